From an optimization exercise on the open Yosys and OpenROAD flow, aimed at small area and few clock cycles; shortcuts taken in it are not production practice.
The RTL was checked by simulation tests, not by an equivalence proof against the original design.
The runs stand in the order in which they began. Some may have run side by side, so a run need not build on the results above it, and the first need not be the original design.
Some runs may be left out. An edit can pass the tests and still lose a function that they never use.
Power is estimated from default activity; no workload was simulated.

==> design.v <==
module jnge_channel (
    input  wire        clk,
    input  wire        rst,
    input  wire        clear,
    input  wire        rx_valid,
    output wire        rx_ready,
    input  wire [7:0]  rx_data,
    output wire        tx_valid,
    input  wire        tx_ready,
    output wire [7:0]  tx_data,
    output wire        tx_last,
    output wire        diag_valid,
    output wire [1:0]  diag_kind,
    output wire [63:0] diag_frame,
    input  wire        rs_mode,
    input  wire        rs_ac,
    input  wire [15:0] rs_bat,
    input  wire [15:0] rs_on,
    input  wire [15:0] rs_off,
    output wire        wr_on,
    output wire        wr_off,
    output wire [15:0] wr_value
);
    localparam [8*79-1:0] TPL_RUN   = 632'h061248D1D2D3D4559F05437978049AF212AA4D4F2622AA9EBEFFD372E294DA39C445C0F259B2668EF0F267DBA87028328D89DBB5C3EB8E86E84D8CEF00CA64EE9D5DC13D3822A55224E67E75CFA82D;
    localparam [8*85-1:0] TPL_BASIC = 680'h06164ED1D2D3D447D9E75B63D3A021C2D6CE263B91874E6824D617F7E0530C3675F1A0D159DA899FC96D0388B515880D95C9CFD627CFB3ACDA74E5035411AE37675BD60F3451E4CB6A99832F2E1E643EAFF5AA39B4;
    localparam [6:0] LEN_RUN   = 7'd79;
    localparam [6:0] LEN_BASIC = 7'd85;
    localparam [15:0] PV_POWER_DAY   = 16'h2EE0;
    localparam [15:0] PV_VOLT_DAY    = 16'h0708;
    localparam [15:0] PV_POWER_NIGHT = 16'h0000;
    localparam [15:0] PV_VOLT_NIGHT  = 16'h0032;
    localparam [15:0] AC_VOLT_OK     = 16'h08FC;
    localparam [15:0] AC_VOLT_LOST   = 16'h0000;
    localparam [1:0] K_RUN   = 2'd0;
    localparam [1:0] K_BASIC = 2'd1;
    localparam [1:0] K_ACK   = 2'd2;
    localparam [1:0] K_EXC   = 2'd3;
    localparam [1:0] EV_CRC     = 2'd0;
    localparam [1:0] EV_UNKNOWN = 2'd1;
    localparam [1:0] EV_ILLEGAL = 2'd2;
    function [15:0] crc_byte;
        input [15:0] crc;
        input [7:0]  data;
        integer i;
        reg [15:0] c;
        begin
            c = crc ^ {8'h00, data};
            for (i = 0; i < 8; i = i + 1)
                c = c[0] ? ((c >> 1) ^ 16'hA001) : (c >> 1);
            crc_byte = c;
        end
    endfunction
    reg [7:0] rx_buf [0:7];
    reg [3:0] rx_count;
    assign rx_ready = (rx_count < 4'd8);
    wire rx_take = rx_valid && rx_ready;
    reg        tx_active;
    reg [1:0]  tx_kind;
    reg [6:0]  tx_idx;
    reg [15:0] tx_crc;
    reg [47:0] tx_hdr;      
    reg        snap_mode;
    reg        snap_ac;
    reg [15:0] snap_bat;
    reg [15:0] snap_on;
    reg [15:0] snap_off;
    wire dispatch = (rx_count == 4'd8) && !tx_active && !clear && !rst;
    wire [47:0] hdr = {rx_buf[0], rx_buf[1], rx_buf[2], rx_buf[3], rx_buf[4], rx_buf[5]};
    wire [15:0] crc_rx = {rx_buf[7], rx_buf[6]};
    reg [15:0] crc_calc;
    integer k;
    always @(*) begin
        crc_calc = 16'hFFFF;
        for (k = 0; k < 6; k = k + 1)
            crc_calc = crc_byte(crc_calc, rx_buf[k]);
    end
    wire crc_ok    = (crc_calc == crc_rx);
    wire is_run    = (hdr == 48'h061210000024);
    wire is_basic  = (hdr == 48'h061610240027);
    wire is_write  = (hdr[47:32] == 16'h0618);
    wire [15:0] wr_addr = hdr[31:16];
    wire is_wr_on  = is_write && (wr_addr == 16'h1037);
    wire is_wr_off = is_write && (wr_addr == 16'h1038);
    wire is_wr_ill = is_write && !is_wr_on && !is_wr_off;
    wire answered  = crc_ok && (is_run || is_basic || is_write);
    assign wr_on    = dispatch && crc_ok && is_wr_on;
    assign wr_off   = dispatch && crc_ok && is_wr_off;
    assign wr_value = hdr[15:0];
    assign diag_valid = dispatch && !(crc_ok && (is_run || is_basic || is_wr_on || is_wr_off));
    assign diag_kind  = !crc_ok ? EV_CRC : (is_wr_ill ? EV_ILLEGAL : EV_UNKNOWN);
    assign diag_frame = {hdr, rx_buf[6], rx_buf[7]};
    reg [6:0] body_len;
    always @(*) begin
        case (tx_kind)
            K_RUN:   body_len = LEN_RUN;
            K_BASIC: body_len = LEN_BASIC;
            K_ACK:   body_len = 7'd6;
            default: body_len = 7'd3;
        endcase
    end
    wire [15:0] ac_volt = snap_ac   ? AC_VOLT_LOST   : AC_VOLT_OK;
    wire [15:0] pv_volt = snap_mode ? PV_VOLT_NIGHT  : PV_VOLT_DAY;
    wire [15:0] pv_pow  = snap_mode ? PV_POWER_NIGHT : PV_POWER_DAY;
    reg [7:0] body_byte;
    always @(*) begin
        body_byte = 8'h00;
        case (tx_kind)
            K_RUN: begin
                case (tx_idx)
                    7'd9:    body_byte = ac_volt[15:8];
                    7'd10:   body_byte = ac_volt[7:0];
                    7'd19:   body_byte = snap_bat[15:8];
                    7'd20:   body_byte = snap_bat[7:0];
                    7'd71:   body_byte = pv_volt[15:8];
                    7'd72:   body_byte = pv_volt[7:0];
                    7'd77:   body_byte = pv_pow[15:8];
                    7'd78:   body_byte = pv_pow[7:0];
                    default: if (tx_idx < LEN_RUN)
                                 body_byte = TPL_RUN[8*(7'd78-tx_idx) +: 8];
                endcase
            end
            K_BASIC: begin
                case (tx_idx)
                    7'd45:   body_byte = snap_on[15:8];
                    7'd46:   body_byte = snap_on[7:0];
                    7'd47:   body_byte = snap_off[15:8];
                    7'd48:   body_byte = snap_off[7:0];
                    default: if (tx_idx < LEN_BASIC)
                                 body_byte = TPL_BASIC[8*(7'd84-tx_idx) +: 8];
                endcase
            end
            K_ACK: begin
                if (tx_idx < 7'd6)
                    body_byte = tx_hdr[8*(5-tx_idx) +: 8];
            end
            default: begin
                case (tx_idx)
                    7'd0:    body_byte = tx_hdr[47:40];
                    7'd1:    body_byte = tx_hdr[39:32] | 8'h80;
                    default: body_byte = 8'h02;
                endcase
            end
        endcase
    end
    wire in_body = (tx_idx < body_len);
    assign tx_valid = tx_active;
    assign tx_data  = in_body ? body_byte :
                      (tx_idx == body_len) ? tx_crc[7:0] : tx_crc[15:8];
    assign tx_last  = (tx_idx == body_len + 7'd1);
    wire tx_take = tx_active && tx_ready;
    always @(posedge clk) begin
        if (rst || clear) begin
            rx_count  <= 4'd0;
            tx_active <= 1'b0;
        end else begin
            if (dispatch)
                rx_count <= 4'd0;
            else if (rx_take) begin
                rx_buf[rx_count[2:0]] <= rx_data;
                rx_count <= rx_count + 4'd1;
            end
            if (dispatch) begin
                tx_active <= answered;
                tx_idx    <= 7'd0;
                tx_crc    <= 16'hFFFF;
                tx_hdr    <= hdr;
                if (is_run)
                    tx_kind <= K_RUN;
                else if (is_basic)
                    tx_kind <= K_BASIC;
                else if (is_wr_ill)
                    tx_kind <= K_EXC;
                else
                    tx_kind <= K_ACK;
                snap_mode <= rs_mode;
                snap_ac   <= rs_ac;
                snap_bat  <= rs_bat;
                snap_on   <= rs_on;
                snap_off  <= rs_off;
            end else if (tx_take) begin
                if (in_body)
                    tx_crc <= crc_byte(tx_crc, body_byte);
                tx_idx <= tx_idx + 7'd1;
                if (tx_last)
                    tx_active <= 1'b0;
            end
        end
    end
endmodule
module jnge_engine (
    input  wire         clk,
    input  wire         rst,
    input  wire [3:0]   rx_valid,
    output wire [3:0]   rx_ready,
    input  wire [31:0]  rx_data,
    output wire [3:0]   tx_valid,
    input  wire [3:0]   tx_ready,
    output wire [31:0]  tx_data,
    output wire [3:0]   tx_last,
    input  wire [3:0]   ch_clear,
    input  wire         h_valid,
    input  wire [2:0]   h_op,
    input  wire [15:0]  h_wdata,
    output wire [49:0]  h_rdata,
    output wire [3:0]   diag_valid,
    output wire [7:0]   diag_kind,
    output wire [255:0] diag_frame
);
    localparam integer NCHAN = 4;
    localparam        INIT_MODE     = 1'b0;       
    localparam        INIT_AC_STATE = 1'b0;       
    localparam [15:0] INIT_BAT_VOLT = 16'h0208;
    localparam [15:0] INIT_ON_THR   = 16'h0104;
    localparam [15:0] INIT_OFF_THR  = 16'h00F0;
    localparam [2:0] HSET_MODE = 3'd1;
    localparam [2:0] HSET_AC   = 3'd2;
    localparam [2:0] HSET_BAT  = 3'd3;
    localparam [2:0] HSET_ON   = 3'd4;
    localparam [2:0] HSET_OFF  = 3'd5;
    reg        rs_mode;
    reg        rs_ac;
    reg [15:0] rs_bat;
    reg [15:0] rs_on;
    reg [15:0] rs_off;
    assign h_rdata = {rs_mode, rs_ac, rs_bat, rs_on, rs_off};
    wire [NCHAN-1:0] wr_on;
    wire [NCHAN-1:0] wr_off;
    wire [16*NCHAN-1:0] wr_value;
    genvar c;
    generate
        for (c = 0; c < NCHAN; c = c + 1) begin : ch
            jnge_channel u_chan (
                .clk        (clk),
                .rst        (rst),
                .clear      (ch_clear[c]),
                .rx_valid   (rx_valid[c]),
                .rx_ready   (rx_ready[c]),
                .rx_data    (rx_data[8*c +: 8]),
                .tx_valid   (tx_valid[c]),
                .tx_ready   (tx_ready[c]),
                .tx_data    (tx_data[8*c +: 8]),
                .tx_last    (tx_last[c]),
                .diag_valid (diag_valid[c]),
                .diag_kind  (diag_kind[2*c +: 2]),
                .diag_frame (diag_frame[64*c +: 64]),
                .rs_mode    (rs_mode),
                .rs_ac      (rs_ac),
                .rs_bat     (rs_bat),
                .rs_on      (rs_on),
                .rs_off     (rs_off),
                .wr_on      (wr_on[c]),
                .wr_off     (wr_off[c]),
                .wr_value   (wr_value[16*c +: 16])
            );
        end
    endgenerate
    reg [15:0] next_on;
    reg [15:0] next_off;
    integer i;
    always @(*) begin
        next_on  = rs_on;
        next_off = rs_off;
        for (i = 0; i < NCHAN; i = i + 1) begin
            if (wr_on[i])
                next_on = wr_value[16*i +: 16];
            if (wr_off[i])
                next_off = wr_value[16*i +: 16];
        end
        if (h_valid && h_op == HSET_ON)
            next_on = h_wdata;
        if (h_valid && h_op == HSET_OFF)
            next_off = h_wdata;
    end
    always @(posedge clk) begin
        if (rst) begin
            rs_mode <= INIT_MODE;
            rs_ac   <= INIT_AC_STATE;
            rs_bat  <= INIT_BAT_VOLT;
            rs_on   <= INIT_ON_THR;
            rs_off  <= INIT_OFF_THR;
        end else begin
            if (h_valid && h_op == HSET_MODE)
                rs_mode <= h_wdata[0];
            if (h_valid && h_op == HSET_AC)
                rs_ac <= h_wdata[0];
            if (h_valid && h_op == HSET_BAT)
                rs_bat <= h_wdata;
            rs_on  <= next_on;
            rs_off <= next_off;
        end
    end
endmodule
==> run.sh <==
#!/bin/bash
# synth_recipe.tcl (not shown) runs the flow's synth.tcl, then flattens the netlist and writes it again
# the make line also repeats each setting of config.mk as NAME=value (left out here)
make -C /OpenROAD-flow-scripts/flow DESIGN_CONFIG=/design/flow/config.mk WORK_HOME=/design/flow/orfs CLKGATE_MAP_FILE= SYNTH_SCRIPT=/design/flow/synth_recipe.tcl finish
==> config.mk <==
export PLATFORM = sky130hd
export DESIGN_NAME = jnge_engine
export DESIGN_NICKNAME = jnge_engine
export VERILOG_FILES = /design/flow/design.v
export SDC_FILE = /design/flow/constraint.sdc
export NUM_CORES = 4
export LEC_CHECK = 0
export CAP_MARGIN = 20
export CORE_MARGIN = 2
export CORE_UTILIZATION = 40
export SLEW_MARGIN = 20
==> constraint.sdc <==
create_clock -name core_clock -period 10.0 [get_ports {clk}]
set_input_delay 2.0000 -clock core_clock [delete_from_list [all_inputs] [get_ports {clk}]]
set_output_delay 2.0000 -clock core_clock [all_outputs]
set_load 0.01 [all_outputs]
==> flow_summary.toml, run 1 <==
[status]
status = "complete, no violations"

[cts]
cts_setup_buffers = 0
cts_resized = 0
cts.sinks = 818
cts_buffer_depth = 3
ctsHoldBuffers = 0
cts_max_level = 3
cts_buffers = 87
clk_latency_ns = 0.71
clk_pin_slew_ns = 0.06
cts_tree = "done"
cts-root-buf = "clkbuf_16"

[floorplan]
floorplan.rows = 142
fp.dieH_um = 391.2
pin_count = 428
core_um2 = 149400
fp.dieW_um = 391.2
die_area_um2 = 153000
start_util = 0.4013

[worst_setup_path]
crit_top_cell = "o21ai_0"
crit_fanout = 34
arrival_ns = 6.81
cp_slowest_cell = "xor2_1"
critical_path_buf_inv_count = 3
worstSetupPathType = "register to output port"
r2r_cells = 17
cp.depth = 14
path_delay_family = "compound AO/OA/AOI/OAI gates"
cp.required_ns = 8.00
critPathLaunchType = "register"
path_cells = "clkinv_1 > ha_1 > buf_4 > nor2b_1 > o21ai_0 > xor2_1 > o21ai_0 > a311o_1 > a2111oi_0 > nor4_1 > o22ai_1 > nand2_1 > o21ai_0 > clkdlybuf4s50_1"
endpoint_kind = "output port"
crit_path_max_incr_delay_ns = 0.83
reg2reg_from = "ch[3].u_chan.tx_idx[0]"
startpoint = "ch[1].u_chan.tx_idx[1]"

[logic_synthesis]
syn_area_um2 = 59960
ys_top_cells_by_area = "edfxtp_1, xnor2_1, o21ai_0"
synthArstFlopShare = 0
synth-edff-count = 748
synthesis.nets = 6580
avgSynthCellArea_um2 = 9.371
ys_seq_area_frac = 0.3980
synth_top_cell_by_area = "edfxtp_1"
synth_top_area_frac = 0.3746
synth_cell_types = 103
yosysWarnings = 2
synthesis.instances = 6398
ys_ff_latch = 818
ys.flop_type = "edfxtp_1"

[timing]
rsz0062_at_grt = "no"
skew_ns = 0.04401
period_needed_ns = 8.814
fin_ws_ns = 1.186
worst_pin_slew_ns = 1.196
hold_viol = 0
finalMaxSlewViolations = 0
slew_headroom = 0.1995
fin_setup_tns_ns = 0
max_freq_mhz = 113.5
setup_viol = 0
final.period_utilization = 0.8814

[cells_and_area]
area_growth_pct = 15.28
nets = 6743
final_cell_mix = "edfxtp_1, nand2_1, o21ai_0, nor2_1, clkdlybuf4s50_1"
fin_util = 0.4626
final_common_cell = "edfxtp_1"
layout-drive-gt1-share = 0.07421

[min_path]
hold_depth = 0
holdCritPathClass = "register to register"
hold_start = "rs_bat[0]"

[placed_design]
place_hpwl_um = 195300
post-place-ws_ns = 2.041
routabilityCongestion = 1.015
port_buffers = 427

[grt]
overflow = 0
grt_pass1_wl_um = 384200
grt_max_degree = 146
track_usage = 0.3378
antenna_found_initial = 34
grt_pass1_vias = 53125

[pwr]
p_leak_uw = 0.02360
ir_drop_mv = 0.1305
powerDensity_nw_per_um2 = 107.0

[drt]
drt_iter0_drc = 8988
detail-route-antenna-nets = 0
num_vias = 57366
drc = 0
via_per_inst = 6.625
routed_wl_um = 268200
routedWlPerCell_um = 30.97
drtPass1Iterations = 8

[run]
maxCapViolCount = 0
## per-layer routing
metal,part of all wire,wire length (um),global-route usage,vias to the layer above
met3,0.11,30080,0.07756,560
met5,0.00049,132,0,-
met1,0.41,109400,0.4676,28351
met2,0.44,118600,0.5157,3729
met4,0.037,9963,0.1205,22
li1,-,-,-,24704
## worst register-to-register path: cells and delay by family, from the launching register on
family	cells	cell delay (ns)
flip-flops	1	0.54
adder cells (fa/ha/maj)	1	0.76
AO/OA/AOI/OAI	5	1.76
buffers and inverters	4	1.40
AND/OR/NAND/NOR	3	0.62
XOR/XNOR	4	1.31
## where the power goes
| group | switching, uW | internal [uW] |
|---|---|---|
| clock network | 1430 | 1900 |
| registers | 38.3 | 3720 |
| logic | 155 | 156 |
## synth_stat cells (116+ instances only)
cell type and number:
inv_1 134, clkbuf_1 363, xor2_1 145, ha_1 116, xnor2_1 372, edfxtp_1 748, nor3_1 165, nand2b_1 126
a21oi_1 416, o21ai_0 480, nand3_1 154, nor2_1 462, nand2_1 551
## area by class of cell
class / instances / area [um^2]
clock inverter: 43 / 501.7
sequential: 818 / 23860
inverter: 149 / 569.3
fill: 14231 / 80300
tap: 2016 / 2522
timing repair buffer: 608 / 5680
antenna: 13 / 32.53
clock buffer: 115 / 2417
multi-input combinational: 4897 / 33530
## metrics by stage
| stage | hold WS, ns | instances | power (uW) | instance area [um^2] |
|---|---|---|---|---|
| after detailed placement | 0.4196 | 8488 | 4130 | 66120 |
| after global routing | 0.4437 | 8651 | 7578 | 69100 |
| after global placement | 0.4192 | 8488 | 4126 | 66110 |
| final | 0.4335 | 8659 | 7399 | 69120 |
| after floorplan | 0.4639 | 6398 | 3988 | 59960 |
| after CTS | 0.4347 | 8646 | 7424 | 69040 |
## flip-flops by register name (all words and copies together), names as in the netlist
name	flops
ch.u_chan.snap_ac	4
ch.u_chan.rx_buf	256
ch.u_chan.snap_on	64
ch.u_chan.snap_off	64
rs_bat	16
ch.u_chan.tx_hdr	192
rs_off	16
ch.u_chan.tx_crc	64
ch.u_chan.snap_bat	64
ch.u_chan.snap_mode	4
ch.u_chan.tx_idx	28
rs_mode	1
ch.u_chan.rx_count	16
ch.u_chan.tx_kind	8
ch.u_chan.tx_active	4
rs_on	16
rs_ac	1
## kinds of logic after synthesis
| group | Yosys count | share of synthesized area |
|---|---|---|
| AO/OA/AOI/OAI | 2030 | 0.2279 |
| AND/OR/NAND/NOR | 1993 | 0.1661 |
| flip-flops | 818 | 0.3980 |
| buffers and inverters | 683 | 0.04524 |
| XOR/XNOR | 592 | 0.1037 |
| multiplexers | 163 | 0.03435 |
| adder cells (fa/ha/maj) | 119 | 0.02471 |
## path summary, 6_finish.rpt
| path | slack [ns] | end |
|---|---|---|
| min reg2reg | 0.43 | ch[3].u_chan.snap_bat[0] |
| max reg2reg | 3.46 | ch[3].u_chan.tx_crc[0] |
| min | 0.43 | ch[3].u_chan.snap_bat[0] |
| max | 1.19 | tx_data[11] |
Testbench counts, summed over its fixed seeds: cycles 84,636.
==> run 2, diff against run 1 <==
--- a/design.v
+++ b/design.v
@@ -23,14 +23,6 @@
 );
     localparam [8*79-1:0] TPL_RUN   = 632'h061248D1D2D3D4559F05437978049AF212AA4D4F2622AA9EBEFFD372E294DA39C445C0F259B2668EF0F267DBA87028328D89DBB5C3EB8E86E84D8CEF00CA64EE9D5DC13D3822A55224E67E75CFA82D;
     localparam [8*85-1:0] TPL_BASIC = 680'h06164ED1D2D3D447D9E75B63D3A021C2D6CE263B91874E6824D617F7E0530C3675F1A0D159DA899FC96D0388B515880D95C9CFD627CFB3ACDA74E5035411AE37675BD60F3451E4CB6A99832F2E1E643EAFF5AA39B4;
-    localparam [6:0] LEN_RUN   = 7'd79;
-    localparam [6:0] LEN_BASIC = 7'd85;
-    localparam [15:0] PV_POWER_DAY   = 16'h2EE0;
-    localparam [15:0] PV_VOLT_DAY    = 16'h0708;
-    localparam [15:0] PV_POWER_NIGHT = 16'h0000;
-    localparam [15:0] PV_VOLT_NIGHT  = 16'h0032;
-    localparam [15:0] AC_VOLT_OK     = 16'h08FC;
-    localparam [15:0] AC_VOLT_LOST   = 16'h0000;
     localparam [1:0] K_RUN   = 2'd0;
     localparam [1:0] K_BASIC = 2'd1;
     localparam [1:0] K_ACK   = 2'd2;
@@ -50,37 +42,50 @@
             crc_byte = c;
         end
     endfunction
-    reg [7:0] rx_buf [0:7];
-    reg [3:0] rx_count;
-    assign rx_ready = (rx_count < 4'd8);
-    wire rx_take = rx_valid && rx_ready;
+    function [7:0] tpl_byte;
+        input       k;
+        input [6:0] idx;
+        begin
+            tpl_byte = 8'hxx;
+            if (!k) begin
+                if (idx < 7'd79)
+                    tpl_byte = TPL_RUN[8*(7'd78-idx) +: 8];
+            end else begin
+                if (idx < 7'd85)
+                    tpl_byte = TPL_BASIC[8*(7'd84-idx) +: 8];
+            end
+        end
+    endfunction
+    reg [7:0]  rx_buf [0:7];
+    reg [3:0]  rx_ptr;       
+    reg [15:0] rx_crc;       
+    wire full = rx_ptr[3];
     reg        tx_active;
     reg [1:0]  tx_kind;
     reg [6:0]  tx_idx;
     reg [15:0] tx_crc;
-    reg [47:0] tx_hdr;      
-    reg        snap_mode;
-    reg        snap_ac;
-    reg [15:0] snap_bat;
-    reg [15:0] snap_on;
-    reg [15:0] snap_off;
-    wire dispatch = (rx_count == 4'd8) && !tx_active && !clear && !rst;
-    wire [47:0] hdr = {rx_buf[0], rx_buf[1], rx_buf[2], rx_buf[3], rx_buf[4], rx_buf[5]};
-    wire [15:0] crc_rx = {rx_buf[7], rx_buf[6]};
-    reg [15:0] crc_calc;
-    integer k;
+    reg        f_ac;         
+    reg        f_mode;       
+    reg hold;
     always @(*) begin
-        crc_calc = 16'hFFFF;
-        for (k = 0; k < 6; k = k + 1)
-            crc_calc = crc_byte(crc_calc, rx_buf[k]);
+        case (tx_kind)
+            K_RUN:   hold = (tx_idx < 7'd21);
+            K_BASIC: hold = (tx_idx < 7'd49);
+            K_ACK:   hold = (tx_idx < 7'd6);
+            default: hold = 1'b0;
+        endcase
+        hold = hold && tx_active;
     end
-    wire crc_ok    = (crc_calc == crc_rx);
+    assign rx_ready = full ? !tx_active : (!rx_ptr[2] || !hold);
+    wire rx_take = rx_valid && rx_ready;
+    wire dispatch = full && !tx_active && !clear && !rst;
+    wire [47:0] hdr = {rx_buf[0], rx_buf[1], rx_buf[2], rx_buf[3], rx_buf[4], rx_buf[5]};
+    wire crc_ok    = (rx_crc == 16'h0000);
     wire is_run    = (hdr == 48'h061210000024);
     wire is_basic  = (hdr == 48'h061610240027);
     wire is_write  = (hdr[47:32] == 16'h0618);
-    wire [15:0] wr_addr = hdr[31:16];
-    wire is_wr_on  = is_write && (wr_addr == 16'h1037);
-    wire is_wr_off = is_write && (wr_addr == 16'h1038);
+    wire is_wr_on  = is_write && (hdr[31:16] == 16'h1037);
+    wire is_wr_off = is_write && (hdr[31:16] == 16'h1038);
     wire is_wr_ill = is_write && !is_wr_on && !is_wr_off;
     wire answered  = crc_ok && (is_run || is_basic || is_write);
     assign wr_on    = dispatch && crc_ok && is_wr_on;
@@ -92,78 +97,89 @@
     reg [6:0] body_len;
     always @(*) begin
         case (tx_kind)
-            K_RUN:   body_len = LEN_RUN;
-            K_BASIC: body_len = LEN_BASIC;
+            K_RUN:   body_len = 7'd79;
+            K_BASIC: body_len = 7'd85;
             K_ACK:   body_len = 7'd6;
             default: body_len = 7'd3;
         endcase
     end
-    wire [15:0] ac_volt = snap_ac   ? AC_VOLT_LOST   : AC_VOLT_OK;
-    wire [15:0] pv_volt = snap_mode ? PV_VOLT_NIGHT  : PV_VOLT_DAY;
-    wire [15:0] pv_pow  = snap_mode ? PV_POWER_NIGHT : PV_POWER_DAY;
     reg [7:0] body_byte;
     always @(*) begin
-        body_byte = 8'h00;
+        body_byte = 8'hxx;
         case (tx_kind)
             K_RUN: begin
                 case (tx_idx)
-                    7'd9:    body_byte = ac_volt[15:8];
-                    7'd10:   body_byte = ac_volt[7:0];
-                    7'd19:   body_byte = snap_bat[15:8];
-                    7'd20:   body_byte = snap_bat[7:0];
-                    7'd71:   body_byte = pv_volt[15:8];
-                    7'd72:   body_byte = pv_volt[7:0];
-                    7'd77:   body_byte = pv_pow[15:8];
-                    7'd78:   body_byte = pv_pow[7:0];
-                    default: if (tx_idx < LEN_RUN)
-                                 body_byte = TPL_RUN[8*(7'd78-tx_idx) +: 8];
+                    7'd9:    body_byte = f_ac   ? 8'h00 : 8'h08;
+                    7'd10:   body_byte = f_ac   ? 8'h00 : 8'hFC;
+                    7'd19:   body_byte = rx_buf[4];
+                    7'd20:   body_byte = rx_buf[5];
+                    7'd71:   body_byte = f_mode ? 8'h00 : 8'h07;
+                    7'd72:   body_byte = f_mode ? 8'h32 : 8'h08;
+                    7'd77:   body_byte = f_mode ? 8'h00 : 8'h2E;
+                    7'd78:   body_byte = f_mode ? 8'h00 : 8'hE0;
+                    default: body_byte = tpl_byte(1'b0, tx_idx);
                 endcase
             end
             K_BASIC: begin
                 case (tx_idx)
-                    7'd45:   body_byte = snap_on[15:8];
-                    7'd46:   body_byte = snap_on[7:0];
-                    7'd47:   body_byte = snap_off[15:8];
-                    7'd48:   body_byte = snap_off[7:0];
-                    default: if (tx_idx < LEN_BASIC)
-                                 body_byte = TPL_BASIC[8*(7'd84-tx_idx) +: 8];
+                    7'd45:   body_byte = rx_buf[4];
+                    7'd46:   body_byte = rx_buf[5];
+                    7'd47:   body_byte = rx_buf[6];
+                    7'd48:   body_byte = rx_buf[7];
+                    default: body_byte = tpl_byte(1'b1, tx_idx);
                 endcase
             end
             K_ACK: begin
-                if (tx_idx < 7'd6)
-                    body_byte = tx_hdr[8*(5-tx_idx) +: 8];
+                case (tx_idx)
+                    7'd0:    body_byte = 8'h06;
+                    7'd1:    body_byte = 8'h18;
+                    7'd2:    body_byte = 8'h10;
+                    7'd3:    body_byte = f_ac ? 8'h38 : 8'h37;
+                    7'd4:    body_byte = rx_buf[4];
+                    7'd5:    body_byte = rx_buf[5];
+                    default: body_byte = 8'hxx;
+                endcase
             end
             default: begin
                 case (tx_idx)
-                    7'd0:    body_byte = tx_hdr[47:40];
-                    7'd1:    body_byte = tx_hdr[39:32] | 8'h80;
-                    default: body_byte = 8'h02;
+                    7'd0:    body_byte = 8'h06;
+                    7'd1:    body_byte = 8'h98;
+                    7'd2:    body_byte = 8'h02;
+                    default: body_byte = 8'hxx;
                 endcase
             end
         endcase
     end
     wire in_body = (tx_idx < body_len);
-    assign tx_valid = tx_active;
-    assign tx_data  = in_body ? body_byte :
-                      (tx_idx == body_len) ? tx_crc[7:0] : tx_crc[15:8];
-    assign tx_last  = (tx_idx == body_len + 7'd1);
+    assign tx_valid = tx_active || (dispatch && answered);
+    assign tx_data  = !tx_active ? 8'h06 : (in_body ? body_byte : tx_crc[7:0]);
+    assign tx_last  = tx_active && (tx_idx == body_len + 7'd1);
     wire tx_take = tx_active && tx_ready;
     always @(posedge clk) begin
+        if (rx_take) begin
+            rx_buf[rx_ptr[2:0]] <= rx_data;
+            rx_crc <= crc_byte((rx_ptr[2:0] == 3'd0) ? 16'hFFFF : rx_crc, rx_data);
+        end
+        if (dispatch && is_run) begin
+            rx_buf[4] <= rs_bat[15:8];
+            rx_buf[5] <= rs_bat[7:0];
+        end
+        if (dispatch && is_basic) begin
+            rx_buf[4] <= rs_on[15:8];
+            rx_buf[5] <= rs_on[7:0];
+            rx_buf[6] <= rs_off[15:8];
+            rx_buf[7] <= rs_off[7:0];
+        end
         if (rst || clear) begin
-            rx_count  <= 4'd0;
+            rx_ptr    <= 4'd0;
             tx_active <= 1'b0;
         end else begin
-            if (dispatch)
-                rx_count <= 4'd0;
-            else if (rx_take) begin
-                rx_buf[rx_count[2:0]] <= rx_data;
-                rx_count <= rx_count + 4'd1;
-            end
+            if (full && !tx_active)
+                rx_ptr <= {3'd0, rx_take};
+            else if (rx_take)
+                rx_ptr <= rx_ptr + 4'd1;
             if (dispatch) begin
                 tx_active <= answered;
-                tx_idx    <= 7'd0;
-                tx_crc    <= 16'hFFFF;
-                tx_hdr    <= hdr;
                 if (is_run)
                     tx_kind <= K_RUN;
                 else if (is_basic)
@@ -172,14 +188,17 @@
                     tx_kind <= K_EXC;
                 else
                     tx_kind <= K_ACK;
-                snap_mode <= rs_mode;
-                snap_ac   <= rs_ac;
-                snap_bat  <= rs_bat;
-                snap_on   <= rs_on;
-                snap_off  <= rs_off;
+                f_ac   <= is_run ? rs_ac : rx_buf[3][3];
+                f_mode <= rs_mode;
+                if (tx_ready) begin
+                    tx_idx <= 7'd1;
+                    tx_crc <= crc_byte(16'hFFFF, 8'h06);
+                end else begin
+                    tx_idx <= 7'd0;
+                    tx_crc <= 16'hFFFF;
+                end
             end else if (tx_take) begin
-                if (in_body)
-                    tx_crc <= crc_byte(tx_crc, body_byte);
+                tx_crc <= crc_byte(tx_crc, tx_data);
                 tx_idx <= tx_idx + 7'd1;
                 if (tx_last)
                     tx_active <= 1'b0;
==> run 2 against run 1 <==
Effect of this change:
- clock-buffer cell count shrank 46
- still clean on timing, DRC and antenna
- clock power shrank 29%
- register-to-register slack gained 0.20 ns
- total power shrank 31%
- non-clock buffer count grew 20
- die area shrank 16%
- core utilization shrank 0.36 points
- flip-flop and latch count shrank 320
- critical path depth shrank 1
- largest power group unchanged
- worst setup slack gained 0.79 ns
==> flow_summary.toml, run 2 <==
[status]
status = "complete, no violations"

[drt]
drtPass1Iterations = 7
num_vias = 58243
drt_iter0_drc = 9494
routedWlPerCell_um = 33.58
via_per_inst = 7.086
detail-route-antenna-nets = 0
routed_wl_um = 276000
drc = 0

[logic_synthesis]
synth-compound-area-share = 0.3041
yosysWarnings = 2
synthesis.nets = 6564
ys_ff_latch = 498
synth-edff-count = 428
ys_seq_area_frac = 0.2833
synth_top_area_frac = 0.2555
ys_top_cells_by_area = "edfxtp_1, nand2_1, a21oi_1"
synth_top_cell_by_area = "edfxtp_1"
synth_cell_types = 136
ys.flop_type = "edfxtp_1"
synth_most_common_cell = "nand2_1"
synth_xor_area_frac = 0.06236
synthMuxAreaShare = 0.02569
synth_comb_area_leader = "compound AO/OA/AOI/OAI gates"
synth_common_cells = "nand2_1, nor2_1, a21oi_1, edfxtp_1, o21ai_0"
synthArstFlopShare = 0
synthSimpleGateAreaFrac = 0.2410
synthesis.instances = 6430
syn_area_um2 = 50300
avgSynthCellArea_um2 = 7.823
synthAdderAreaFrac = 0.01691

[pwr]
total_power_uw = 5074
p_leak_uw = 0.01947
ir_drop_mv = 0.1610
powerDensity_nw_per_um2 = 88.27

[cts]
cts_buffers = 60
ctsHoldBuffers = 0
cts_tree = "done"
cts.sinks = 498
clk_pin_slew_ns = 0.07
cts_buffer_depth = 3
cts-root-buf = "clkbuf_16"
cts_resized = 0
cts_setup_buffers = 0
clk_latency_ns = 0.72
cts_max_level = 2

[placed_design]
port_buffers = 427
place_hpwl_um = 201300
routabilityCongestion = 1.042
post-place-ws_ns = 2.819

[grt]
grt_max_degree = 126
grt_pass1_vias = 53859
antenna_found_initial = 34
track_usage = 0.4112
overflow = 0
grt_pass1_wl_um = 393600

[cells_and_area]
largest_register_ffs = 256
final_cell_mix = "nand2_1, nor2_1, a21oi_1, edfxtp_1, clkdlybuf4s50_1"
area_growth_pct = 14.27
layout-drive-gt1-share = 0.07899
nets = 6640
final_common_cell = "nand2_1"

[timing]
hold_viol = 0
fin_ws_ns = 1.976
rsz0062_at_grt = "no"
skew_ns = 0.06997
finalMaxSlewViolations = 0
worst_pin_slew_ns = 1.243
final.period_utilization = 0.8024
slew_headroom = 0.1699
max_freq_mhz = 124.6
period_needed_ns = 8.024
fin_setup_tns_ns = 0
setup_viol = 0

[worst_setup_path]
endpoint_kind = "output port"
critPathLaunchType = "register"
arrival_ns = 6.02
crit_fanout = 73
worstSetupPathType = "register to output port"
cp.required_ns = 8.00

[floorplan]
die_area_um2 = 128600
pin_count = 428
start_util = 0.4016
core_um2 = 125200
floorplan.rows = 130
fp.dieW_um = 358.6
fp.dieH_um = 358.6

[run]
maxCapViolCount = 0

[min_path]
holdCritPathClass = "register to register"
[run 2: cell types whose count changed after synthesis, moves of 110 or more]
| cell | delta |
|---|---|
| buf_2 | +167 |
| nand2_1 | +213 |
| edfxtp_1 | -320 |
| clkbuf_1 | -110 |
| xnor2_1 | -153 |
| nor2_1 | +136 |
[run 2: cells by family after synthesis]
kind of cell,Yosys count
buf+inv,705
flops,498
simple gates,2464
compound gates,2239
xor+xnor,330
fa+ha+maj,68
mux,126
[run 2: routing by layer]
layer  up-vias  track usage  part of all wire
li1      24569            -                 -
met3      1039       0.1179              0.13
met2      4506       0.6228              0.43
met4        50       0.1989             0.060
met5         -            0            0.0016
met1     28079       0.5366              0.38
[run 2: final timing paths]
| path | start | end | slack (ns) | cells past startpoint |
|---|---|---|---|---|
| max | ch[2].u_chan.tx_idx[0] | tx_data[23] | 1.98 | 13 |
| min | ch[1].u_chan.tx_crc[9] | ch[1].u_chan.tx_crc[1] | 0.45 | 1 |
| max reg2reg | ch[0].u_chan.tx_idx[0] | ch[0].u_chan.tx_crc[15] | 3.66 | 18 |
| min reg2reg | ch[1].u_chan.tx_crc[9] | ch[1].u_chan.tx_crc[1] | 0.45 | 1 |
[run 2: layout make-up]
class / count / area (um^2)
Clock inverter: 45 / 514.2
Clock buffer: 69 / 1575
Tap cell: 1650 / 2064
Timing Repair Buffer: 628 / 5851
Fill cell: 12616 / 67760
Multi-Input combinational cell: 5227 / 32850
Sequential cell: 498 / 14250
Inverter: 91 / 341.6
Antenna cell: 11 / 27.53
[run 2: stage by stage]
stage / hold WS (ns) / util / std cells / area [um^2]
CTS: 0.4411 / 0.4583 / 8207 / 57400
global placement: 0.4785 / 0.4415 / 8093 / 55300
detailed placement: 0.4838 / 0.4416 / 8093 / 55310
floorplan: 0.4632 / - / 6430 / 50300
global route: 0.4901 / 0.4587 / 8208 / 57450
finish: 0.4530 / 0.4590 / 8219 / 57480
[run 2: power by group]
part / switching [uW] / internal (uW) / total [uW]
combinational: 185 / 152 / 337
sequential: 64.4 / 2320 / 2380
clock: 1010 / 1350 / 2350
[run 2: critical path, stage by stage (launching register included)]
cell	delay, ns
edfxtp_1	0.35
buf_4	0.64
ha_1	0.26
buf_4	0.47
nand2b_1	0.23
nor3_1	0.79
a221oi_1	0.23
a21o_1	0.26
or3_1	0.31
a2111oi_0	0.44
nor3_1	0.19
a31oi_1	0.35
o21a_1	0.17
clkdlybuf4s50_1	0.54
Testbench counts for the RTL of run 2, summed over its fixed seeds: cycles 83,580.
==> run 3, diff against run 2 <==
--- a/design.v
+++ b/design.v
@@ -19,10 +19,11 @@
     input  wire [15:0] rs_off,
     output wire        wr_on,
     output wire        wr_off,
-    output wire [15:0] wr_value
+    output wire [15:0] wr_value,
+    input  wire        slot,
+    output wire [6:0]  rom_addr,
+    input  wire [15:0] rom_data
 );
-    localparam [8*79-1:0] TPL_RUN   = 632'h061248D1D2D3D4559F05437978049AF212AA4D4F2622AA9EBEFFD372E294DA39C445C0F259B2668EF0F267DBA87028328D89DBB5C3EB8E86E84D8CEF00CA64EE9D5DC13D3822A55224E67E75CFA82D;
-    localparam [8*85-1:0] TPL_BASIC = 680'h06164ED1D2D3D447D9E75B63D3A021C2D6CE263B91874E6824D617F7E0530C3675F1A0D159DA899FC96D0388B515880D95C9CFD627CFB3ACDA74E5035411AE37675BD60F3451E4CB6A99832F2E1E643EAFF5AA39B4;
     localparam [1:0] K_RUN   = 2'd0;
     localparam [1:0] K_BASIC = 2'd1;
     localparam [1:0] K_ACK   = 2'd2;
@@ -42,30 +43,18 @@
             crc_byte = c;
         end
     endfunction
-    function [7:0] tpl_byte;
-        input       k;
-        input [6:0] idx;
-        begin
-            tpl_byte = 8'hxx;
-            if (!k) begin
-                if (idx < 7'd79)
-                    tpl_byte = TPL_RUN[8*(7'd78-idx) +: 8];
-            end else begin
-                if (idx < 7'd85)
-                    tpl_byte = TPL_BASIC[8*(7'd84-idx) +: 8];
-            end
-        end
-    endfunction
     reg [7:0]  rx_buf [0:7];
     reg [3:0]  rx_ptr;       
     reg [15:0] rx_crc;       
     wire full = rx_ptr[3];
     reg        tx_active;
     reg [1:0]  tx_kind;
-    reg [6:0]  tx_idx;
+    reg [6:0]  tx_idx;       
     reg [15:0] tx_crc;
     reg        f_ac;         
     reg        f_mode;       
+    reg [7:0]  nb;           
+    reg        nb_ok;
     reg hold;
     always @(*) begin
         case (tx_kind)
@@ -103,58 +92,68 @@
             default: body_len = 7'd3;
         endcase
     end
-    reg [7:0] body_byte;
+    assign rom_addr = {tx_kind[0], tx_idx[6:1]};
+    wire [7:0] rom_byte = tx_idx[0] ? rom_data[7:0] : rom_data[15:8];
+    reg [7:0] fix_byte;
+    reg       fix_ok;
     always @(*) begin
-        body_byte = 8'hxx;
-        case (tx_kind)
-            K_RUN: begin
-                case (tx_idx)
-                    7'd9:    body_byte = f_ac   ? 8'h00 : 8'h08;
-                    7'd10:   body_byte = f_ac   ? 8'h00 : 8'hFC;
-                    7'd19:   body_byte = rx_buf[4];
-                    7'd20:   body_byte = rx_buf[5];
-                    7'd71:   body_byte = f_mode ? 8'h00 : 8'h07;
-                    7'd72:   body_byte = f_mode ? 8'h32 : 8'h08;
-                    7'd77:   body_byte = f_mode ? 8'h00 : 8'h2E;
-                    7'd78:   body_byte = f_mode ? 8'h00 : 8'hE0;
-                    default: body_byte = tpl_byte(1'b0, tx_idx);
-                endcase
-            end
-            K_BASIC: begin
-                case (tx_idx)
-                    7'd45:   body_byte = rx_buf[4];
-                    7'd46:   body_byte = rx_buf[5];
-                    7'd47:   body_byte = rx_buf[6];
-                    7'd48:   body_byte = rx_buf[7];
-                    default: body_byte = tpl_byte(1'b1, tx_idx);
-                endcase
-            end
-            K_ACK: begin
-                case (tx_idx)
-                    7'd0:    body_byte = 8'h06;
-                    7'd1:    body_byte = 8'h18;
-                    7'd2:    body_byte = 8'h10;
-                    7'd3:    body_byte = f_ac ? 8'h38 : 8'h37;
-                    7'd4:    body_byte = rx_buf[4];
-                    7'd5:    body_byte = rx_buf[5];
-                    default: body_byte = 8'hxx;
-                endcase
-            end
-            default: begin
-                case (tx_idx)
-                    7'd0:    body_byte = 8'h06;
-                    7'd1:    body_byte = 8'h98;
-                    7'd2:    body_byte = 8'h02;
-                    default: body_byte = 8'hxx;
-                endcase
-            end
-        endcase
+        fix_ok   = 1'b1;
+        fix_byte = 8'hxx;
+        if (tx_idx >= body_len) begin
+            fix_byte = tx_crc[7:0];
+        end else begin
+            case (tx_kind)
+                K_RUN: begin
+                    case (tx_idx)
+                        7'd0:    fix_byte = 8'h06;
+                        7'd1:    fix_byte = 8'h12;
+                        7'd9:    fix_byte = f_ac   ? 8'h00 : 8'h08;
+                        7'd10:   fix_byte = f_ac   ? 8'h00 : 8'hFC;
+                        7'd19:   fix_byte = rx_buf[4];
+                        7'd20:   fix_byte = rx_buf[5];
+                        7'd71:   fix_byte = f_mode ? 8'h00 : 8'h07;
+                        7'd72:   fix_byte = f_mode ? 8'h32 : 8'h08;
+                        7'd77:   fix_byte = f_mode ? 8'h00 : 8'h2E;
+                        7'd78:   fix_byte = f_mode ? 8'h00 : 8'hE0;
+                        default: fix_ok = 1'b0;
+                    endcase
+                end
+                K_BASIC: begin
+                    case (tx_idx)
+                        7'd0:    fix_byte = 8'h06;
+                        7'd1:    fix_byte = 8'h16;
+                        7'd45:   fix_byte = rx_buf[4];
+                        7'd46:   fix_byte = rx_buf[5];
+                        7'd47:   fix_byte = rx_buf[6];
+                        7'd48:   fix_byte = rx_buf[7];
+                        default: fix_ok = 1'b0;
+                    endcase
+                end
+                K_ACK: begin
+                    case (tx_idx)
+                        7'd0:    fix_byte = 8'h06;
+                        7'd1:    fix_byte = 8'h18;
+                        7'd2:    fix_byte = 8'h10;
+                        7'd3:    fix_byte = f_ac ? 8'h38 : 8'h37;
+                        7'd4:    fix_byte = rx_buf[4];
+                        default: fix_byte = rx_buf[5];
+                    endcase
+                end
+                default: begin
+                    case (tx_idx)
+                        7'd0:    fix_byte = 8'h06;
+                        7'd1:    fix_byte = 8'h98;
+                        default: fix_byte = 8'h02;
+                    endcase
+                end
+            endcase
+        end
     end
-    wire in_body = (tx_idx < body_len);
-    assign tx_valid = tx_active || (dispatch && answered);
-    assign tx_data  = !tx_active ? 8'h06 : (in_body ? body_byte : tx_crc[7:0]);
+    wire byte_ok = fix_ok || nb_ok || slot;
+    assign tx_valid = tx_active ? byte_ok : (dispatch && answered);
+    assign tx_data  = !tx_active ? 8'h06 : fix_ok ? fix_byte : nb_ok ? nb : rom_byte;
     assign tx_last  = tx_active && (tx_idx == body_len + 7'd1);
-    wire tx_take = tx_active && tx_ready;
+    wire tx_take = tx_active && byte_ok && tx_ready;
     always @(posedge clk) begin
         if (rx_take) begin
             rx_buf[rx_ptr[2:0]] <= rx_data;
@@ -170,6 +169,15 @@
             rx_buf[6] <= rs_off[15:8];
             rx_buf[7] <= rs_off[7:0];
         end
+        if (tx_take) begin
+            nb_ok <= slot && !tx_idx[0];
+            nb    <= rom_data[7:0];
+        end else if (slot && !nb_ok) begin
+            nb_ok <= 1'b1;
+            nb    <= rom_byte;
+        end
+        if (!tx_active)
+            nb_ok <= 1'b0;
         if (rst || clear) begin
             rx_ptr    <= 4'd0;
             tx_active <= 1'b0;
@@ -245,6 +253,11 @@
     wire [NCHAN-1:0] wr_on;
     wire [NCHAN-1:0] wr_off;
     wire [16*NCHAN-1:0] wr_value;
+    reg ph;
+    always @(posedge clk)
+        ph <= rst ? 1'b0 : !ph;
+    wire [7*NCHAN-1:0]  rom_addr;
+    wire [15:0]         rom_data [0:NCHAN/2-1];
     genvar c;
     generate
         for (c = 0; c < NCHAN; c = c + 1) begin : ch
@@ -269,7 +282,16 @@
                 .rs_off     (rs_off),
                 .wr_on      (wr_on[c]),
                 .wr_off     (wr_off[c]),
-                .wr_value   (wr_value[16*c +: 16])
+                .wr_value   (wr_value[16*c +: 16]),
+                .slot       (ph == c[0]),
+                .rom_addr   (rom_addr[7*c +: 7]),
+                .rom_data   (rom_data[c/2])
+            );
+        end
+        for (c = 0; c < NCHAN/2; c = c + 1) begin : rom
+            jnge_rom u_rom (
+                .addr (ph ? rom_addr[7*(2*c+1) +: 7] : rom_addr[7*(2*c) +: 7]),
+                .data (rom_data[c])
             );
         end
     endgenerate
@@ -309,3 +331,22 @@
         end
     end
 endmodule
+module jnge_rom (
+    input  wire [6:0]  addr,
+    output reg  [15:0] data
+);
+    localparam [8*79-1:0] TPL_RUN   = 632'h061248D1D2D3D4559F05437978049AF212AA4D4F2622AA9EBEFFD372E294DA39C445C0F259B2668EF0F267DBA87028328D89DBB5C3EB8E86E84D8CEF00CA64EE9D5DC13D3822A55224E67E75CFA82D;
+    localparam [8*85-1:0] TPL_BASIC = 680'h06164ED1D2D3D447D9E75B63D3A021C2D6CE263B91874E6824D617F7E0530C3675F1A0D159DA899FC96D0388B515880D95C9CFD627CFB3ACDA74E5035411AE37675BD60F3451E4CB6A99832F2E1E643EAFF5AA39B4;
+    localparam [8*86-1:0] RUN_W   = {TPL_RUN, 56'h0};
+    localparam [8*86-1:0] BASIC_W = {TPL_BASIC, 8'h0};
+    always @(*) begin
+        data = 16'hxxxx;
+        if (!addr[6]) begin
+            if (addr[5:0] < 6'd40)
+                data = RUN_W[8*86-1-16*addr[5:0] -: 16];
+        end else begin
+            if (addr[5:0] < 6'd43)
+                data = BASIC_W[8*86-1-16*addr[5:0] -: 16];
+        end
+    end
+endmodule
==> flow/run.sh (new file) <==
#!/bin/bash
# Layout flow: the standard synthesis, then the combinational logic is
# re-mapped with a stronger ABC area script (registers untouched: same
# instance names and cell types), then the standard ORFS flow from
# floorplan to finish. Port buffers use the smallest buffer cell.
set -euo pipefail
WORK=$(pwd)
FLOWDIR=$WORK/flow
R=$WORK/orfs/results/$FLOW_PLATFORM/jnge_engine/base
LIB=$FLOW_HOME/platforms/$FLOW_PLATFORM/lib/sky130_fd_sc_hd__tt_025C_1v80.lib

# 1. standard synthesis
bash standard.sh synth > $WORK/synth_std.log 2>&1
cp $R/1_2_yosys.v $WORK/1_2_yosys_std.v

# 2. re-map the combinational logic
export RS_LIB=$LIB RS_TOP=$FLOW_TOP RS_DIR=$WORK RS_SCRIPT=$FLOWDIR/area.abc
export RS_IN=$WORK/1_2_yosys_std.v RS_OUT=$WORK/1_2_yosys_rs.v
export RS_DONT_USE="$(sed -n '/DONT_USE_CELLS += /,/^#/p' $FLOW_HOME/platforms/$FLOW_PLATFORM/config.mk | grep -o 'sky130_fd_sc_hd__[a-z0-9_]*' | tr '\n' ' ')"
ok=0
if yosys -c $FLOWDIR/resynth.tcl > $WORK/resynth.log 2>&1; then
    regs() { grep -E '^\s*sky130_fd_sc_hd__[a-z]*df[a-z0-9_]* ' "$1" | sed 's/($//' | awk '{print $1, $2}' | sort; }
    regs $RS_IN > $WORK/regs_std.txt
    regs $RS_OUT > $WORK/regs_rs.txt
    if cmp -s $WORK/regs_std.txt $WORK/regs_rs.txt && [ -s $WORK/regs_std.txt ]; then
        ok=1
    fi
fi
echo "resynthesis used: $ok" | tee $WORK/resynth_used.txt
if [ $ok = 1 ]; then
    cp $RS_OUT $R/1_2_yosys.v
    rm -f $R/1_synth.odb $R/1_synth.sdc
fi

# 3. the rest of the standard flow
bash standard.sh "BUFFER_PORTS_ARGS=-buffer_cell sky130_fd_sc_hd__buf_1" finish > $WORK/finish.log 2>&1
==> flow/area.abc (new file) <==
strash
dch -f
map -a
mfs2
strash
dch -f
map -a
mfs2
strash
dch -f
map -a
topo
==> flow/resynth.tcl (new file) <==
# Re-map the combinational logic of the standard synthesis netlist with a
# stronger ABC area script. Registers (and any cell without a logic
# function) stay as they are, with their instance names and cell types.
set lib $::env(RS_LIB)
yosys read_liberty -ignore_miss_func $lib
yosys read_verilog $::env(RS_IN)
yosys hierarchy -top $::env(RS_TOP)
yosys setattr -mod -set keep_hierarchy 1 sky130_fd_sc_hd__*df*
yosys tee -o $::env(RS_DIR)/rs_before.txt stat -liberty $lib
yosys flatten
yosys opt_clean -purge
yosys rename -hide w:*.*
set du {}
foreach c $::env(RS_DONT_USE) { lappend du -dont_use $c }
yosys abc -script $::env(RS_SCRIPT) -liberty $lib {*}$du
yosys opt_clean -purge
yosys splitnets
yosys opt_clean -purge
yosys hilomap -singleton -hicell sky130_fd_sc_hd__conb_1 HI -locell sky130_fd_sc_hd__conb_1 LO
yosys insbuf -buf sky130_fd_sc_hd__buf_4 A X
yosys delete =sky130_fd_sc_hd__*
yosys read_liberty -lib -ignore_miss_func $lib
yosys tee -o $::env(RS_DIR)/rs_after.txt stat -liberty $lib
yosys check -assert -mapped
yosys write_verilog -noattr -nohex -nodec $::env(RS_OUT)
==> standard.sh (new file) <==
#!/bin/bash
# synth_recipe.tcl (not shown) runs the flow's synth.tcl, then flattens the netlist and writes it again
# the make line also repeats each setting of config.mk as NAME=value (left out here)
make -C /OpenROAD-flow-scripts/flow DESIGN_CONFIG=/design/flow/config.mk WORK_HOME=/design/flow/orfs CLKGATE_MAP_FILE= SYNTH_SCRIPT=/design/flow/synth_recipe.tcl "${@:-finish}"
--- a/config.mk
+++ b/config.mk
@@ -5,7 +5,9 @@
 export SDC_FILE = /design/flow/constraint.sdc
 export NUM_CORES = 4
 export LEC_CHECK = 0
+export ABC_AREA = 1
 export CAP_MARGIN = 20
 export CORE_MARGIN = 2
 export CORE_UTILIZATION = 40
+export CTS_BUF_LIST = sky130_fd_sc_hd__clkbuf_4
 export SLEW_MARGIN = 20
removed: run.sh
==> run 3 against run 2 <==
Effect of this change:
- critical path type unchanged
- die area is 35% lower
- largest power group unchanged
- highest routed layer is now met4
- worst setup slack worse by 1.1 ns
- flip-flop and latch count is 37 higher
==> flow_summary.toml, run 3 <==
[grt]
track_usage = 0.3496
grt_pass1_wl_um = 215700
overflow = 0
grt_pass1_vias = 32745
grt_max_degree = 35
antenna_found_initial = 5

[floorplan]
die_area_um2 = 83600
fp.dieH_um = 289.1
start_util = 0.4038
floorplan.rows = 104
pin_count = 428
core_um2 = 80550
fp.dieW_um = 289.1

[cts]
cts.sinks = 535
cts_buffers = 152
cts_setup_buffers = 0
cts_buffer_depth = 3
ctsHoldBuffers = 0
clk_latency_ns = 1.02
cts_max_level = 4
clk_pin_slew_ns = 0.07
cts-root-buf = "clkbuf_4"
cts_tree = "done"
cts_resized = 0

[timing]
fin_ws_ns = 0.9063
skew_ns = 0.06178
finalMaxSlewViolations = 0
setup_viol = 0
max_freq_mhz = 110.0
hold_viol = 0
worst_pin_slew_ns = 1.081
slew_headroom = 0.2734
fin_hold_ws_ns = 0.4615
rsz0062_at_grt = "no"
fin_setup_tns_ns = 0
period_needed_ns = 9.094
final.period_utilization = 0.9094

[placed_design]
place_hpwl_um = 117400
post-place-ws_ns = 2.104
routabilityCongestion = 1.056
port_buffers = 427
placed_cell_area_um2 = 35970

[pwr]
p_leak_uw = 0.01269
ir_drop_mv = 0.1184
powerDensity_nw_per_um2 = 138.8
total_power_uw = 5264

[worst_setup_path]
critPathLaunchType = "register"
arrival_ns = 7.09
crit_fanout = 10
worstSetupPathType = "register to output port"
reg2reg_from = "ch[0].u_chan.tx_idx[1]"
r2r_cells = 26
endpoint_kind = "output port"
cp.required_ns = 8.00
reg2reg_setup_slack_ns = 2.48
startpoint = "ch[0].u_chan.tx_idx[1]"
crit_end = "tx_data[4]"
reg2reg_to = "ch[0].u_chan.tx_crc[0]"

[run]
maxCapViolCount = 0

[cells_and_area]
largest_register_ffs = 256
final_cell_mix = "nor2_1, clkinv_1, o21ai_0, nand2_1, edfxtp_1"
final_common_cell = "nor2_1"
design_area_um2 = 37930
layout-drive-gt1-share = 0.08102
area_growth_pct = 16.63
nets = 4702

[drt]
routedWlPerCell_um = 25.92
num_vias = 35302
routed_wl_um = 150800
detail-route-antenna-nets = 0
via_per_inst = 6.070
drtPass1Iterations = 8
drc = 0
drt_iter0_drc = 4992

[logic_synthesis]
avgSynthCellArea_um2 = 8.151
synthesis.instances = 3990
syn_area_um2 = 32520
synthesis.nets = 4056
yosysWarnings = 3

[min_path]
hold_depth = 2
holdCritPathClass = "register to register"

[status]
status = "complete, no violations"
-- run 3: per-stage QoR --
step | instances | utilization
2_1_floorplan | 3990 | -
3_3_place_gp | 5539 | 0.4464
3_5_place_dp | 5540 | 0.4465
4_1_cts | 5810 | 0.4705
5_1_grt | 5814 | 0.4709
6_report | 5816 | 0.4709
-- run 3: worst max-delay path: stages, from the launching register on --
cell      delay [ns]
edfxtp_1        0.42
clkinv_1        0.15
o21ai_0         0.71
clkinv_1        0.27
nor2_1          0.30
nor2_1          0.10
nor2_1          0.20
nor2_1          0.09
nor2_1          0.63
nor2_1          0.13
buf_4           0.24
nand2_1         0.09
nor2_1          0.07
nor2_1          0.38
clkinv_1        0.19
nor2_1          0.32
clkinv_1        0.11
nor2_1          0.25
nor3_1          0.09
a221oi_1        0.32
nor2_1          0.11
nor3_1          0.25
o22ai_1         0.16
a21oi_1         0.25
buf_1           0.27
-- run 3: worst min path at each step --
| stage | startpoint | end |
|---|---|---|
| 2_1_floorplan | ch[0].u_chan.rx_ptr[3] | ch[0].u_chan.rx_ptr[3] |
| 3_3_place_gp | ch[0].u_chan.rx_ptr[3] | ch[0].u_chan.rx_ptr[3] |
| 3_5_place_dp | ch[1].u_chan.rx_ptr[3] | ch[1].u_chan.rx_ptr[3] |
| 4_1_cts | ch[1].u_chan.rx_ptr[3] | ch[1].u_chan.rx_ptr[3] |
| 5_1_grt | ch[0].u_chan.rx_ptr[3] | ch[0].u_chan.rx_ptr[3] |
| 6_report | ch[1].u_chan.rx_ptr[3] | ch[1].u_chan.rx_ptr[3] |
-- run 3: power by group --
group	internal, uW	switching (uW)	total, uW
combinational	185	467	652
sequential	2510	45.4	2550
clock	1020	1040	2060
total	3710	1550	5260
-- run 3: final cells by class --
class / count / area, um^2
Antenna cell: 4 / 10.01
Fill cell: 8284 / 42620
Multi-Input combinational cell: 2920 / 15250
Clock buffer: 216 / 1622
Timing Repair Buffer: 492 / 2091
Sequential cell: 535 / 15310
Tap cell: 1060 / 1326
Inverter: 535 / 2008
Clock inverter: 54 / 306.5
-- run 3: routing by layer --
| layer | global-route usage | share of wire | vias up |
|---|---|---|---|
| li1 | - | - | 15862 |
| met1 | 0.4762 | 0.41 | 16537 |
| met2 | 0.5140 | 0.42 | 2400 |
| met3 | 0.07827 | 0.11 | 503 |
| met4 | 0.1950 | 0.061 | 0 |
| met5 | 0 | 0 | - |
Testbench counts for the RTL of run 3, summed over its fixed seeds: cycles 84,410.
==> run 4, diff against run 3 <==
--- a/design.v
+++ b/design.v
@@ -55,13 +55,29 @@
     reg        f_mode;       
     reg [7:0]  nb;           
     reg        nb_ok;
-    reg hold;
+    reg hold, in_crc, at_last;
     always @(*) begin
         case (tx_kind)
-            K_RUN:   hold = (tx_idx < 7'd21);
-            K_BASIC: hold = (tx_idx < 7'd49);
-            K_ACK:   hold = (tx_idx < 7'd6);
-            default: hold = 1'b0;
+            K_RUN: begin     
+                hold    = tx_idx < 7'd21;
+                in_crc  = tx_idx[6] && (tx_idx[4] || tx_idx[3:0] == 4'hF);
+                at_last = tx_idx[6] && tx_idx[4];
+            end
+            K_BASIC: begin   
+                hold    = tx_idx < 7'd49;
+                in_crc  = tx_idx[6] && tx_idx[4] && tx_idx[2] && (tx_idx[1] || tx_idx[0]);
+                at_last = tx_idx[6] && tx_idx[4] && tx_idx[2] && tx_idx[1];
+            end
+            K_ACK: begin     
+                hold    = !(tx_idx[2] && tx_idx[1]);
+                in_crc  = tx_idx[2] && tx_idx[1];
+                at_last = tx_idx[2] && tx_idx[1] && tx_idx[0];
+            end
+            default: begin   
+                hold    = 1'b0;
+                in_crc  = tx_idx[2] || (tx_idx[1] && tx_idx[0]);
+                at_last = tx_idx[2];
+            end
         endcase
         hold = hold && tx_active;
     end
@@ -83,15 +99,6 @@
     assign diag_valid = dispatch && !(crc_ok && (is_run || is_basic || is_wr_on || is_wr_off));
     assign diag_kind  = !crc_ok ? EV_CRC : (is_wr_ill ? EV_ILLEGAL : EV_UNKNOWN);
     assign diag_frame = {hdr, rx_buf[6], rx_buf[7]};
-    reg [6:0] body_len;
-    always @(*) begin
-        case (tx_kind)
-            K_RUN:   body_len = 7'd79;
-            K_BASIC: body_len = 7'd85;
-            K_ACK:   body_len = 7'd6;
-            default: body_len = 7'd3;
-        endcase
-    end
     assign rom_addr = {tx_kind[0], tx_idx[6:1]};
     wire [7:0] rom_byte = tx_idx[0] ? rom_data[7:0] : rom_data[15:8];
     reg [7:0] fix_byte;
@@ -99,7 +106,7 @@
     always @(*) begin
         fix_ok   = 1'b1;
         fix_byte = 8'hxx;
-        if (tx_idx >= body_len) begin
+        if (in_crc) begin
             fix_byte = tx_crc[7:0];
         end else begin
             case (tx_kind)
@@ -152,7 +159,7 @@
     wire byte_ok = fix_ok || nb_ok || slot;
     assign tx_valid = tx_active ? byte_ok : (dispatch && answered);
     assign tx_data  = !tx_active ? 8'h06 : fix_ok ? fix_byte : nb_ok ? nb : rom_byte;
-    assign tx_last  = tx_active && (tx_idx == body_len + 7'd1);
+    assign tx_last  = tx_active && at_last;
     wire tx_take = tx_active && byte_ok && tx_ready;
     always @(posedge clk) begin
         if (rx_take) begin
--- a/flow/run.sh
+++ b/flow/run.sh
@@ -2,7 +2,8 @@
 # Layout flow: the standard synthesis, then the combinational logic is
 # re-mapped with a stronger ABC area script (registers untouched: same
 # instance names and cell types), then the standard ORFS flow from
-# floorplan to finish. Port buffers use the smallest buffer cell.
+# floorplan to finish. Port buffers use the smallest buffer cell; the clock
+# tree uses small clock buffers in small clusters, without dummy loads.
 set -euo pipefail
 WORK=$(pwd)
 FLOWDIR=$WORK/flow
@@ -33,4 +34,6 @@
 fi
 
 # 3. the rest of the standard flow
-bash standard.sh "BUFFER_PORTS_ARGS=-buffer_cell sky130_fd_sc_hd__buf_1" finish > $WORK/finish.log 2>&1
+bash standard.sh "BUFFER_PORTS_ARGS=-buffer_cell sky130_fd_sc_hd__buf_1" \
+    "CTS_ARGS=-sink_clustering_enable -repair_clock_nets -dont_use_dummy_load -buf_list sky130_fd_sc_hd__clkbuf_4 -sink_clustering_size 8 -sink_clustering_max_diameter 40" \
+    finish > $WORK/finish.log 2>&1
==> flow/area.abc (replaced) <==
strash
 dch -f
 amap
 mfs2
 strash
 dch -f
 amap
 mfs2
 strash
 dch -f
 amap
 mfs2
 strash
 dch -f
 amap
 topo
--- a/config.mk
+++ b/config.mk
@@ -9,5 +9,4 @@
 export CAP_MARGIN = 20
 export CORE_MARGIN = 2
 export CORE_UTILIZATION = 40
-export CTS_BUF_LIST = sky130_fd_sc_hd__clkbuf_4
 export SLEW_MARGIN = 20
==> run 4 against run 3 <==
Effect of this change:
- still clean on timing, DRC and antenna
- register-to-register slack lost 0.71 ns
- via count grew 1.7%
- total power fell by 15%
- core utilization shrank 1.0 points
- global-route usage rose by 4.5 points
- sequential power barely moved
- final area decreased by 3.9%
- maximum frequency shrank 3.4%
- critical path depth rose by 2
==> flow_summary.toml, run 4 <==
[status]
status = "complete, no violations"

[timing]
rsz0062_at_grt = "yes"
finalMaxSlewViolations = 0
setup_viol = 0
hold_viol = 0
fin_ws_ns = 0.5881
worst_pin_slew_ns = 1.215
skew_ns = 0.1475
final.period_utilization = 0.9412
max_freq_mhz = 106.2
period_needed_ns = 9.412
fin_setup_tns_ns = 0
slew_headroom = 0.1691

[worst_setup_path]
startpoint = "ph"
worstSetupPathType = "register to output port"
crit_path_max_incr_delay_ns = 0.52
crit_top_cell = "nor2_1"
arrival_ns = 7.41
endpoint_kind = "output port"
cp.required_ns = 8.00
reg2reg_from = "ph"
cp_slowest_cell = "o22ai_2"
crit_fanout = 11
critPathLaunchType = "register"

[cts]
clk_pin_slew_ns = 0.09
cts_buffers = 95
cts_tree = "done"
cts_setup_buffers = 0
cts-root-buf = "clkbuf_4"
cts.sinks = 535
cts_max_level = 3
clk_latency_ns = 0.96
cts_buffer_depth = 3

[floorplan]
fp.dieW_um = 286.8
core_um2 = 79130
die_area_um2 = 82230
floorplan.rows = 103
fp.dieH_um = 286.8
start_util = 0.4041
pin_count = 428

[logic_synthesis]
syn_area_um2 = 31980
yosysWarnings = 3
synthesis.nets = 3884
avgSynthCellArea_um2 = 8.376
synthesis.instances = 3818

[grt]
overflow = 0
grt_pass1_wl_um = 236000
grt_pass1_vias = 32960
track_usage = 0.3944
grt_max_degree = 41
antenna_found_initial = 13

[cells_and_area]
layout-drive-gt1-share = 0.04694
nets = 4499
design_area_um2 = 36440
final_cell_mix = "nor2_1, edfxtp_1, clkinv_1, buf_1, o21ai_0"
fin_util = 0.4605
area_growth_pct = 13.94
largest_register_ffs = 256
final_common_cell = "nor2_1"

[drt]
drtPass1Iterations = 6
routedWlPerCell_um = 30.55
detail-route-antenna-nets = 0
via_per_inst = 6.537
num_vias = 35903
drc = 0
drt_iter0_drc = 5261
routed_wl_um = 167800

[pwr]
internal-power_uw = 3098
power_switching_uw = 1360
p_seq_frac = 0.565
swShare = 0.3051
powerDensity_nw_per_um2 = 122.4
total_power_uw = 4458
ir_drop_mv = 0.09984
p_leak_uw = 0.01114
p_comb_frac = 0.160
power_frac_clock = 0.274

[placed_design]
place_hpwl_um = 132700
routabilityCongestion = 1.080
placed_cell_area_um2 = 35650
post-place-ws_ns = 1.157
port_buffers = 427

[run]
maxCapViolCount = 0

[min_path]
holdCritPathClass = "register to register"
hold_start = "ch[1].u_chan.tx_crc[12]"
run 4: stage by stage:
stage	hold slack [ns]	std cells
6_report	0.5005	5492
5_1_grt	0.5194	5487
4_1_cts	0.5007	5480
3_5_place_dp	0.4914	5385
3_3_place_gp	0.4714	5385
2_1_floorplan	0.4579	3818
run 4: timing repair:
| item | CTS | global route |
|---|---|---|
| gates resized for setup | 0 | 9 |
| setup endpoints to repair | 0 | 13 |
| hold buffers | 0 | 0 |
run 4: final timing paths:
path,cells past startpoint,endpoint,slack (ns)
worst max-delay path,26,tx_data[2],0.59
worst min-delay path,1,ch[1].u_chan.tx_crc[4],0.50
worst max register to register,34,ch[1].u_chan.tx_crc[0],1.77
worst min register to register,1,ch[1].u_chan.tx_crc[4],0.50
run 4: area by class of cell:
type | count | area [um^2]
Antenna cell | 11 | 27.53
Clock buffer | 95 | 713.2
Fill cell | 8175 | 42690
Inverter | 454 | 1704
Multi-Input combinational cell | 2829 | 15070
Sequential cell | 535 | 15310
Tap cell | 1050 | 1314
Timing Repair Buffer | 518 | 2292
run 4: worst max-delay path: cells and delay by family (launching register included):
family,cells,cell delay (ns)
AND/OR/NAND/NOR,12,2.42
AO/OA/AOI/OAI,6,1.90
flip-flops,1,0.34
buffers and inverters,8,1.87
run 4: power by group through the flow:
stage / Sequential [uW] / Combinational [uW] / Clock (uW)
3_5_place_dp: 2570 / 683 / 0
3_3_place_gp: 2570 / 702 / 0
6_report: 2520 / 715 / 1220
5_1_grt: 2530 / 751 / 1310
4_1_cts: 2520 / 686 / 1230
2_1_floorplan: 2570 / 367 / 0
run 4: layer usage:
metal,track usage,share of wire,wire length (um)
met1,0.5572,0.41,68220
met4,0.1684,0.049,8230
met3,0.1044,0.13,21930
met2,0.5679,0.41,69370
met5,0,0.00030,50
Testbench counts for the RTL of run 4, summed over its fixed seeds: cycles 84,410.
==> run 5, diff against run 4 <==
--- a/design.v
+++ b/design.v
@@ -45,7 +45,8 @@
     endfunction
     reg [7:0]  rx_buf [0:7];
     reg [3:0]  rx_ptr;       
-    reg [15:0] rx_crc;       
+    reg        crc_lo_ok;    
+    reg        crc_ok;       
     wire full = rx_ptr[3];
     reg        tx_active;
     reg [1:0]  tx_kind;
@@ -55,37 +56,49 @@
     reg        f_mode;       
     reg [7:0]  nb;           
     reg        nb_ok;
-    reg hold, in_crc, at_last;
+    reg hold_lo, hold_hi, in_crc, at_last;
     always @(*) begin
         case (tx_kind)
             K_RUN: begin     
-                hold    = tx_idx < 7'd21;
+                hold_lo = tx_idx < 7'd21;
+                hold_hi = 1'b0;
                 in_crc  = tx_idx[6] && (tx_idx[4] || tx_idx[3:0] == 4'hF);
                 at_last = tx_idx[6] && tx_idx[4];
             end
             K_BASIC: begin   
-                hold    = tx_idx < 7'd49;
+                hold_lo = tx_idx < 7'd47;
+                hold_hi = tx_idx < 7'd49;
                 in_crc  = tx_idx[6] && tx_idx[4] && tx_idx[2] && (tx_idx[1] || tx_idx[0]);
                 at_last = tx_idx[6] && tx_idx[4] && tx_idx[2] && tx_idx[1];
             end
             K_ACK: begin     
-                hold    = !(tx_idx[2] && tx_idx[1]);
+                hold_lo = 1'b0;
+                hold_hi = !(tx_idx[2] && tx_idx[1]);
                 in_crc  = tx_idx[2] && tx_idx[1];
                 at_last = tx_idx[2] && tx_idx[1] && tx_idx[0];
             end
             default: begin   
-                hold    = 1'b0;
+                hold_lo = 1'b0;
+                hold_hi = 1'b0;
                 in_crc  = tx_idx[2] || (tx_idx[1] && tx_idx[0]);
                 at_last = tx_idx[2];
             end
         endcase
-        hold = hold && tx_active;
+        hold_lo = hold_lo && tx_active;
+        hold_hi = hold_hi && tx_active;
     end
-    assign rx_ready = full ? !tx_active : (!rx_ptr[2] || !hold);
+    reg rx_free;
+    always @(*) begin
+        case (rx_ptr[2:1])
+            2'd1:    rx_free = !hold_lo;
+            2'd2:    rx_free = !hold_hi;
+            default: rx_free = 1'b1;
+        endcase
+    end
+    assign rx_ready = full ? !tx_active : rx_free;
     wire rx_take = rx_valid && rx_ready;
     wire dispatch = full && !tx_active && !clear && !rst;
     wire [47:0] hdr = {rx_buf[0], rx_buf[1], rx_buf[2], rx_buf[3], rx_buf[4], rx_buf[5]};
-    wire crc_ok    = (rx_crc == 16'h0000);
     wire is_run    = (hdr == 48'h061210000024);
     wire is_basic  = (hdr == 48'h061610240027);
     wire is_write  = (hdr[47:32] == 16'h0618);
@@ -116,8 +129,8 @@
                         7'd1:    fix_byte = 8'h12;
                         7'd9:    fix_byte = f_ac   ? 8'h00 : 8'h08;
                         7'd10:   fix_byte = f_ac   ? 8'h00 : 8'hFC;
-                        7'd19:   fix_byte = rx_buf[4];
-                        7'd20:   fix_byte = rx_buf[5];
+                        7'd19:   fix_byte = rx_buf[2];
+                        7'd20:   fix_byte = rx_buf[3];
                         7'd71:   fix_byte = f_mode ? 8'h00 : 8'h07;
                         7'd72:   fix_byte = f_mode ? 8'h32 : 8'h08;
                         7'd77:   fix_byte = f_mode ? 8'h00 : 8'h2E;
@@ -129,10 +142,10 @@
                     case (tx_idx)
                         7'd0:    fix_byte = 8'h06;
                         7'd1:    fix_byte = 8'h16;
-                        7'd45:   fix_byte = rx_buf[4];
-                        7'd46:   fix_byte = rx_buf[5];
-                        7'd47:   fix_byte = rx_buf[6];
-                        7'd48:   fix_byte = rx_buf[7];
+                        7'd45:   fix_byte = rx_buf[2];
+                        7'd46:   fix_byte = rx_buf[3];
+                        7'd47:   fix_byte = rx_buf[4];
+                        7'd48:   fix_byte = rx_buf[5];
                         default: fix_ok = 1'b0;
                     endcase
                 end
@@ -164,17 +177,22 @@
     always @(posedge clk) begin
         if (rx_take) begin
             rx_buf[rx_ptr[2:0]] <= rx_data;
-            rx_crc <= crc_byte((rx_ptr[2:0] == 3'd0) ? 16'hFFFF : rx_crc, rx_data);
+            if (!(rx_ptr[2] && rx_ptr[1]))
+                {rx_buf[7], rx_buf[6]} <= crc_byte((rx_ptr[2:0] == 3'd0) ? 16'hFFFF : {rx_buf[7], rx_buf[6]}, rx_data);
+            if (rx_ptr[2:0] == 3'd6)
+                crc_lo_ok <= (rx_data == rx_buf[6]);
+            if (rx_ptr[2:0] == 3'd7)
+                crc_ok <= crc_lo_ok && (rx_data == rx_buf[7]);
         end
         if (dispatch && is_run) begin
-            rx_buf[4] <= rs_bat[15:8];
-            rx_buf[5] <= rs_bat[7:0];
+            rx_buf[2] <= rs_bat[15:8];
+            rx_buf[3] <= rs_bat[7:0];
         end
         if (dispatch && is_basic) begin
-            rx_buf[4] <= rs_on[15:8];
-            rx_buf[5] <= rs_on[7:0];
-            rx_buf[6] <= rs_off[15:8];
-            rx_buf[7] <= rs_off[7:0];
+            rx_buf[2] <= rs_on[15:8];
+            rx_buf[3] <= rs_on[7:0];
+            rx_buf[4] <= rs_off[15:8];
+            rx_buf[5] <= rs_off[7:0];
         end
         if (tx_take) begin
             nb_ok <= slot && !tx_idx[0];
==> run 5 against run 4 <==
Effect of this change:
- still clean on timing, DRC and antenna
- register-to-register slack got worse by 0.08 ns
- clock skew increased by 0.00097 ns
- maximum frequency decreased by 0.48%
- die area decreased by 3.1%
- critical path depth decreased by 5
- combinational power increased by about 10%
- area after synthesis decreased by 3.1%
- total power decreased by 4.9%
- synthesized cell count increased by 1.6%
- flip-flop and latch count decreased by 56
- non-clock buffer count decreased by 25
- highest routed layer unchanged
==> flow_summary.toml, run 5 <==
[status]
status = "complete, no violations"

[worst_setup_path]
crit_fanout = 22
endpoint_kind = "output port"
worstSetupPathType = "register to output port"
cp.required_ns = 8.00
arrival_ns = 7.46
critPathLaunchType = "register"

[timing]
period_needed_ns = 9.457
rsz0062_at_grt = "no"
setup_viol = 0
finalMaxSlewViolations = 0
fin_setup_tns_ns = 0
skew_ns = 0.1485
final.period_utilization = 0.9457
max_freq_mhz = 105.7
worst_pin_slew_ns = 1.235
hold_viol = 0
slew_headroom = 0.1552

[cts]
cts_buffers = 92
cts-root-buf = "clkbuf_4"
cts_buffer_depth = 3
clk_pin_slew_ns = 0.09
cts_setup_buffers = 0
clk_latency_ns = 0.93
ctsHoldBuffers = 0
cts_tree = "done"
cts_resized = 0
cts_max_level = 3
cts.sinks = 479

[drt]
routedWlPerCell_um = 28.83
drtPass1Iterations = 9
via_per_inst = 6.545
num_vias = 36043
routed_wl_um = 158700
detail-route-antenna-nets = 0
drt_iter0_drc = 5297
drc = 0

[cells_and_area]
layout-drive-gt1-share = 0.04010
fillCellCount = 8052
nets = 4532
largest_register_ffs = 256
final_common_cell = "nor2_1"
final_cell_mix = "nor2_1, clkinv_1, buf_1, o21ai_0, edfxtp_1"
area_growth_pct = 13.53

[floorplan]
core_um2 = 77080
floorplan.rows = 102
start_util = 0.4020
pin_count = 428
fp.dieH_um = 282.3
die_area_um2 = 79710
fp.dieW_um = 282.3

[pwr]
ir_drop_mv = 0.09365
total_power_uw = 4240
p_leak_uw = 0.01073
powerDensity_nw_per_um2 = 120.5

[logic_synthesis]
yosysWarnings = 3
syn_area_um2 = 30990
avgSynthCellArea_um2 = 7.989
synthesis.instances = 3879
synthesis.nets = 3945

[grt]
track_usage = 0.3844
grt_pass1_vias = 32730
overflow = 0
antenna_found_initial = 7
grt_pass1_wl_um = 225200
grt_max_degree = 39

[placed_design]
place_hpwl_um = 123200
routabilityCongestion = 1.048
port_buffers = 427

[min_path]
holdCritPathClass = "register to register"

[run]
maxCapViolCount = 0
[run 5: cell types whose count changed in the layout (fill, tap and decap cells not counted), sizes merged, moves of 19 or more]
cell | before | now
a22oi | 28 | 93
edfxtp | 460 | 404
o22ai | 202 | 258
o21ai | 379 | 429
nand3 | 89 | 51
or2 | 92 | 58
o21a | 17 | 48
a31oi | 54 | 83
buf | 516 | 492
or4 | 50 | 27
a221oi | 47 | 28
[run 5: final cells by class]
type                            count  area, um^2  share of cell area
Clock buffer                       92       690.7             0.01963
Inverter                          472        1772             0.05036
Sequential cell                   479       13630              0.3875
Tap cell                         1040        1301             0.03699
Timing Repair Buffer              493        2097             0.05960
Antenna cell                        3       7.507           0.0002134
Multi-Input combinational cell   2928       15680              0.4457
[run 5: final timing paths]
path / from / endpoint / slack [ns] / cells after the start
max: ph / tx_data[14] / 0.54 / 21
min: ch[2].u_chan.rx_ptr[3] / ch[2].u_chan.rx_ptr[3] / 0.49 / 2
max reg2reg: ph / ch[3].u_chan.tx_crc[0] / 1.69 / 34
min reg2reg: ch[2].u_chan.rx_ptr[3] / ch[2].u_chan.rx_ptr[3] / 0.49 / 2
[run 5: worst max-delay path, cell delays in order, from the launching register on]
cell	delay, ns
dfxtp_1	0.30
buf_4	0.21
clkinv_1	0.39
o22ai_1	0.27
nand2_1	0.13
clkinv_1	0.09
nor2_1	0.29
nor2_1	0.17
nor2_1	0.19
nor2b_1	0.18
nor2_1	0.55
clkinv_1	0.29
nor2_1	0.71
clkinv_1	0.31
o21ai_0	0.31
clkinv_1	0.25
o41ai_1	0.30
o221a_1	0.25
or3_1	0.15
a31oi_1	0.13
a2111oi_0	0.86
buf_1	0.22
[run 5: layer usage]
layer  wire length [um]  part of all wire  GRT usage  vias up
met5                 43           0.00027          0        -
met4              10580             0.067     0.2154        6
met3              18790              0.12    0.08953      553
met2              66480              0.42     0.5614     2706
met1              62850              0.40     0.5228    16879
li1                   -                 -          -    15899
[run 5: where the power goes]
part / internal [uW] / total (uW) / switching (uW) / leakage, uW
Combinational: 223 / 789 / 566 / 0.00597
Sequential: 2230 / 2300 / 63.3 / 0.00433
Clock: 417 / 1150 / 737 / 0.000423
Total: 2870 / 4240 / 1370 / 0.0107
[run 5: per-stage QoR]
stage                     hold slack [ns]  instance area (um^2)  instances  setup slack, ns  utilization
after floorplan                    0.4485                 30990       3879            1.416            -
after global routing               0.5240                 35180       5507          0.03399       0.4564
final                              0.4930                 35180       5507           0.5430       0.4564
after detailed placement           0.4719                 34460       5412            1.607       0.4471
after CTS                          0.4936                 35150       5504           0.6254       0.4560
after global placement             0.4623                 34460       5411            1.711       0.4470
Testbench counts for the RTL of run 5, summed over its fixed seeds: cycles 84,410.
==> run 6, diff against run 5 <==
--- a/config.mk
+++ b/config.mk
@@ -9,4 +9,5 @@
 export CAP_MARGIN = 20
 export CORE_MARGIN = 2
 export CORE_UTILIZATION = 40
+export GPL_TIMING_DRIVEN = 0
 export SLEW_MARGIN = 20
==> run 6 against run 5 <==
Effect of this change:
- still clean on timing, DRC and antenna
- global-route usage decreased by 1.1 points
- final area increased by 0.15%
- combinational power fell by 2%
- routed wire length fell by 3.3%
- register-to-register slack lost 0.20 ns
- critical endpoint is now tx_data[8]
- largest cell class unchanged
- highest routed layer unchanged
==> flow_summary.toml, run 6 <==
[status]
status = "complete, no violations"

[drt]
detail-route-antenna-nets = 0
drt_iter0_drc = 5321
drc = 0
routedWlPerCell_um = 28.06
routed_wl_um = 153500
via_per_inst = 6.521
drtPass1Iterations = 9
num_vias = 35678

[worst_setup_path]
critical_path_buf_inv_count = 5
crit_top_cell = "nor2_1"
endpoint_kind = "output port"
worstSetupPathType = "register to output port"
path_delay_family = "simple AND/OR/NAND/NOR gates"
cp.required_ns = 8.00
crit_path_max_incr_delay_ns = 0.58
arrival_ns = 7.64
crit_fanout = 22
path_cells = "inv_4 > o22ai_1 > nand2_1 > clkinv_1 > nor2_1 > nor2_1 > nor2_1 > nor2b_2 > nor2_1 > clkinv_1 > nor2_1 > nor2_1 > clkinv_1 > nor2_1 > nor2_1 > nor2_1 > o21ai_0 > a31oi_1 > or3_1 > o21a_1 > o21a_1 > a2111oi_1 > buf_1"
critPathLaunchType = "register"
cp_slowest_cell = "nor2_1"

[timing]
fin_ws_ns = 0.3590
final.period_utilization = 0.9641
worst_pin_slew_ns = 1.204
skew_ns = 0.1413
rsz0062_at_grt = "no"
slew_headroom = 0.1766
setup_viol = 0
fin_setup_tns_ns = 0
hold_viol = 0
period_needed_ns = 9.641
max_freq_mhz = 103.7
finalMaxSlewViolations = 0

[grt]
grt_pass1_wl_um = 220600
antenna_found_initial = 4
overflow = 0
track_usage = 0.3732
grt_pass1_vias = 32279
grt_max_degree = 36

[cells_and_area]
layout-drive-gt1-share = 0.04088
ff_latch_area_um2 = 13630
nets = 4496
fillCellCount = 8042
area_growth_pct = 13.71
final_cells = 5471
largest_register_ffs = 256
multi_input_area_um2 = 15870
fin_util = 0.4571
final_cell_mix = "nor2_1, clkinv_1, buf_1, o21ai_0, edfxtp_1"
final_common_cell = "nor2_1"

[pwr]
ir_drop_mv = 0.08887
swShare = 0.3208
powerDensity_nw_per_um2 = 119.9
power_switching_uw = 1355
p_comb_frac = 0.183
internal-power_uw = 2869
power_frac_clock = 0.272
p_leak_uw = 0.01064
p_seq_frac = 0.545

[cts]
ctsHoldBuffers = 0
clk_latency_ns = 0.90
cts_setup_buffers = 0
cts_tree = "done"
cts_buffer_depth = 3
clk_pin_slew_ns = 0.09
cts-root-buf = "clkbuf_4"
cts_buffers = 91
cts_max_level = 3
cts_resized = 8
cts.sinks = 479

[placed_design]
post-place-ws_ns = -0.2616
placed_cells = 5375
routabilityCongestion = 1.050
port_buffers = 427
place_hpwl_um = 118100

[run]
maxCapViolCount = 0

[logic_synthesis]
synthesis.nets = 3945
syn_area_um2 = 30990
yosysWarnings = 3
avgSynthCellArea_um2 = 7.989
synthesis.instances = 3879

[floorplan]
fp.dieW_um = 282.3
fp.dieH_um = 282.3
core_um2 = 77080
floorplan.rows = 102
start_util = 0.4020
pin_count = 428
die_area_um2 = 79710

[min_path]
holdCritPathClass = "register to register"
[run 6: final cells by class]
cell class,count,area share
multi-input cells,2928,0.4505
flip-flops and latches,479,0.3869
repair buffers,458,0.05557
inverters,472,0.05046
well taps,1040,0.03693
clock buffers,91,0.01939
diodes,3,0.0002131
[run 6: path summary, 6_finish.rpt]
kind                                              from                endpoint  slack (ns)  cells past startpoint
worst min register to register  ch[2].u_chan.rx_ptr[3]  ch[2].u_chan.rx_ptr[3]        0.49                      2
worst max-delay path                                ph              tx_data[8]        0.36                     23
worst min-delay path            ch[2].u_chan.rx_ptr[3]  ch[2].u_chan.rx_ptr[3]        0.49                      2
worst max register to register                      ph  ch[1].u_chan.tx_crc[0]        1.49                     32
[run 6: worst min-delay path, delay by kind of cell (launching register included)]
family           cells  cell delay [ns]
DFF                  1             0.35
and+or+nand+nor      2             0.12
[run 6: power by group through the flow]
stage	registers [uW]	clock network [uW]	logic [uW]
after floorplan	2340	0	433
after detailed placement	2340	0	736
after global placement	2340	0	734
after global routing	2310	1240	829
after CTS	2300	1160	741
final	2300	1150	773
[run 6: per-stage QoR]
stage / area (um^2) / hold slack (ns) / total power (uW)
6_report: 35240 / 0.4930 / 4225
5_1_grt: 35230 / 0.5244 / 4372
4_1_cts: 35140 / 0.4990 / 4200
3_5_place_dp: 34430 / 0.4765 / 3078
3_3_place_gp: 33890 / 0.4603 / 3075
2_1_floorplan: 30990 / 0.4485 / 2770
[run 6: routing by layer]
metal,share of wire,GRT usage,wire [um],vias to the layer above
li1,-,-,-,15824
met1,0.40,0.5215,62150,16820
met2,0.42,0.5485,64800,2517
met3,0.11,0.08070,17540,513
met4,0.059,0.1758,9028,4
met5,0.00017,0,26,-
==> run 7, diff against run 6 <==
--- a/design.v
+++ b/design.v
@@ -51,7 +51,7 @@
     reg        tx_active;
     reg [1:0]  tx_kind;
     reg [6:0]  tx_idx;       
-    reg [15:0] tx_crc;
+    reg [15:0] tx_crc;       
     reg        f_ac;         
     reg        f_mode;       
     reg [7:0]  nb;           
@@ -119,7 +119,9 @@
     always @(*) begin
         fix_ok   = 1'b1;
         fix_byte = 8'hxx;
-        if (in_crc) begin
+        if (tx_idx == 7'd0) begin
+            fix_byte = 8'h06;
+        end else if (in_crc) begin
             fix_byte = tx_crc[7:0];
         end else begin
             case (tx_kind)
@@ -171,9 +173,10 @@
     end
     wire byte_ok = fix_ok || nb_ok || slot;
     assign tx_valid = tx_active ? byte_ok : (dispatch && answered);
-    assign tx_data  = !tx_active ? 8'h06 : fix_ok ? fix_byte : nb_ok ? nb : rom_byte;
+    assign tx_data  = fix_ok ? fix_byte : nb_ok ? nb : rom_byte;
     assign tx_last  = tx_active && at_last;
     wire tx_take = tx_active && byte_ok && tx_ready;
+    wire tx_sent = tx_valid && tx_ready;     
     always @(posedge clk) begin
         if (rx_take) begin
             rx_buf[rx_ptr[2:0]] <= rx_data;
@@ -206,6 +209,8 @@
         if (rst || clear) begin
             rx_ptr    <= 4'd0;
             tx_active <= 1'b0;
+            tx_idx    <= 7'd0;
+            tx_crc    <= 16'hFFFF;
         end else begin
             if (full && !tx_active)
                 rx_ptr <= {3'd0, rx_take};
@@ -223,18 +228,16 @@
                     tx_kind <= K_ACK;
                 f_ac   <= is_run ? rs_ac : rx_buf[3][3];
                 f_mode <= rs_mode;
-                if (tx_ready) begin
-                    tx_idx <= 7'd1;
-                    tx_crc <= crc_byte(16'hFFFF, 8'h06);
+            end
+            if (tx_sent) begin
+                if (tx_last) begin
+                    tx_active <= 1'b0;
+                    tx_idx    <= 7'd0;
+                    tx_crc    <= 16'hFFFF;
                 end else begin
-                    tx_idx <= 7'd0;
-                    tx_crc <= 16'hFFFF;
+                    tx_idx <= tx_idx + 7'd1;
+                    tx_crc <= crc_byte(tx_crc, tx_data);
                 end
-            end else if (tx_take) begin
-                tx_crc <= crc_byte(tx_crc, tx_data);
-                tx_idx <= tx_idx + 7'd1;
-                if (tx_last)
-                    tx_active <= 1'b0;
             end
         end
     end
--- a/config.mk
+++ b/config.mk
@@ -9,5 +9,4 @@
 export CAP_MARGIN = 20
 export CORE_MARGIN = 2
 export CORE_UTILIZATION = 40
-export GPL_TIMING_DRIVEN = 0
 export SLEW_MARGIN = 20
==> run 7 against run 6 <==
Effect of this change:
- highest routed layer is now met4
- maximum frequency is 2.1% higher
- via count is 1.6% higher
- clock skew is 0.073 ns higher
==> flow_summary.toml, run 7 <==
[status]
status = "complete, no violations"

[cts]
cts_setup_buffers = 0
clk_pin_slew_ns = 0.08
clk_latency_ns = 0.95
cts.sinks = 479
cts_buffers = 88
cts_buffer_depth = 3
ctsHoldBuffers = 0
cts_resized = 0
cts-root-buf = "clkbuf_4"
cts_tree = "done"
cts_max_level = 3

[worst_setup_path]
crit_path_max_incr_delay_ns = 0.69
path_delay_family = "simple AND/OR/NAND/NOR gates"
critical_path_buf_inv_count = 3
crit_fanout = 10
endpoint_kind = "output port"
cp_slowest_cell = "o22ai_1"
crit_top_cell = "nor2_1"
cp.required_ns = 8.00
arrival_ns = 7.44
critPathLaunchType = "register"
worstSetupPathType = "register to output port"
path_cells = "clkinv_1 > o22ai_1 > clkinv_1 > nor2_1 > nor2_1 > nor2_1 > nor2_1 > nor2_1 > nor2_1 > nor2_1 > a21oi_1 > nor2_1 > nor2_1 > nor2_1 > a22oi_1 > nor2_1 > nor3_1 > a211oi_1 > o221a_1 > a211oi_1 > nor3_1 > buf_1"

[grt]
grt_pass1_wl_um = 223200
overflow = 0
grt_max_degree = 43
grt_pass1_vias = 32703
antenna_found_initial = 5
track_usage = 0.3828

[pwr]
total_power_uw = 3909
p_comb_frac = 0.146
powerDensity_nw_per_um2 = 112.3
p_seq_frac = 0.571
p_leak_uw = 0.01073
internal-power_uw = 2739
ir_drop_mv = 0.09229
power_frac_clock = 0.283
power_switching_uw = 1171
swShare = 0.2995

[timing]
period_needed_ns = 9.438
rsz0062_at_grt = "no"
setup_viol = 0
hold_viol = 0
slew_headroom = 0.2177
max_freq_mhz = 106.0
final.period_utilization = 0.9438
fin_hold_ws_ns = 0.4750
worst_pin_slew_ns = 1.161
fin_setup_tns_ns = 0
skew_ns = 0.2144
finalMaxSlewViolations = 0

[cells_and_area]
layout-drive-gt1-share = 0.03696
final_cells = 5632
final_cell_mix = "nor2_1, clkinv_1, o21ai_0, buf_1, nand2_1"
nets = 4668
fillCellCount = 7919
largest_register_ffs = 256
design_area_um2 = 34810
final_common_cell = "nor2_1"
area_growth_pct = 13.50

[drt]
drtPass1Iterations = 7
drc = 0
num_vias = 36263
detail-route-antenna-nets = 0
drt_iter0_drc = 4986
via_per_inst = 6.439
routedWlPerCell_um = 27.73
routed_wl_um = 156200

[placed_design]
routabilityCongestion = 1.058
port_buffers = 427
place_hpwl_um = 122300
placed_cells = 5542
placed_cell_area_um2 = 34140

[floorplan]
die_area_um2 = 78900
pin_count = 428
floorplan.rows = 101
fp.dieH_um = 280.9
fp.dieW_um = 280.9
start_util = 0.4038
core_um2 = 75950

[run]
maxCapViolCount = 0

[min_path]
holdCritPathClass = "register to register"

[logic_synthesis]
synthesis.nets = 4079
yosysWarnings = 3
avgSynthCellArea_um2 = 7.642
syn_area_um2 = 30670
synthesis.instances = 4013
run 7: path summary, 6_finish.rpt:
check                         startpoint                      to  slack, ns  cells after the start
hold reg to reg   ch[2].u_chan.tx_crc[8]  ch[2].u_chan.tx_crc[8]       0.47                      2
setup / recovery  ch[3].u_chan.tx_idx[1]             tx_data[28]       0.56                     22
setup reg to reg  ch[3].u_chan.tx_idx[1]  ch[3].u_chan.tx_crc[0]       1.62                     33
hold / removal    ch[2].u_chan.tx_crc[8]  ch[2].u_chan.tx_crc[8]       0.47                      2
run 7: final cells by class:
cell class	instances	area, um^2	area share
diodes	2	5.005	0.0001438
repair buffers	499	2145	0.06161
flip-flops and latches	479	12710	0.3652
well taps	1030	1289	0.03703
inverters	518	1944	0.05586
clock buffers	88	660.6	0.01898
multi-input cells	3016	16050	0.4612
run 7: power by group through the flow:
stage	Clock [uW]	Sequential, uW	Combinational, uW
2_1_floorplan	0	2280	305
3_3_place_gp	0	2270	556
3_5_place_dp	0	2280	549
4_1_cts	1130	2230	552
5_1_grt	1200	2240	612
6_report	1110	2230	570
run 7: metrics by stage:
step	utilization	setup WS (ns)
floorplan	-	0.9670
finish	0.4583	0.5616
detailed placement	0.4495	1.656
CTS	0.4582	0.7758
global placement	0.4494	1.683
global route	0.4583	0.09824
run 7: worst register-to-register path, delay by kind of cell, from the launching register on:
kind / cells / cell delay (ns)
simple gates: 17 / 3.68
buf+inv: 3 / 0.77
flops: 1 / 0.41
compound gates: 13 / 3.41
run 7: per-layer routing:
layer / global-route usage / part of all wire
met1: 0.5395 / 0.42
met2: 0.5633 / 0.42
met3: 0.07041 / 0.10
met4: 0.1844 / 0.055
met5: 0 / 0
Testbench counts for the RTL of run 7, summed over its fixed seeds: cycles 84,410.
==> run 8, diff against run 7 <==
--- a/design.v
+++ b/design.v
@@ -22,7 +22,9 @@
     output wire [15:0] wr_value,
     input  wire        slot,
     output wire [6:0]  rom_addr,
-    input  wire [15:0] rom_data
+    input  wire [15:0] rom_data,
+    output wire        rom_busy,
+    output wire        rom_swap
 );
     localparam [1:0] K_RUN   = 2'd0;
     localparam [1:0] K_BASIC = 2'd1;
@@ -113,6 +115,9 @@
     assign diag_kind  = !crc_ok ? EV_CRC : (is_wr_ill ? EV_ILLEGAL : EV_UNKNOWN);
     assign diag_frame = {hdr, rx_buf[6], rx_buf[7]};
     assign rom_addr = {tx_kind[0], tx_idx[6:1]};
+    wire   dispatch_tpl = dispatch && crc_ok && (is_run || is_basic);
+    assign rom_busy = (tx_active && !tx_kind[1]) || dispatch_tpl;
+    assign rom_swap = dispatch_tpl && !slot;
     wire [7:0] rom_byte = tx_idx[0] ? rom_data[7:0] : rom_data[15:8];
     reg [7:0] fix_byte;
     reg       fix_ok;
@@ -284,6 +289,17 @@
     reg ph;
     always @(posedge clk)
         ph <= rst ? 1'b0 : !ph;
+    wire [NCHAN-1:0] rom_busy;
+    wire [NCHAN-1:0] rom_swap;
+    reg  [NCHAN/2-1:0] sw;
+    integer p;
+    always @(posedge clk) begin
+        for (p = 0; p < NCHAN/2; p = p + 1)
+            if (rst)
+                sw[p] <= 1'b0;
+            else if ((rom_swap[2*p] && !rom_busy[2*p+1]) || (rom_swap[2*p+1] && !rom_busy[2*p]))
+                sw[p] <= !sw[p];
+    end
     wire [7*NCHAN-1:0]  rom_addr;
     wire [15:0]         rom_data [0:NCHAN/2-1];
     genvar c;
@@ -311,14 +327,16 @@
                 .wr_on      (wr_on[c]),
                 .wr_off     (wr_off[c]),
                 .wr_value   (wr_value[16*c +: 16]),
-                .slot       (ph == c[0]),
+                .slot       ((ph ^ sw[c/2]) == c[0]),
                 .rom_addr   (rom_addr[7*c +: 7]),
-                .rom_data   (rom_data[c/2])
+                .rom_data   (rom_data[c/2]),
+                .rom_busy   (rom_busy[c]),
+                .rom_swap   (rom_swap[c])
             );
         end
         for (c = 0; c < NCHAN/2; c = c + 1) begin : rom
             jnge_rom u_rom (
-                .addr (ph ? rom_addr[7*(2*c+1) +: 7] : rom_addr[7*(2*c) +: 7]),
+                .addr ((ph ^ sw[c]) ? rom_addr[7*(2*c+1) +: 7] : rom_addr[7*(2*c) +: 7]),
                 .data (rom_data[c])
             );
         end
==> run 8 against run 7 <==
Effect of this change:
- still clean on timing, DRC and antenna
- clock power up 5%
- first-iteration DRC count up 8.7%
- routed wire length up 2.9%
- synthesized cell count up 0.72%
- non-clock buffer count up 10
- register-to-register slack better by 0.03 ns
- area after synthesis up 0.65%
- via count up 2.2%
- sequential power about the same
- worst setup slack worse by 0.091 ns
- global-route usage up 0.59 points
- highest routed layer is now met5
==> flow_summary.toml, run 8 <==
[status]
status = "complete, no violations"

[pwr]
power_switching_uw = 1126
p_comb_frac = 0.117
p_seq_frac = 0.583
swShare = 0.2921
ir_drop_mv = 0.1092
powerDensity_nw_per_um2 = 109.7
power_frac_clock = 0.300
total_power_uw = 3856
internal-power_uw = 2730
p_leak_uw = 0.01074

[logic_synthesis]
synthesis.nets = 4108
synthesis.instances = 4042
avgSynthCellArea_um2 = 7.637
yosysWarnings = 3
syn_area_um2 = 30870

[cts]
cts_buffers = 92
clk_latency_ns = 0.93
ctsHoldBuffers = 0
cts.sinks = 481
cts-root-buf = "clkbuf_4"
cts_tree = "done"
clk_pin_slew_ns = 0.06
cts_max_level = 3
cts_buffer_depth = 3
cts_setup_buffers = 0

[timing]
final.period_utilization = 0.9529
setup_viol = 0
fin_setup_tns_ns = 0
hold_viol = 0
worst_pin_slew_ns = 1.100
finalMaxSlewViolations = 0
skew_ns = 0.1962
period_needed_ns = 9.529
slew_headroom = 0.2630
max_freq_mhz = 104.9
rsz0062_at_grt = "no"

[worst_setup_path]
cp.required_ns = 8.00
worstSetupPathType = "register to output port"
reg2reg_setup_slack_ns = 1.65
endpoint_kind = "output port"
arrival_ns = 7.53
reg2reg_to = "ch[0].u_chan.tx_crc[0]"
r2r_cells = 40
crit_fanout = 21
reg2reg_from = "ph"
critPathLaunchType = "register"

[drt]
num_vias = 37053
drt_iter0_drc = 5421
via_per_inst = 6.528
detail-route-antenna-nets = 0
drc = 0
routed_wl_um = 160700
routedWlPerCell_um = 28.30
drtPass1Iterations = 9

[cells_and_area]
layout-drive-gt1-share = 0.04114
final_common_cell = "nor2_1"
fillCellCount = 8017
multi_input_area_um2 = 16300
final_cells = 5676
largest_register_ffs = 256
nets = 4711
area_growth_pct = 13.93
ff_latch_area_um2 = 12750
final_cell_mix = "nor2_1, clkinv_1, o21ai_0, buf_1, o22ai_1"

[grt]
grt_pass1_vias = 33223
track_usage = 0.3887
antenna_found_initial = 5
grt_max_degree = 40
overflow = 0
grt_pass1_wl_um = 227900

[min_path]
hold_path_end = "ph"
hold_start = "ph"
holdCritPathClass = "register to register"
hold_depth = 1

[floorplan]
die_area_um2 = 79410
core_um2 = 76200
fp.dieW_um = 281.8
floorplan.rows = 101
pin_count = 428
start_util = 0.4051
fp.dieH_um = 281.8

[placed_design]
placed_cells = 5581
routabilityCongestion = 1.027
port_buffers = 427
place_hpwl_um = 124200

[run]
maxCapViolCount = 0
==> run 8: cell count changes in the layout (fill, tap and decap cells not counted), moves of 8 or more <==
cell      change
a21oi_1      +14
a221o_1       -8
a22oi_1       +9
a31oi_1      +13
buf_4         +9
clkinv_1      -8
nand4_1      -10
nor2_1       -42
o221ai_1     -28
o22ai_1      +53
o41ai_1      -10
or3_1         +9
==> run 8: area by class of cell <==
cell class | instances | share of cell area
Tap cell | 1030 | 0.03665
Sequential cell | 481 | 0.3626
Multi-Input combinational cell | 3051 | 0.4634
Timing Repair Buffer | 509 | 0.06305
Antenna cell | 3 | 0.0002135
Clock buffer | 92 | 0.01964
Inverter | 510 | 0.05444
==> run 8: metrics by stage <==
step	instance area, um^2	util	setup slack, ns	hold WS [ns]
finish	35170	0.4615	0.4709	0.4651
detailed placement	34440	0.4520	1.588	0.4436
global placement	34430	0.4519	1.454	0.4518
CTS	35130	0.4611	0.5989	0.4626
floorplan	30870	-	1.099	0.4228
global route	35170	0.4615	0.03694	0.5059
==> run 8: worst max-delay path by stage <==
stage / start / end / slack (ns)
finish: ph / tx_data[28] / 0.47
global route: ph / tx_data[28] / 0.04
CTS: ph / tx_data[28] / 0.60
detailed placement: ph / tx_data[28] / 1.59
global placement: ph / tx_data[28] / 1.45
floorplan: ph / tx_data[20] / 1.10
==> run 8: critical path, cell delays in order, from the launching register on <==
cell and delay (ns):
dfxtp_1 0.40, nor2_1 0.07, a21oi_1 0.13, buf_4 0.22, clkinv_1 0.29, o22ai_1 0.57, clkinv_1 0.18, nor2_1 0.26
clkinv_1 0.19, o21ai_1 0.11, buf_4 0.31, clkinv_1 0.57, nor3_1 0.91, nor2_1 0.23, nand2_1 0.16, clkinv_1 0.13
a21oi_1 0.13, o21ai_0 0.15, a311oi_1 0.30, buf_4 0.19, a21oi_1 0.09, o21a_1 0.24, a2111oi_0 0.64, buf_1 0.22
==> run 8: power by group through the flow <==
stage	logic [uW]	registers, uW	clock network [uW]
after floorplan	232	2280	0
after global placement	436	2290	0
after detailed placement	437	2290	0
after CTS	439	2240	1170
after global routing	485	2250	1240
final	452	2250	1160
==> run 8: timing repair <==
action | in CTS | in global routing
resized for setup | 0 | 1
hold endpoints to repair | 0 | 0
endpoints found under the setup margin | 0 | 2
==> run 8: metal layers <==
metal | track usage | vias to the layer above | wire, um
li1 | - | 16511 | -
met1 | 0.5374 | 17378 | 64480
met2 | 0.5680 | 2692 | 67410
met3 | 0.09703 | 468 | 20070
met4 | 0.1815 | 4 | 8675
met5 | 0 | - | 22
Testbench counts for the RTL of run 8, summed over its fixed seeds: cycles 83,972.
==> run 9, diff against run 8 <==
--- a/design.v
+++ b/design.v
@@ -47,9 +47,9 @@
     endfunction
     reg [7:0]  rx_buf [0:7];
     reg [3:0]  rx_ptr;       
-    reg        crc_lo_ok;    
     reg        crc_ok;       
     wire full = rx_ptr[3];
+    wire [15:0] rx_crc_next = crc_byte((rx_ptr[2:0] == 3'd0) ? 16'hFFFF : {rx_buf[7], rx_buf[6]}, rx_data);
     reg        tx_active;
     reg [1:0]  tx_kind;
     reg [6:0]  tx_idx;       
@@ -186,11 +186,11 @@
         if (rx_take) begin
             rx_buf[rx_ptr[2:0]] <= rx_data;
             if (!(rx_ptr[2] && rx_ptr[1]))
-                {rx_buf[7], rx_buf[6]} <= crc_byte((rx_ptr[2:0] == 3'd0) ? 16'hFFFF : {rx_buf[7], rx_buf[6]}, rx_data);
+                {rx_buf[7], rx_buf[6]} <= rx_crc_next;
             if (rx_ptr[2:0] == 3'd6)
-                crc_lo_ok <= (rx_data == rx_buf[6]);
+                crc_ok <= (rx_crc_next[15:8] == 8'h00);
             if (rx_ptr[2:0] == 3'd7)
-                crc_ok <= crc_lo_ok && (rx_data == rx_buf[7]);
+                crc_ok <= crc_ok && (rx_data == rx_buf[7]);
         end
         if (dispatch && is_run) begin
             rx_buf[2] <= rs_bat[15:8];
==> run 9 against run 8 <==
Effect of this change:
- still clean
- first-iteration DRC count decreased by 5.1%
- via count is 1.3% lower
- register-to-register slack worse by 0.15 ns
- critical path depth increased by 4
- worst setup slack gained 0.037 ns
- core utilization down 0.095 points
- final area down 0.54%
- flip-flop and latch count down 4
- largest cell class unchanged
==> flow_summary.toml, run 9 <==
[status]
status = "complete, no violations"

[cells_and_area]
fillCellCount = 8017
area_growth_pct = 13.98
final_cell_mix = "nor2_1, clkinv_1, o21ai_0, buf_1, nand2_1"
largest_register_ffs = 256
design_area_um2 = 34980
layout-drive-gt1-share = 0.04073
final_cells = 5678
final_common_cell = "nor2_1"
nets = 4708

[worst_setup_path]
crit_path_max_incr_delay_ns = 0.71
path_delay_family = "compound AO/OA/AOI/OAI gates"
reg2reg_to = "ch[0].u_chan.tx_crc[0]"
cp_slowest_cell = "a2111oi_1"
worstSetupPathType = "register to output port"
endpoint_kind = "output port"
critical_path_buf_inv_count = 8
reg2reg_from = "ph"
cp.required_ns = 8.00
critPathLaunchType = "register"
arrival_ns = 7.49
reg2reg_setup_slack_ns = 1.50
crit_fanout = 13
r2r_cells = 38

[pwr]
p_leak_uw = 0.01076
power_switching_uw = 1157
internal-power_uw = 2734
p_comb_frac = 0.136
powerDensity_nw_per_um2 = 111.2
power_frac_clock = 0.293
ir_drop_mv = 0.08613
p_seq_frac = 0.571
swShare = 0.2973

[drt]
drt_iter0_drc = 5144
routed_wl_um = 158900
drc = 0
num_vias = 36582
detail-route-antenna-nets = 0
routedWlPerCell_um = 27.99
via_per_inst = 6.443
drtPass1Iterations = 6

[grt]
overflow = 0
grt_pass1_wl_um = 226400
grt_max_degree = 39
track_usage = 0.3889
antenna_found_initial = 9
grt_pass1_vias = 33158

[timing]
period_needed_ns = 9.492
fin_setup_tns_ns = 0
setup_viol = 0
fin_ws_ns = 0.5079
skew_ns = 0.1418
rsz0062_at_grt = "no"
final.period_utilization = 0.9492
fin_hold_ws_ns = 0.4686
worst_pin_slew_ns = 1.071
slew_headroom = 0.2767
max_freq_mhz = 105.4
hold_viol = 0
finalMaxSlewViolations = 0

[logic_synthesis]
avgSynthCellArea_um2 = 7.594
synthesis.instances = 4041
yosysWarnings = 3
syn_area_um2 = 30690
synthesis.nets = 4107

[cts]
cts_buffer_depth = 3
cts_max_level = 3
ctsHoldBuffers = 0
clk_latency_ns = 0.93
clk_pin_slew_ns = 0.06
cts_buffers = 93
cts.sinks = 477
cts_tree = "done"
cts-root-buf = "clkbuf_4"

[min_path]
hold_start = "ch[0].u_chan.tx_crc[12]"
holdCritPathClass = "register to register"
hold_depth = 2
hold_path_end = "ch[0].u_chan.tx_crc[12]"

[placed_design]
placed_cell_area_um2 = 34240
place_hpwl_um = 124900
post-place-ws_ns = 1.368
routabilityCongestion = 1.059
port_buffers = 427
placed_cells = 5577

[floorplan]
start_util = 0.4041
floorplan.rows = 101
die_area_um2 = 78950
pin_count = 428
fp.dieH_um = 281.0
core_um2 = 75950
fp.dieW_um = 281.0

[run]
maxCapViolCount = 0
[run 9: cell count changes in the layout (fill, tap and decap cells not counted), moves of 15 or more]
cell	before	now
o22ai_1	334	297
o32ai_1	4	19
clkinv_1	510	494
nor2_1	712	760
a31oi_1	73	54
nor3_1	175	149
nand2_1	328	368
a21oi_1	253	228
[run 9: power groups by stage]
stage / sequential (uW) / combinational (uW) / clock, uW
after floorplan: 2260 / 274 / 0
after global placement: 2260 / 516 / 0
after detailed placement: 2260 / 510 / 0
after CTS: 2220 / 513 / 1150
after global routing: 2220 / 567 / 1240
final: 2220 / 529 / 1140
[run 9: stage by stage]
stage          power [uW]  utilization
6_report             3890       0.4605
5_1_grt              4026       0.4604
4_1_cts              3885       0.4600
3_5_place_dp         2772       0.4508
3_3_place_gp         2777       0.4508
2_1_floorplan        2536            -
[run 9: layer usage]
layer | GRT usage | routed length (um) | vias to the layer above
li1 | - | - | 16423
met1 | 0.5348 | 64470 | 17132
met2 | 0.5580 | 65940 | 2497
met3 | 0.09253 | 18390 | 524
met4 | 0.2166 | 10070 | 6
met5 | 0 | 41 | -
[run 9: timing repair]
action                                  4_1_cts  5_1_grt
setup buffers                                 0        0
endpoints found under the setup margin        0        6
resized for setup                             0        5
[run 9: worst max path at each step]
stage / start / end / slack [ns] / cells after the start
2_1_floorplan: ph / tx_data[3] / 1.0 / 17
3_3_place_gp: ph / tx_data[16] / 1.50 / 32
3_5_place_dp: ph / tx_data[16] / 1.37 / 32
4_1_cts: ph / tx_data[16] / 0.39 / 32
5_1_grt: ph / tx_data[4] / 0.03 / 29
6_report: ph / tx_data[3] / 0.51 / 27
[run 9: worst register-to-register path, delay by kind of cell (launching register included)]
kind | cells | cell delay (ns)
compound gates | 16 | 4.04
simple gates | 14 | 1.99
buf+inv | 8 | 1.95
flops | 1 | 0.39
[run 9: area by class of cell]
| class | instances | area [um^2] | share of cell area |
|---|---|---|---|
| sequential | 477 | 12630 | 0.3612 |
| timing repair buffer | 506 | 2197 | 0.06282 |
| tap | 1030 | 1289 | 0.03685 |
| inverter | 494 | 1854 | 0.05301 |
| multi-input combinational | 3070 | 16290 | 0.4656 |
| antenna | 8 | 20.02 | 0.0005723 |
| clock buffer | 93 | 698.2 | 0.01996 |
Testbench counts for the RTL of run 9, summed over its fixed seeds: cycles 83,972.
==> run 10, diff against run 9 <==
--- a/design.v
+++ b/design.v
@@ -22,9 +22,7 @@
     output wire [15:0] wr_value,
     input  wire        slot,
     output wire [6:0]  rom_addr,
-    input  wire [15:0] rom_data,
-    output wire        rom_busy,
-    output wire        rom_swap
+    input  wire [15:0] rom_data
 );
     localparam [1:0] K_RUN   = 2'd0;
     localparam [1:0] K_BASIC = 2'd1;
@@ -115,9 +113,6 @@
     assign diag_kind  = !crc_ok ? EV_CRC : (is_wr_ill ? EV_ILLEGAL : EV_UNKNOWN);
     assign diag_frame = {hdr, rx_buf[6], rx_buf[7]};
     assign rom_addr = {tx_kind[0], tx_idx[6:1]};
-    wire   dispatch_tpl = dispatch && crc_ok && (is_run || is_basic);
-    assign rom_busy = (tx_active && !tx_kind[1]) || dispatch_tpl;
-    assign rom_swap = dispatch_tpl && !slot;
     wire [7:0] rom_byte = tx_idx[0] ? rom_data[7:0] : rom_data[15:8];
     reg [7:0] fix_byte;
     reg       fix_ok;
@@ -289,17 +284,6 @@
     reg ph;
     always @(posedge clk)
         ph <= rst ? 1'b0 : !ph;
-    wire [NCHAN-1:0] rom_busy;
-    wire [NCHAN-1:0] rom_swap;
-    reg  [NCHAN/2-1:0] sw;
-    integer p;
-    always @(posedge clk) begin
-        for (p = 0; p < NCHAN/2; p = p + 1)
-            if (rst)
-                sw[p] <= 1'b0;
-            else if ((rom_swap[2*p] && !rom_busy[2*p+1]) || (rom_swap[2*p+1] && !rom_busy[2*p]))
-                sw[p] <= !sw[p];
-    end
     wire [7*NCHAN-1:0]  rom_addr;
     wire [15:0]         rom_data [0:NCHAN/2-1];
     genvar c;
@@ -327,16 +311,14 @@
                 .wr_on      (wr_on[c]),
                 .wr_off     (wr_off[c]),
                 .wr_value   (wr_value[16*c +: 16]),
-                .slot       ((ph ^ sw[c/2]) == c[0]),
+                .slot       (ph == c[0]),
                 .rom_addr   (rom_addr[7*c +: 7]),
-                .rom_data   (rom_data[c/2]),
-                .rom_busy   (rom_busy[c]),
-                .rom_swap   (rom_swap[c])
+                .rom_data   (rom_data[c/2])
             );
         end
         for (c = 0; c < NCHAN/2; c = c + 1) begin : rom
             jnge_rom u_rom (
-                .addr ((ph ^ sw[c]) ? rom_addr[7*(2*c+1) +: 7] : rom_addr[7*(2*c) +: 7]),
+                .addr (ph ? rom_addr[7*(2*c+1) +: 7] : rom_addr[7*(2*c) +: 7]),
                 .data (rom_data[c])
             );
         end
==> run 10 against run 9 <==
Effect of this change:
- sequential share of layout area rose by 0.41 points
- critical path depth fell by 7
- clock skew rose by 0.031 ns
- synthesized cell count fell by 0.94%
- critical endpoint is now tx_data[5]
- largest power group unchanged
==> flow_summary.toml, run 10 <==
[grt]
overflow = 0
grt_pass1_wl_um = 226100
antenna_found_initial = 7
grt_pass1_vias = 33144
track_usage = 0.3885
grt_max_degree = 42

[drt]
drt_iter0_drc = 5238
dr_wl_met2_um = 65070
highest_layer = "met5"
routed_wl_um = 158000
routedWlPerCell_um = 28.36
wl_met3_um = 19420
drtPass1Iterations = 7
num_vias = 36383
drc = 0
detail-route-antenna-nets = 0
drt-met1-wl_um = 63700
via_per_inst = 6.531

[timing]
skew_ns = 0.1725
slew_headroom = 0.1903
worst_pin_slew_ns = 1.205
max_freq_mhz = 104.5
setup_viol = 0
period_needed_ns = 9.568
fin_setup_tns_ns = 0
finalMaxSlewViolations = 0
final.period_utilization = 0.9568
hold_viol = 0
rsz0062_at_grt = "no"

[logic_synthesis]
yosysWarnings = 3
avgSynthCellArea_um2 = 7.576
syn_area_um2 = 30330
synthesis.instances = 4003
synthesis.nets = 4069

[cts]
clk_latency_ns = 0.97
clk_pin_slew_ns = 0.06
cts_buffers = 91
cts_buffer_depth = 3
cts_max_level = 3
cts.sinks = 475
cts_tree = "done"
cts-root-buf = "clkbuf_4"

[floorplan]
core_um2 = 74700
fp.dieH_um = 279.3
floorplan.rows = 100
start_util = 0.4060
fp.dieW_um = 279.3
pin_count = 428
die_area_um2 = 78030

[cells_and_area]
final_common_cell = "nor2_1"
nets = 4662
area_growth_pct = 13.67
fin_util = 0.4615
design_area_um2 = 34470
layout-drive-gt1-share = 0.03940
final_cells = 5571
final_cell_mix = "nor2_1, o21ai_0, clkinv_1, buf_1, nand2_1"
largest_register_ffs = 256

[status]
status = "complete, no violations"

[min_path]
holdCritPathClass = "register to register"
hold_start = "ch[0].u_chan.tx_crc[11]"

[worst_setup_path]
startpoint = "ph"
reg2reg_setup_slack_ns = 1.51
cp.required_ns = 8.00
reg2reg_from = "ph"
endpoint_kind = "output port"
critPathLaunchType = "register"
arrival_ns = 7.57
crit_fanout = 22
worstSetupPathType = "register to output port"

[placed_design]
port_buffers = 427
placed_cells = 5471
placed_cell_area_um2 = 33750
routabilityCongestion = 1.027
place_hpwl_um = 122100

[pwr]
powerDensity_nw_per_um2 = 110.7
ir_drop_mv = 0.08994
p_leak_uw = 0.01045

[run]
maxCapViolCount = 0
run 10: cell type report:
class | instances | area (um^2)
flip-flops and latches | 475 | 12590
clock buffers | 91 | 683.2
well taps | 969 | 1212
multi-input cells | 3017 | 15890
inverters | 511 | 1922
repair buffers | 500 | 2152
fillers | 7821 | 40220
diodes | 8 | 20.02
run 10: what timing repair did:
action | in CTS | in global routing
hold buffers | 0 | 0
gates resized for setup | 0 | 3
setup buffers | 0 | 0
endpoints found under the setup margin | 0 | 10
run 10: final timing paths:
kind                                               end  depth (start not counted)
worst max-delay path                        tx_data[5]                         20
worst max register to register  ch[0].u_chan.tx_crc[0]                         31
worst min register to register  ch[0].u_chan.tx_crc[3]                          2
worst min-delay path            ch[0].u_chan.tx_crc[3]                          2
run 10: critical path, cell delays in order, from the launching register on:
cell and delay [ns]:
dfxtp_1 0.37, clkinvlp_4 0.42, o22ai_1 0.40, clkinv_1 0.18, nor2_1 0.19, clkinv_1 0.17, nand2_1 0.13, nand2_1 0.09
and2_0 0.31, nor2_1 0.80, clkinv_1 0.52, nor2_1 0.46, nor2_1 0.14, nor2_1 0.29, nor2_1 0.15, o311ai_0 0.71
a31oi_1 0.36, o22a_1 0.35, o21ai_0 0.28, o21a_1 0.24, buf_1 0.16
run 10: metal layers:
layer | GRT usage | up-vias
met5 | 0 | -
met4 | 0.2084 | 4
met3 | 0.09817 | 533
met2 | 0.5633 | 2688
met1 | 0.5300 | 16950
li1 | - | 16208
run 10: where the power goes:
group | switching (uW) | leakage, uW | internal, uW | total (uW)
clock network | 722 | 0.000419 | 411 | 1130
logic | 335 | 0.00582 | 130 | 465
registers | 63.3 | 0.00421 | 2160 | 2220
total | 1120 | 0.0105 | 2700 | 3820
run 10: metrics by stage:
stage | total power (uW) | hold slack (ns) | worst slack (ns)
floorplan | 2486 | 0.4388 | 0.8931
global placement | 2709 | 0.4529 | 1.284
global route | 3941 | 0.4508 | 0.02082
finish | 3817 | 0.4314 | 0.4324
detailed placement | 2707 | 0.4631 | 1.431
CTS | 3813 | 0.4331 | 0.4990
Testbench counts for the RTL of run 10, summed over its fixed seeds: cycles 84,410.
==> run 11, diff against run 10 <==
--- a/design.v
+++ b/design.v
@@ -52,7 +52,6 @@
     reg [1:0]  tx_kind;
     reg [6:0]  tx_idx;       
     reg [15:0] tx_crc;       
-    reg        f_ac;         
     reg        f_mode;       
     reg [7:0]  nb;           
     reg        nb_ok;
@@ -72,7 +71,7 @@
                 at_last = tx_idx[6] && tx_idx[4] && tx_idx[2] && tx_idx[1];
             end
             K_ACK: begin     
-                hold_lo = 1'b0;
+                hold_lo = tx_idx < 7'd4;
                 hold_hi = !(tx_idx[2] && tx_idx[1]);
                 in_crc  = tx_idx[2] && tx_idx[1];
                 at_last = tx_idx[2] && tx_idx[1] && tx_idx[0];
@@ -129,8 +128,8 @@
                     case (tx_idx)
                         7'd0:    fix_byte = 8'h06;
                         7'd1:    fix_byte = 8'h12;
-                        7'd9:    fix_byte = f_ac   ? 8'h00 : 8'h08;
-                        7'd10:   fix_byte = f_ac   ? 8'h00 : 8'hFC;
+                        7'd9:    fix_byte = rx_buf[4][0] ? 8'h00 : 8'h08;
+                        7'd10:   fix_byte = rx_buf[4][0] ? 8'h00 : 8'hFC;
                         7'd19:   fix_byte = rx_buf[2];
                         7'd20:   fix_byte = rx_buf[3];
                         7'd71:   fix_byte = f_mode ? 8'h00 : 8'h07;
@@ -156,7 +155,7 @@
                         7'd0:    fix_byte = 8'h06;
                         7'd1:    fix_byte = 8'h18;
                         7'd2:    fix_byte = 8'h10;
-                        7'd3:    fix_byte = f_ac ? 8'h38 : 8'h37;
+                        7'd3:    fix_byte = rx_buf[3];
                         7'd4:    fix_byte = rx_buf[4];
                         default: fix_byte = rx_buf[5];
                     endcase
@@ -190,6 +189,7 @@
         if (dispatch && is_run) begin
             rx_buf[2] <= rs_bat[15:8];
             rx_buf[3] <= rs_bat[7:0];
+            rx_buf[4] <= {7'd0, rs_ac};
         end
         if (dispatch && is_basic) begin
             rx_buf[2] <= rs_on[15:8];
@@ -226,7 +226,6 @@
                     tx_kind <= K_EXC;
                 else
                     tx_kind <= K_ACK;
-                f_ac   <= is_run ? rs_ac : rx_buf[3][3];
                 f_mode <= rs_mode;
             end
             if (tx_sent) begin
@@ -363,18 +362,136 @@
     input  wire [6:0]  addr,
     output reg  [15:0] data
 );
-    localparam [8*79-1:0] TPL_RUN   = 632'h061248D1D2D3D4559F05437978049AF212AA4D4F2622AA9EBEFFD372E294DA39C445C0F259B2668EF0F267DBA87028328D89DBB5C3EB8E86E84D8CEF00CA64EE9D5DC13D3822A55224E67E75CFA82D;
-    localparam [8*85-1:0] TPL_BASIC = 680'h06164ED1D2D3D447D9E75B63D3A021C2D6CE263B91874E6824D617F7E0530C3675F1A0D159DA899FC96D0388B515880D95C9CFD627CFB3ACDA74E5035411AE37675BD60F3451E4CB6A99832F2E1E643EAFF5AA39B4;
-    localparam [8*86-1:0] RUN_W   = {TPL_RUN, 56'h0};
-    localparam [8*86-1:0] BASIC_W = {TPL_BASIC, 8'h0};
     always @(*) begin
-        data = 16'hxxxx;
-        if (!addr[6]) begin
-            if (addr[5:0] < 6'd40)
-                data = RUN_W[8*86-1-16*addr[5:0] -: 16];
-        end else begin
-            if (addr[5:0] < 6'd43)
-                data = BASIC_W[8*86-1-16*addr[5:0] -: 16];
-        end
+        case (addr)
+            7'd0: data = 16'h48D1;
+            7'd1: data = 16'h48D1;
+            7'd2: data = 16'hD2D3;
+            7'd3: data = 16'hD455;
+            7'd4: data = 16'h9F00;
+            7'd5: data = 16'h0079;
+            7'd6: data = 16'h7804;
+            7'd7: data = 16'h9AF2;
+            7'd8: data = 16'h12AA;
+            7'd9: data = 16'h4D00;
+            7'd10: data = 16'h0022;
+            7'd11: data = 16'hAA9E;
+            7'd12: data = 16'hBEFF;
+            7'd13: data = 16'hD372;
+            7'd14: data = 16'hE294;
+            7'd15: data = 16'hDA39;
+            7'd16: data = 16'hC445;
+            7'd17: data = 16'hC0F2;
+            7'd18: data = 16'h59B2;
+            7'd19: data = 16'h668E;
+            7'd20: data = 16'hF0F2;
+            7'd21: data = 16'h67DB;
+            7'd22: data = 16'hA870;
+            7'd23: data = 16'h2832;
+            7'd24: data = 16'h8D89;
+            7'd25: data = 16'hDBB5;
+            7'd26: data = 16'hC3EB;
+            7'd27: data = 16'h8E86;
+            7'd28: data = 16'hE84D;
+            7'd29: data = 16'h8CEF;
+            7'd30: data = 16'h00CA;
+            7'd31: data = 16'h64EE;
+            7'd32: data = 16'h9D5D;
+            7'd33: data = 16'hC13D;
+            7'd34: data = 16'h3822;
+            7'd35: data = 16'hA500;
+            7'd36: data = 16'h00E6;
+            7'd37: data = 16'h7E75;
+            7'd38: data = 16'hCF00;
+            7'd39: data = 16'hCF00;
+            7'd40: data = 16'h9D5D;
+            7'd41: data = 16'hC13D;
+            7'd42: data = 16'h3822;
+            7'd43: data = 16'hA500;
+            7'd44: data = 16'h00E6;
+            7'd45: data = 16'h7E75;
+            7'd46: data = 16'hCF00;
+            7'd47: data = 16'hCF00;
+            7'd48: data = 16'h9D5D;
+            7'd49: data = 16'hC13D;
+            7'd50: data = 16'h3822;
+            7'd51: data = 16'hA500;
+            7'd52: data = 16'h00E6;
+            7'd53: data = 16'h7E75;
+            7'd54: data = 16'hCF00;
+            7'd55: data = 16'hCF00;
+            7'd56: data = 16'h9D5D;
+            7'd57: data = 16'hC13D;
+            7'd58: data = 16'h3822;
+            7'd59: data = 16'hA500;
+            7'd60: data = 16'h00E6;
+            7'd61: data = 16'h7E75;
+            7'd62: data = 16'hCF00;
+            7'd63: data = 16'hCF00;
+            7'd64: data = 16'h4ED1;
+            7'd65: data = 16'h4ED1;
+            7'd66: data = 16'hD2D3;
+            7'd67: data = 16'hD447;
+            7'd68: data = 16'hD9E7;
+            7'd69: data = 16'h5B63;
+            7'd70: data = 16'hD3A0;
+            7'd71: data = 16'h21C2;
+            7'd72: data = 16'hD6CE;
+            7'd73: data = 16'h263B;
+            7'd74: data = 16'h9187;
+            7'd75: data = 16'h4E68;
+            7'd76: data = 16'h24D6;
+            7'd77: data = 16'h17F7;
+            7'd78: data = 16'hE053;
+            7'd79: data = 16'h0C36;
+            7'd80: data = 16'h75F1;
+            7'd81: data = 16'hA0D1;
+            7'd82: data = 16'h59DA;
+            7'd83: data = 16'h899F;
+            7'd84: data = 16'hC96D;
+            7'd85: data = 16'h0388;
+            7'd86: data = 16'hB500;
+            7'd87: data = 16'hB500;
+            7'd88: data = 16'h00C9;
+            7'd89: data = 16'hCFD6;
+            7'd90: data = 16'h27CF;
+            7'd91: data = 16'hB3AC;
+            7'd92: data = 16'hDA74;
+            7'd93: data = 16'hE503;
+            7'd94: data = 16'h5411;
+            7'd95: data = 16'hAE37;
+            7'd96: data = 16'h675B;
+            7'd97: data = 16'hD60F;
+            7'd98: data = 16'h3451;
+            7'd99: data = 16'hE4CB;
+            7'd100: data = 16'h6A99;
+            7'd101: data = 16'h832F;
+            7'd102: data = 16'h2E1E;
+            7'd103: data = 16'h643E;
+            7'd104: data = 16'hAFF5;
+            7'd105: data = 16'hAA39;
+            7'd106: data = 16'hB400;
+            7'd107: data = 16'hB400;
+            7'd108: data = 16'hAFF5;
+            7'd109: data = 16'hAA39;
+            7'd110: data = 16'hB400;
+            7'd111: data = 16'hB400;
+            7'd112: data = 16'h675B;
+            7'd113: data = 16'hD60F;
+            7'd114: data = 16'h3451;
+            7'd115: data = 16'hE4CB;
+            7'd116: data = 16'h6A99;
+            7'd117: data = 16'h832F;
+            7'd118: data = 16'h2E1E;
+            7'd119: data = 16'h643E;
+            7'd120: data = 16'hAFF5;
+            7'd121: data = 16'hAA39;
+            7'd122: data = 16'hB400;
+            7'd123: data = 16'hB400;
+            7'd124: data = 16'hAFF5;
+            7'd125: data = 16'hAA39;
+            7'd126: data = 16'hB400;
+            default: data = 16'hB400;
+        endcase
     end
 endmodule
==> run 11 against run 10 <==
Effect of this change:
- still clean
- via count is 1.7% lower
- core utilization decreased by 0.27 points
- worst setup slack improved by 1.6 ns
- die area is 1.0% lower
==> flow_summary.toml, run 11 <==
[cts]
cts-root-buf = "clkbuf_4"
cts_resized = 0
clk_latency_ns = 0.99
ctsHoldBuffers = 0
cts_buffer_depth = 3
cts_setup_buffers = 0
cts_tree = "done"
cts_max_level = 3
cts_buffers = 89
cts.sinks = 471
clk_pin_slew_ns = 0.09

[pwr]
power_frac_clock = 0.294
internal-power_uw = 2683
p_comb_frac = 0.131
powerDensity_nw_per_um2 = 111.6
swShare = 0.2952
p_leak_uw = 0.01038
ir_drop_mv = 0.07629
p_seq_frac = 0.575
power_switching_uw = 1124

[drt]
detail-route-antenna-nets = 0
num_vias = 35760
routedWlPerCell_um = 28.97
drt_iter0_drc = 5301
drtPass1Iterations = 9
routed_wl_um = 157500
via_per_inst = 6.576
drc = 0

[min_path]
hold_depth = 2
hold_path_end = "ch[1].u_chan.tx_crc[4]"
hold_start = "ch[1].u_chan.tx_crc[12]"
holdCritPathClass = "register to register"

[worst_setup_path]
startpoint = "ch[0].u_chan.tx_idx[3]"
crit_top_cell = "clkinv_1"
critPathLaunchType = "register"
r2r_cells = 25
reg2reg_from = "ch[0].u_chan.tx_idx[3]"
cp.required_ns = 8.00
cp_slowest_cell = "o21ai_0"
worstSetupPathType = "register to output port"
crit_fanout = 9
arrival_ns = 5.92
path_cells = "clkinv_1 > o22ai_1 > buf_4 > clkinv_1 > buf_4 > nor2_1 > buf_4 > clkinv_1 > o21ai_0 > clkinv_1 > o21ai_0 > o311ai_0 > o21ai_0 > clkinv_1 > a221oi_1 > o32ai_1 > buf_1"
critical_path_buf_inv_count = 9
endpoint_kind = "output port"
crit_path_max_incr_delay_ns = 0.52
reg2reg_to = "ch[1].u_chan.tx_crc[0]"
reg2reg_setup_slack_ns = 3.05
path_delay_family = "compound AO/OA/AOI/OAI gates"

[timing]
final.period_utilization = 0.7918
period_needed_ns = 7.918
fin_setup_tns_ns = 0
worst_pin_slew_ns = 1.170
skew_ns = 0.2189
rsz0062_at_grt = "no"
slew_headroom = 0.2169
hold_viol = 0
fin_ws_ns = 2.082
max_freq_mhz = 126.3
finalMaxSlewViolations = 0
setup_viol = 0

[floorplan]
core_um2 = 74320
floorplan.rows = 100
start_util = 0.4038
pin_count = 428
fp.dieW_um = 277.9
die_area_um2 = 77230
fp.dieH_um = 277.9

[logic_synthesis]
synthesis.nets = 3940
yosysWarnings = 3
avgSynthCellArea_um2 = 7.747
syn_area_um2 = 30010
synthesis.instances = 3874

[cells_and_area]
largest_register_ffs = 256
area_growth_pct = 13.62
final_cell_mix = "nor2_1, clkinv_1, buf_1, o21ai_0, nand2_1"
final_common_cell = "nor2_1"
fillCellCount = 7849
layout-drive-gt1-share = 0.03788
nets = 4530

[status]
status = "complete, no violations"

[placed_design]
port_buffers = 427
routabilityCongestion = 1.039
place_hpwl_um = 124400
post-place-ws_ns = 3.258

[grt]
track_usage = 0.3919
overflow = 0
grt_pass1_wl_um = 225400
antenna_found_initial = 8
grt_max_degree = 42
grt_pass1_vias = 32700

[run]
maxCapViolCount = 0
==> run 11: power by group through the flow <==
stage          sequential, uW  clock [uW]  combinational, uW
6_report                 2190        1120                500
5_1_grt                  2190        1200                535
4_1_cts                  2190        1130                486
3_5_place_dp             2230           0                484
3_3_place_gp             2230           0                489
2_1_floorplan            2240           0                253
==> run 11: worst max path at each step <==
| stage | end | depth (start not counted) |
|---|---|---|
| final | tx_data[14] | 17 |
| after detailed placement | tx_data[14] | 18 |
| after global routing | tx_data[14] | 17 |
| after floorplan | tx_data[17] | 14 |
| after CTS | tx_data[14] | 17 |
| after global placement | tx_data[14] | 18 |
==> run 11: layout make-up <==
cell class	count	area, um^2	share of cell area
diodes	7	17.52	0.0005137
inverters	546	2049	0.06010
flip-flops and latches	471	12470	0.3658
multi-input cells	2857	15530	0.4556
well taps	969	1212	0.03556
repair buffers	499	2145	0.06289
clock buffers	89	668.1	0.01959
==> run 11: per-layer routing <==
metal,global-route usage,vias to the layer above,part of all wire
met5,0,-,0.00020
li1,-,15867,-
met1,0.5401,16866,0.41
met4,0.1939,6,0.060
met2,0.5769,2500,0.42
met3,0.08844,521,0.11
==> run 11: worst min-delay path: cells and delay by family (launching register included) <==
family,cells,cell delay [ns]
simple gates,1,0.09
flops,1,0.32
compound gates,1,0.07
==> run 11: metrics by stage <==
stage / hold WS, ns / instance area [um^2] / total power (uW) / util / cells
2_1_floorplan: 0.4397 / 30010 / 2488 / - / 3874
3_3_place_gp: 0.4524 / 33400 / 2717 / 0.4494 / 5341
3_5_place_dp: 0.4609 / 33410 / 2713 / 0.4495 / 5341
4_1_cts: 0.4602 / 34070 / 3797 / 0.4585 / 5430
5_1_grt: 0.5015 / 34100 / 3931 / 0.4588 / 5437
6_report: 0.4655 / 34100 / 3806 / 0.4588 / 5438
Testbench counts for the RTL of run 11, summed over its fixed seeds: cycles 84,410.
==> run 12, diff against run 11 <==
--- a/flow/area.abc
+++ b/flow/area.abc
@@ -13,4 +13,20 @@
  strash
  dch -f
  amap
+ mfs2
+ strash
+ dch -f
+ amap
+ mfs2
+ strash
+ dch -f
+ amap
+ mfs2
+ strash
+ dch -f
+ amap
+ mfs2
+ strash
+ dch -f
+ amap
  topo
==> run 12 against run 11 <==
Effect of this change:
- final cell count fell by 1.8%
- via count fell by 1.6%
- clock-buffer cell count did not move
- sequential share of layout area rose by 0.58 points
- die area fell by 1.7%
- worst hold slack improved by 0.014 ns
- core utilization rose by 0.13 points
- worst setup slack improved by 0.15 ns
- synthesized cell count fell by 2.3%
- clock power barely moved
- critical path type unchanged
- critical endpoint is now tx_data[30]
- largest cell class unchanged
- highest routed layer unchanged
==> flow_summary.toml, run 12 <==
[timing]
final.period_utilization = 0.7765
finalMaxSlewViolations = 0
skew_ns = 0.2154
fin_setup_tns_ns = 0
max_freq_mhz = 128.8
worst_pin_slew_ns = 1.238
hold_viol = 0
setup_viol = 0
slew_headroom = 0.1537
rsz0062_at_grt = "no"
period_needed_ns = 7.765

[cts]
cts_tree = "done"
cts_resized = 0
cts.sinks = 471
clk_pin_slew_ns = 0.08
cts_setup_buffers = 0
clk_latency_ns = 0.97
ctsHoldBuffers = 0
cts_max_level = 3
cts_buffer_depth = 3
cts-root-buf = "clkbuf_4"
cts_buffers = 89

[worst_setup_path]
path_cells = "clkinv_1 > nor2_1 > clkinv_1 > nor2_1 > nand2_1 > nor2_1 > clkinv_1 > nand4_1 > clkinv_1 > o21ai_0 > nor4_1 > buf_4 > nor2b_1 > clkinv_1 > a221oi_1 > a311o_1 > a21oi_1 > clkinv_1 > buf_1"
endpoint_kind = "output port"
critPathLaunchType = "register"
crit_fanout = 14
path_delay_family = "simple AND/OR/NAND/NOR gates"
r2r_cells = 16
reg2reg_setup_slack_ns = 3.00
crit_top_cell = "clkinv_1"
cp.required_ns = 8.00
arrival_ns = 5.77
reg2reg_from = "ch[0].u_chan.tx_kind[1]"
worstSetupPathType = "register to output port"
crit_path_max_incr_delay_ns = 0.70
reg2reg_to = "ch[0].u_chan.tx_crc[15]"
cp_slowest_cell = "nor2_1"
critical_path_buf_inv_count = 8

[drt]
num_vias = 35194
detail-route-antenna-nets = 0
drc = 0
routedWlPerCell_um = 29.16
routed_wl_um = 155800
drt_iter0_drc = 5076
via_per_inst = 6.588
drtPass1Iterations = 7

[run]
maxCapViolCount = 0

[floorplan]
fp.dieH_um = 275.5
start_util = 0.4041
pin_count = 428
die_area_um2 = 75900
floorplan.rows = 99
core_um2 = 72960
fp.dieW_um = 275.5

[cells_and_area]
area_growth_pct = 13.85
final_common_cell = "nor2_1"
fin_util = 0.4601
largest_register_ffs = 256
layout-drive-gt1-share = 0.03885
nets = 4444
final_cell_mix = "nor2_1, clkinv_1, buf_1, o21ai_0, nand2_1"

[logic_synthesis]
synthesis.instances = 3783
yosysWarnings = 3
synthesis.nets = 3849
syn_area_um2 = 29480
avgSynthCellArea_um2 = 7.794

[min_path]
hold_path_end = "ch[2].u_chan.tx_crc[12]"
hold_start = "ch[2].u_chan.tx_crc[12]"
hold_depth = 2
holdCritPathClass = "register to register"

[grt]
antenna_found_initial = 11
track_usage = 0.3979
grt_max_degree = 46
gr-usage-met3 = 0.1079
grt_pass1_wl_um = 222000
overflow = 0
met2_usage = 0.5855
met1_usage = 0.5419
grt-busiest-layer = "met2"
grt_pass1_vias = 32011

[pwr]
ir_drop_mv = 0.1192
total_power_uw = 3802
powerDensity_nw_per_um2 = 113.3
p_leak_uw = 0.01019

[placed_design]
place_hpwl_um = 122400
routabilityCongestion = 1.058
port_buffers = 427

[status]
status = "complete, no violations"
run 12: area by class of cell:
class | count | area, um^2
multi-input combinational | 2801 | 15110
timing repair buffer | 504 | 2182
antenna | 7 | 17.52
fill | 7607 | 39390
sequential | 471 | 12470
clock buffer | 89 | 668.1
tap | 959 | 1200
inverter | 511 | 1918
run 12: report_power, final:
part           internal [uW]  total (uW)  switching (uW)  leakage (uW)
Combinational            140         508             368       0.00560
Sequential              2140        2190            46.4       0.00418
Clock                    403        1110             704      0.000410
run 12: worst max path at each step:
stage	from	end	cells after the start
4_1_cts	ch[2].u_chan.tx_idx[2]	tx_data[26]	19
5_1_grt	ch[2].u_chan.tx_idx[1]	tx_data[26]	20
6_report	ch[3].u_chan.tx_idx[0]	tx_data[30]	19
3_5_place_dp	ch[3].u_chan.tx_idx[2]	tx_data[26]	19
3_3_place_gp	ch[3].u_chan.tx_idx[2]	tx_data[26]	19
2_1_floorplan	ph	tx_data[17]	18
run 12: layer usage:
| metal | part of all wire | vias to the layer above |
|---|---|---|
| met4 | 0.056 | 6 |
| met2 | 0.42 | 2471 |
| met5 | 0.00046 | - |
| met1 | 0.40 | 16671 |
| met3 | 0.12 | 497 |
| li1 | - | 15549 |
run 12: per-stage QoR:
step / area (um^2) / worst slack, ns / hold slack, ns / instances
floorplan: 29480 / 2.678 / 0.4397 / 3783
global placement: 32880 / 3.029 / 0.4554 / 5246
detailed placement: 32880 / 3.238 / 0.4668 / 5246
CTS: 33550 / 2.299 / 0.4784 / 5335
global route: 33570 / 1.761 / 0.5103 / 5341
finish: 33570 / 2.235 / 0.4794 / 5342
run 12: worst reg2reg max path, delay by kind of cell, from the launching register on:
kind,cells,cell delay (ns)
AO/OA/AOI/OAI,6,1.88
buffers and inverters,5,2.14
flip-flops,1,0.63
AND/OR/NAND/NOR,5,2.10
==> run 13, diff against run 12 <==
--- a/config.mk
+++ b/config.mk
@@ -9,4 +9,5 @@
 export CAP_MARGIN = 20
 export CORE_MARGIN = 2
 export CORE_UTILIZATION = 40
+export GPL_TIMING_DRIVEN = 0
 export SLEW_MARGIN = 20
==> run 13 against run 12 <==
Effect of this change:
- clock-buffer cell count up 2
- routed wire length down 2.0%
- maximum frequency down 20%
- critical path depth down 6
- worst hold slack better by 0.0045 ns
- die area unchanged
- worst setup slack worse by 1.9 ns
- final cell count down 1.2%
- area after synthesis unchanged
- critical path type unchanged
- largest cell class unchanged
- highest routed layer unchanged
==> flow_summary.toml, run 13 <==
[placed_design]
port_buffers = 427
placed_cells = 5179
post-place-ws_ns = 1.056
place_hpwl_um = 119300
routabilityCongestion = 1.020

[pwr]
p_leak_uw = 0.009928
ir_drop_mv = 0.09472
powerDensity_nw_per_um2 = 114.7
total_power_uw = 3814

[worst_setup_path]
crit_top_cell = "clkinv_1"
crit_fanout = 25
reg2reg_to = "ch[1].u_chan.tx_crc[0]"
cp.depth = 13
critical_path_buf_inv_count = 5
path_cells = "clkinvlp_4 > o22ai_1 > clkinv_1 > nor2_1 > clkinv_1 > or4_1 > a31oi_1 > o22ai_1 > a32oi_1 > o31ai_1 > a21oi_1 > clkinv_1 > buf_1"
cp_slowest_cell = "o22ai_1"
cp.required_ns = 8.00
r2r_cells = 26
endpoint_kind = "output port"
startpoint = "ph"
critPathLaunchType = "register"
reg2reg_setup_slack_ns = 1.35
worstSetupPathType = "register to output port"
crit_path_max_incr_delay_ns = 1.14
path_delay_family = "compound AO/OA/AOI/OAI gates"
arrival_ns = 7.70
reg2reg_from = "ph"
crit_end = "tx_data[31]"

[cts]
clk_latency_ns = 0.92
cts_buffer_depth = 3
cts-root-buf = "clkbuf_4"
cts_setup_buffers = 0
cts.sinks = 471
cts_tree = "done"
cts_buffers = 91
clk_pin_slew_ns = 0.09
ctsHoldBuffers = 0
cts_max_level = 3

[timing]
rsz0062_at_grt = "no"
hold_viol = 0
worst_pin_slew_ns = 1.270
setup_viol = 0
max_freq_mhz = 103.1
fin_ws_ns = 0.3027
final.period_utilization = 0.9697
slew_headroom = 0.1312
period_needed_ns = 9.697
finalMaxSlewViolations = 0
skew_ns = 0.1841

[logic_synthesis]
yosysWarnings = 3
synthesis.nets = 3849
syn_area_um2 = 29480
avgSynthCellArea_um2 = 7.794
synthesis.instances = 3783

[floorplan]
core_um2 = 72960
fp.dieH_um = 275.5
die_area_um2 = 75900
start_util = 0.4041
pin_count = 428
fp.dieW_um = 275.5
floorplan.rows = 99

[grt]
overflow = 0
grt_pass1_wl_um = 216100
grt_max_degree = 46
track_usage = 0.3873
grt_pass1_vias = 31217
antenna_found_initial = 7

[drt]
drc = 0
detail-route-antenna-nets = 0
drt_iter0_drc = 5592
drtPass1Iterations = 9
routedWlPerCell_um = 28.94
num_vias = 34893
routed_wl_um = 152700
via_per_inst = 6.614

[cells_and_area]
final_cell_mix = "nor2_1, clkinv_1, buf_1, o21ai_0, nand2_1"
final_cells = 5276
fillCellCount = 7634
nets = 4380
layout-drive-gt1-share = 0.03061
largest_register_ffs = 256
area_growth_pct = 12.77
final_common_cell = "nor2_1"

[min_path]
holdCritPathClass = "register to register"

[run]
maxCapViolCount = 0

[status]
status = "complete, no violations"
==> run 13: area by class of cell <==
cell class / count / area, um^2 / share of cell area
multi-input combinational: 2801 / 15220 / 0.4576
sequential: 471 / 12470 / 0.3751
inverter: 511 / 1922 / 0.05780
timing repair buffer: 438 / 1743 / 0.05242
tap: 959 / 1200 / 0.03609
clock buffer: 91 / 683.2 / 0.02055
antenna: 5 / 12.51 / 0.0003763
==> run 13: tightest hold or removal path: stages (launching register included) <==
cell and delay (ns):
dfxtp_1 0.34, a21oi_1 0.06, o21ai_0 0.06
==> run 13: what timing repair did <==
action,4_1_cts,5_1_grt
endpoints found under the setup margin,0,10
endpoints found under the hold margin,0,0
resized for setup,0,2
==> run 13: worst min-delay path by stage <==
stage / from / to / slack, ns / depth (start not counted)
floorplan: ch[0].u_chan.tx_crc[10] / ch[0].u_chan.tx_crc[10] / 0.44 / 2
global placement: ch[1].u_chan.tx_crc[10] / ch[1].u_chan.tx_crc[10] / 0.45 / 2
detailed placement: ch[3].u_chan.tx_crc[12] / ch[3].u_chan.tx_crc[12] / 0.47 / 2
CTS: ch[1].u_chan.tx_crc[10] / ch[1].u_chan.tx_crc[10] / 0.49 / 2
global route: ch[3].u_chan.tx_crc[11] / ch[3].u_chan.tx_crc[11] / 0.52 / 1
finish: ch[2].u_chan.tx_crc[12] / ch[2].u_chan.tx_crc[12] / 0.48 / 2
==> run 13: metal layers <==
layer,part of all wire,up-vias,global-route usage,wire (um)
met4,0.051,6,0.1677,7816
met5,0.00024,-,0,36
met2,0.42,2357,0.5654,63710
met1,0.41,16635,0.5436,63090
li1,-,15436,-,-
met3,0.12,459,0.09291,18060
==> run 13: where the power goes <==
part           internal, uW  switching (uW)
Sequential             2140            51.2
Clock                   413             715
Combinational           135             360
Total                  2690            1130
==> run 13: per-stage QoR <==
step                setup TNS, ns  area, um^2  hold WS (ns)  utilization
floorplan                       0       29480        0.4397            -
global placement           -15.77       32290        0.4516       0.4425
detailed placement              0       32520        0.4674       0.4458
CTS                             0       33210        0.4859       0.4551
global route                    0       33240        0.5214       0.4556
finish                          0       33250        0.4839       0.4557

## afterwards: timing with drivers on the ports
The flow's constraints put no driver on any port. The routed layouts listed below were extracted and timed again, unchanged, in two steps.
Step 1: set_driving_cell puts a clkbuf_16 on clk and a buf_2 on each other input, an assumption about the parent block.
Step 2 times the ports against the registers' clock, not the clock port: input delays grow and output delays shrink by t, the midpoint of the rising clock arrivals with the driver on.
Slacks: ideal / step 1 / step 2; pairs: ideal / step 1.
| run | t, ns | setup slack, ns | worst data-port slew with drivers (ns) | cell pins on the clock port's net |
|---|---|---|---|---|
| run 1 | 0.760 | 1.186 / 1.108 / 1.868 | 0.22 | 1 |
| run 2 | 0.770 | 1.976 / 1.892 / 2.662 | 0.20 | 1 |
| run 3 | 1.051 | 0.906 / 0.841 / 1.838 | 0.05 | 1 |
| run 4 | 0.950 | 0.588 / 0.522 / 1.471 | 0.12 | 1 |
| run 5 | 0.929 | 0.543 / 0.480 / 1.409 | 0.15 | 1 |
| run 6 | 0.897 | 0.359 / 0.295 / 1.192 | 0.12 | 1 |
| run 7 | 0.912 | 0.562 / 0.495 / 1.408 | 0.07 | 1 |
| run 8 | 0.919 | 0.471 / 0.399 / 1.318 | 0.14 | 1 |
| run 9 | 0.928 | 0.508 / 0.436 / 1.364 | 0.16 | 1 |
| run 10 | 0.940 | 0.432 / 0.366 / 1.306 | 0.10 | 1 |
| run 11 | 0.949 | 2.082 / 2.014 / 2.962 | 0.15 | 1 |
| run 12 | 0.930 | 2.235 / 2.169 / 3.002 | 0.19 | 1 |
| run 13 | 0.907 | 0.303 / 0.232 / 1.139 | 0.17 | 1 |
After both steps every run listed still meets setup and hold.
